From an optimization exercise on the open Yosys and OpenROAD flow, aimed at small area; shortcuts taken in it are not production practice.
Where RTL was checked, it was by simulation tests only, not by an equivalence proof against the original.
Runs are listed by start time; runs that overlapped did not see each other's results, and the first one shown may already differ from the original design.
Some runs may be left out. An edit can pass the tests and still lose a function that they never use.
For runs 2, 3, 9, 10 and 14, only the layout was checked, not whether the RTL still works.
No driver is modelled on the clock port, so clocking that relies on it looks cheaper here than on a real chip.

$ cat flow/run.sh
#!/bin/bash
# synth_recipe.tcl (not shown) runs the flow's synth.tcl, then flattens the netlist and writes it again
# the make line also repeats each setting of config.mk as NAME=value (left out here)
make -C /OpenROAD-flow-scripts/flow DESIGN_CONFIG=/design/flow/config.mk WORK_HOME=/design/flow/orfs CLKGATE_MAP_FILE= SYNTH_SCRIPT=/design/flow/synth_recipe.tcl finish
$ cat flow/config.mk
export PLATFORM = sky130hd
export DESIGN_NAME = lmp_rx
export DESIGN_NICKNAME = lmp_rx
export VERILOG_FILES = /design/flow/design.v
export SDC_FILE = /design/flow/constraint.sdc
export NUM_CORES = 4
export LEC_CHECK = 0
export CAP_MARGIN = 20
export CORE_MARGIN = 2
export CORE_UTILIZATION = 40
export PLACE_DENSITY = 0.6
export SLEW_MARGIN = 20
$ cat flow/constraint.sdc
create_clock -name core_clock -period 10.0 [get_ports {clk}]
set_input_delay 2.0000 -clock core_clock [delete_from_list [all_inputs] [get_ports {clk}]]
set_output_delay 2.0000 -clock core_clock [all_outputs]
set_load 0.01 [all_outputs]
$ cat flow/design.v
module lmp_rx #(
    parameter T_GUARD = 40,
    parameter T_BIT   = 24,
    parameter CNT_W   = 16
) (
    input  wire             clk,
    input  wire             rst,
    input  wire             line_in,
    input  wire             rpt_ack,
    output wire             busy,
    output wire             out_valid,
    output wire             out_err,
    output wire [1:0]       out_code,
    output wire             out_type,
    output wire [15:0]      out_payload,
    output wire             out_parity,
    output wire [CNT_W-1:0] out_old,
    output wire [CNT_W-1:0] cnt_out
);
    localparam T_MAX = (T_GUARD > T_BIT) ? T_GUARD : T_BIT;
    localparam W_TMR = (T_MAX <= 2) ? 1 : $clog2(T_MAX);
    localparam [2:0] S_IDLE = 3'd0;
    localparam [2:0] S_TYPE = 3'd1;
    localparam [2:0] S_PAY  = 3'd2;
    localparam [2:0] S_PAR  = 3'd3;
    localparam [2:0] S_STOP = 3'd4;
    localparam [2:0] S_RPT  = 3'd5;
    localparam [1:0] C_DATA     = 2'b00;
    localparam [1:0] C_MATCH    = 2'b01;
    localparam [1:0] C_MISMATCH = 2'b10;
    localparam [1:0] C_PARITY   = 2'b11;
    localparam [W_TMR-1:0] GUARD_LOAD = T_GUARD - 1;
    localparam [W_TMR-1:0] BIT_LOAD   = T_BIT - 1;
    reg [2:0]       phase;
    reg [W_TMR-1:0] tmr;
    reg [3:0]       idx;
    reg [15:0]      shreg;
    reg             mtype;
    reg             pbit;
    reg [CNT_W-1:0] cnt;
    reg [1:0]       o_code;
    reg             o_type;
    reg [15:0]      o_payload;
    reg             o_parity;
    reg [CNT_W-1:0] o_old;
    wire             expected_parity = ^shreg;
    wire             parity_ok       = (pbit == expected_parity);
    wire [CNT_W-1:0] payload_ext     = {{(CNT_W-16){1'b0}}, shreg};
    reg [1:0]       dec_code;
    reg [CNT_W-1:0] dec_cnt;
    always @(*) begin
        if (!parity_ok) begin
            dec_code = C_PARITY;
            dec_cnt  = cnt;
        end else if (mtype == 1'b0) begin
            dec_code = C_DATA;
            dec_cnt  = cnt + 1'b1;
        end else if (payload_ext == cnt) begin
            dec_code = C_MATCH;
            dec_cnt  = cnt;
        end else begin
            dec_code = C_MISMATCH;
            dec_cnt  = payload_ext;
        end
    end
    always @(posedge clk) begin
        if (rst) begin
            phase     <= S_IDLE;
            tmr       <= {W_TMR{1'b0}};
            idx       <= 4'd0;
            shreg     <= 16'd0;
            mtype     <= 1'b0;
            pbit      <= 1'b0;
            cnt       <= {CNT_W{1'b0}};
            o_code    <= 2'b00;
            o_type    <= 1'b0;
            o_payload <= 16'd0;
            o_parity  <= 1'b0;
            o_old     <= {CNT_W{1'b0}};
        end else begin
            case (phase)
                S_IDLE: begin
                    if (line_in) begin
                        phase <= S_TYPE;
                        tmr   <= GUARD_LOAD;
                        idx   <= 4'd0;
                        shreg <= 16'd0;
                        mtype <= 1'b0;
                        pbit  <= 1'b0;
                    end
                end
                S_TYPE: begin
                    if (tmr != 0) begin
                        tmr <= tmr - 1'b1;
                    end else begin
                        mtype <= line_in;
                        phase <= S_PAY;
                        tmr   <= GUARD_LOAD;
                        idx   <= 4'd0;
                    end
                end
                S_PAY: begin
                    if (tmr != 0) begin
                        tmr <= tmr - 1'b1;
                    end else begin
                        shreg[idx] <= line_in;
                        tmr        <= BIT_LOAD;
                        if (idx == 4'd15)
                            phase <= S_PAR;
                        else
                            idx <= idx + 1'b1;
                    end
                end
                S_PAR: begin
                    if (tmr != 0) begin
                        tmr <= tmr - 1'b1;
                    end else begin
                        pbit  <= line_in;
                        phase <= S_STOP;
                        tmr   <= BIT_LOAD;
                    end
                end
                S_STOP: begin
                    if (tmr != 0) begin
                        tmr <= tmr - 1'b1;
                    end else begin
                        o_code    <= dec_code;
                        o_type    <= mtype;
                        o_payload <= shreg;
                        o_parity  <= pbit;
                        o_old     <= cnt;
                        cnt       <= dec_cnt;
                        phase     <= S_RPT;
                    end
                end
                S_RPT: begin
                    if (rpt_ack)
                        phase <= S_IDLE;
                end
                default: begin
                    phase <= S_IDLE;
                end
            endcase
        end
    end
    assign busy        = (phase != S_IDLE);
    assign out_valid   = (phase == S_RPT);
    assign out_err     = o_code[1];
    assign out_code    = o_code;
    assign out_type    = o_type;
    assign out_payload = o_payload;
    assign out_parity  = o_parity;
    assign out_old     = o_old;
    assign cnt_out     = cnt;
endmodule
==> results.py, run 1 <==
metrics = {
    "cts": {
        "post_cts_buffers": 0,
        "root_buffer": "clkbuf_16",
        "htreeDepth": 3,
        "clk_latency_ns": 0.35,
        "numCtsBuffers": 9,
        "holdBufCountCts": 0,
        "cts_tree": "built",
        "clock_sinks": 83,
        "clk_pin_slew_worst_paths_ns": 0.06,
        "cts_buffer_depth": 2,
        "cts_resized": 0,
    },
    "logic_synthesis": {
        "avgSynthCellArea_um2": 7.61,
        "synth-async-reset-ratio": 0,
        "syn_inst": 616,
        "synth-main-ff-cell": "dfxtp_1",
        "yosysMostFrequentCell": "nand2_1",
        "yosysSeqAreaShare": 0.355,
        "yosysTopAreaCellShare": 0.355,
        "synth_cell_types": 61,
        "ys_warn_count": 1,
        "synthTopCellsByCount": "111 x nand2_1, 83 x dfxtp_1, 81 x a21oi_1",
        "synth-edff-count": 0,
        "synthesis.nets": 627,
        "synth_top_area_cell": "dfxtp_1",
        "synth_area_leaders": "dfxtp_1 35%, nand2_1 8.9%, a21oi_1 8.7%",
        "syn_area_um2": 4690,
        "ys_ff_latch": 83,
    },
    "global_route": {
        "grt_pass1_vias": 4317,
        "grt_start_max_net_pins": 85,
        "grt-busiest-layer": "met2",
        "grt_pass1_wl_mm": 21.2,
        "use_met2": 0.335,
        "met1_usage": 0.274,
        "track_usage": 0.204,
        "grtUsageMet3": 0.0302,
        "gr-total-overflow": 0,
        "antenna_found_initial": 0,
    },
    "routing": {
        "drt_iter0_markers": 308,
        "postRouteAntennaNets": 0,
        "viasPerCell": 5.76,
        "vias": 4547,
        "routed_wl_mm": 13.0,
        "drc_errors": 0,
        "wl_per_cell_um": 16.4,
        "first_pass_iters": 5,
    },
    "die": {
        "num_rows": 39,
        "ios": 59,
        "die_area_um2": 12600,
        "die_h_um": 112,
        "core_area_um2": 11400,
        "start_util": 0.410,
        "die_x_um": 112,
    },
    "worst_setup_path": {
        "critPathRequiredTime_ns": 8.00,
        "worst-path-max-fanout": 19,
        "worstSetupEndpointType": "primary output",
        "max_stage_delay_ns": 0.72,
        "path_cells": "nand2b_1 -> nor2_1 -> clkdlybuf4s50_1",
        "cp_num_buf_inv": 1,
        "crit_arrival_ns": 1.94,
        "startpoint_type": "flop",
        "critPathKind": "reg -> out",
        "crit_family": "flip-flops",
        "slowest_stage": "dfxtp_1",
    },
    "placed_design": {
        "dpl.hpwl_mm": 8.52,
        "place_congestion": 0.904,
        "portBuffers": 58,
    },
    "finish": {
        "fill_cells": 1131,
        "nNetsFinal": 652,
        "syn_to_final_growth_pct": 20.0,
        "n_antenna_cell": 0,
        "drive_above_1_share": 0.0542,
    },
    "sta": {
        "hold_violations": 0,
        "rsz0062_at_grt": "false",
        "tightest_slew_ns": 1.00,
        "slew_violations": 0,
        "fin_crit_sh": 0.394,
        "timing.fmax_ghz": 0.254,
        "period_needed_ns": 3.94,
        "fin_tns_setup_ns": 0,
        "skew_ns": 0.00732,
        "slew_headroom": 0.327,
        "setup_viol": 0,
    },
    "run": {
        "cap_violations": 0,
    },
    "hold_path": {
        "hp-class": "reg -> reg",
    },
    "status": {
        "outcome": "timing/DRC/antenna clean",
    },
}
-- layer usage --
metal | wire length, um | vias to the layer above
li1 | - | 2254
met1 | 6130 | 2146
met2 | 6060 | 130
met3 | 568 | 17
met4 | 199 | 0
met5 | 0 | -
-- sequential cells by signal, summed over array words and instances (netlist names) --
register and flops:
o_payload 16, o_parity 1, pbit 1, tmr 6
shreg 16, o_type 1, cnt 16, o_old 16
phase 3, o_code 2, mtype 1, idx 4
-- logic make-up (layout without fill, tap and decap cells) --
group	Yosys count	after routing	synth area share
AOI/OAI and AO/OA	176	176	0.229
and+or+nand+nor	245	245	0.255
xor gates and xnor gates	40	40	0.0844
buffers and inverters	63	93	0.0539
adders and majority gates	7	7	0.0187
muxes	2	2	0.00427
DFF	83	83	0.355
-- final timing paths --
kind	from	to	slack (ns)	depth (start not counted)
min	o_old[5]	o_old[5]	0.45	2
max reg2reg	tmr[0]	cnt[15]	6.84	9
min reg2reg	o_old[5]	o_old[5]	0.45	2
max	phase[2]	out_valid	6.06	3
-- stage by stage --
step | setup WS, ns | cells | utilization | instance area, um2 | hold WS [ns]
global placement | 6.37 | 773 | 0.464 | 5300 | 0.437
CTS | 6.07 | 789 | 0.492 | 5620 | 0.452
floorplan | 6.85 | 616 | - | 4690 | 0.450
detailed placement | 6.29 | 773 | 0.464 | 5300 | 0.443
global route | 5.95 | 789 | 0.492 | 5620 | 0.463
finish | 6.06 | 789 | 0.492 | 5620 | 0.449
-- cells in the final DEF (no fill, tap or decap), types with 8 or more instances in the layout --
cell,instances
a21oi_1,81
a31oi_1,13
clkbuf_16,9
clkdlybuf4s50_1,57
dfxtp_1,83
inv_1,14
nand2_1,111
nand2b_1,8
nand3_1,17
nand4_1,18
nor2_1,31
nor3_1,9
nor4_1,8
o21ai_0,29
o31ai_1,13
or4_1,9
xnor2_1,29
-- tightest hold or removal path: stages, from the launching register on --
cell and delay (ns):
dfxtp_1 0.31, nand2_1 0.05, a21oi_1 0.05
-- cell type report --
cell class | instances | area [um2] | share of cell area
well taps | 143 | 179 | 0.0318
flip-flops and latches | 83 | 1660 | 0.296
repair buffers | 63 | 613 | 0.109
clock buffers | 10 | 239 | 0.0425
inverters | 14 | 52.6 | 0.00935
clock inverters | 6 | 88.8 | 0.0158
multi-input cells | 470 | 2790 | 0.496
Power of run 1 is not shown: the default activity estimate is doubtful for this run.
==> inputs of run 2 (changes only) <==
==> flow/design.v (replaced) <==
module lmp_rx #(
    parameter T_GUARD = 40,
    parameter T_BIT   = 24,
    parameter CNT_W   = 16
) (
    input  wire             clk,
    input  wire             rst,
    input  wire             line_in,
    input  wire             rpt_ack,
    output wire             busy,
    output wire             out_valid,
    output wire             out_err,
    output wire [1:0]       out_code,
    output wire             out_type,
    output wire [15:0]      out_payload,
    output wire             out_parity,
    output wire [CNT_W-1:0] out_old,
    output wire [CNT_W-1:0] cnt_out
);
    reg        busy_r;
    reg        valid_r;
    reg [4:0]  tmr;
    reg [4:0]  step;
    reg [17:0] sr;
    reg        rp;
    reg [15:0] o_pay;
    reg [15:0] o_old;
    reg        o_type;
    reg        o_par;
    reg        o_perr;
    reg        fresh;
    wire rx     = busy_r & ~valid_r;
    wire wrap   = (tmr[4] & tmr[2] & tmr[1] & tmr[0]);
    wire st1    = (step == 5'd1);
    wire st_dec = (step == 5'd20);
    wire sample = rx & wrap & (step != 5'd0) & (step != 5'd2) & ~st_dec;
    wire decode = rx & wrap & st_dec;
    wire        match = (o_pay == o_old);
    wire        selp  = ~o_perr & o_type;
    wire        cin   = ~o_perr & ~o_type & ~fresh;
    wire [15:0] cnt   = selp ? o_pay : (o_old + {15'd0, cin});
    always @(posedge clk) begin
        if (!rx) begin
            tmr  <= 5'd8;
            step <= 5'd0;
        end else if (wrap) begin
            tmr  <= st1 ? 5'd8 : 5'd0;
            step <= step + 5'd1;
        end else begin
            tmr  <= tmr + 5'd1;
        end
        if (sample) begin
            sr <= {line_in, sr[17:1]};
            rp <= ~st1 & (rp ^ line_in);
        end
        if (rst) begin
            busy_r  <= 1'b0;
            valid_r <= 1'b0;
        end else if (!busy_r) begin
            busy_r  <= line_in;
        end else if (valid_r) begin
            if (rpt_ack) begin
                busy_r  <= 1'b0;
                valid_r <= 1'b0;
            end
        end else if (decode) begin
            valid_r <= 1'b1;
        end
        if (rst) begin
            o_pay  <= 16'd0;
            o_old  <= 16'd0;
            o_type <= 1'b0;
            o_par  <= 1'b0;
            o_perr <= 1'b0;
            fresh  <= 1'b1;
        end else if (decode) begin
            o_pay  <= sr[16:1];
            o_old  <= cnt;
            o_type <= sr[0];
            o_par  <= sr[17];
            o_perr <= rp;
            fresh  <= 1'b0;
        end
    end
    assign busy        = busy_r;
    assign out_valid   = valid_r;
    assign out_code    = {o_perr | (o_type & ~match), o_perr | (o_type & match)};
    assign out_err     = out_code[1];
    assign out_type    = o_type;
    assign out_payload = o_pay;
    assign out_parity  = o_par;
    assign out_old     = o_old;
    assign cnt_out     = cnt;
endmodule
==> flow/flow/run.sh (new file) <==
#!/bin/bash
set -uo pipefail
bash standard.sh \
  BUFFER_PORTS_ARGS="-buffer_cell sky130_fd_sc_hd__buf_1" \
  CTS_ARGS="-sink_clustering_enable -repair_clock_nets -dont_use_dummy_load -buf_list sky130_fd_sc_hd__clkbuf_4" \
  finish > standard.log 2>&1
==> flow/standard.sh (new file) <==
#!/bin/bash
# synth_recipe.tcl (not shown) runs the flow's synth.tcl, then flattens the netlist and writes it again
# the make line also repeats each setting of config.mk as NAME=value (left out here)
make -C /OpenROAD-flow-scripts/flow DESIGN_CONFIG=/design/flow/config.mk WORK_HOME=/design/flow/orfs CLKGATE_MAP_FILE= SYNTH_SCRIPT=/design/flow/synth_recipe.tcl "${@:-finish}"
removed: flow/run.sh
==> run 2 against run 1 <==
Net effect: still clean on timing, DRC and antenna; routed wire length shrank 40%; clock-buffer cell count shrank 1; critical path depth grew 4; hold slack worse by 0.024 ns; synthesized cell count is 41% lower; final area down 37%; clock skew increased by 0.025 ns; via count is 41% lower; flip-flop and latch count fell by 16; global-route usage decreased by 1.9 points; sequential share of layout area increased by 14 points.
==> results.py, run 2 <==
metrics = {
    "cts": {
        "cts_tree": "built",
        "root_buffer": "clkbuf_4",
        "cts_resized": 0,
        "cts_buffer_depth": 2,
        "post_cts_buffers": 0,
        "holdBufCountCts": 0,
        "htreeDepth": 3,
        "clock_sinks": 67,
        "clk_latency_ns": 0.39,
        "clk_pin_slew_worst_paths_ns": 0.12,
        "numCtsBuffers": 9,
    },
    "logic_synthesis": {
        "synth_fa_ha_area_frac": 0.0273,
        "synth_cell_types": 44,
        "ys_warn_count": 1,
        "yosysMostFrequentCell": "nand2_1",
        "syn_area_um2": 3210,
        "synth_comb_area_leader": "simple AND/OR/NAND/NOR gates",
        "synth-main-ff-cell": "dfxtp_1",
        "synth_simple_gate_area_share": 0.217,
        "synth-xor-area-share": 0.0902,
        "synth-async-reset-ratio": 0,
        "ys_ff_latch": 67,
        "yosysSeqAreaShare": 0.478,
        "avgSynthCellArea_um2": 8.81,
        "synth_top_area_cell": "dfxtp_1",
        "synth_mux_area_frac": 0.00312,
        "syn_inst": 364,
        "synthTopCellsByCount": "72 x nand2_1, 48 x dfxtp_1, 33 x a21oi_1",
        "yosysTopAreaCellShare": 0.300,
        "synthesis.nets": 375,
        "synth-edff-count": 19,
        "synth-compound-area-share": 0.138,
        "synth_area_leaders": "dfxtp_1 30%, edfxtp_1 18%, nand2_1 8.4%",
    },
    "worst_setup_path": {
        "regToRegEndpoint": "o_old[14]",
        "critPathRequiredTime_ns": 8.00,
        "r2r-start": "busy_r",
        "crit_arrival_ns": 2.59,
        "startpoint_type": "flop",
        "worst-path-max-fanout": 10,
        "r2r_slack_ns": 7.54,
        "startpoint": "o_perr",
        "critPathKind": "reg -> out",
        "endpoint": "cnt_out[11]",
        "worstSetupEndpointType": "primary output",
        "ff2ff_path_depth": 5,
    },
    "routing": {
        "first_pass_iters": 4,
        "vias": 2695,
        "wl_per_cell_um": 15.2,
        "drc_errors": 0,
        "routed_wl_mm": 7.79,
        "postRouteAntennaNets": 0,
        "drt_iter0_markers": 145,
        "viasPerCell": 5.25,
    },
    "sta": {
        "tightest_slew_ns": 0.714,
        "fin_crit_sh": 0.459,
        "slew_violations": 0,
        "period_needed_ns": 4.59,
        "worst_hold_slack_ns": 0.425,
        "setup_viol": 0,
        "fin_tns_setup_ns": 0,
        "fin_ws_ns": 5.41,
        "hold_violations": 0,
        "timing.fmax_ghz": 0.218,
        "rsz0062_at_grt": "false",
        "slew_headroom": 0.522,
        "skew_ns": 0.0322,
    },
    "finish": {
        "final_common_cell": "nand2_1",
        "mostFrequentLayoutCells": "72 x nand2_1, 58 x buf_1, 48 x dfxtp_1",
        "largest_reg_flops": 18,
        "finish.utilization": 0.460,
        "syn_to_final_growth_pct": 10.8,
        "largest_registers": "sr: 18 flops, o_old: 16 flops, o_pay: 16 flops",
        "n_antenna_cell": 0,
        "drive_above_1_share": 0.0487,
        "nNetsFinal": 424,
        "largest_register": "sr",
    },
    "placed_design": {
        "place_ws_ns": 5.79,
        "place_congestion": 0.841,
        "portBuffers": 58,
        "dpl.hpwl_mm": 5.41,
    },
    "hold_path": {
        "hp-class": "reg -> reg",
    },
    "run": {
        "cap_violations": 0,
    },
    "die": {
        "num_rows": 32,
        "core_area_um2": 7730,
        "die_area_um2": 8750,
        "die_x_um": 93.5,
        "start_util": 0.415,
        "die_h_um": 93.5,
        "ios": 59,
    },
    "status": {
        "outcome": "timing/DRC/antenna clean",
    },
    "global_route": {
        "grt_pass1_vias": 2501,
        "track_usage": 0.185,
        "gr-total-overflow": 0,
        "grt_pass1_wl_mm": 12.7,
        "antenna_found_initial": 0,
        "grt_start_max_net_pins": 40,
    },
}
-- run 2: cell count changes after synthesis, sizes merged, moves of 6 or more --
| cell | change |
|---|---|
| xnor2 | -6 |
| and2 | -6 |
| a21oi | -48 |
| a31oi | -10 |
| o21ai | -14 |
| clkbuf | -20 |
| o31ai | -11 |
| nand3 | -9 |
| edfxtp | +19 |
| nor2 | -7 |
| or4 | -8 |
| nand2 | -39 |
| dfxtp | -35 |
-- run 2: critical path, stage by stage, from the launching register on --
cell and delay (ns):
dfxtp_1 0.36, nor3_1 0.22, ha_1 0.24, nand2_1 0.11, or3_1 0.53, or4_1 0.51
nand3_1 0.10, buf_1 0.15
-- run 2: cell families after synthesis --
group | Yosys count
simple gates | 147
compound gates | 74
fa+ha+maj | 7
flops | 67
buf+inv | 35
xor+xnor | 33
mux | 1
-- run 2: how the worst min path moves through the flow --
stage | slack, ns | cells after the start | from | to
5_1_grt | 0.46 | 0 | sr[14] | sr[13]
3_5_place_dp | 0.43 | 0 | sr[16] | sr[15]
3_3_place_gp | 0.43 | 1 | fresh | fresh
2_1_floorplan | 0.43 | 0 | sr[1] | sr[0]
6_report | 0.42 | 0 | sr[5] | sr[4]
4_1_cts | 0.44 | 0 | sr[5] | sr[4]
-- run 2: cell type report --
class	instances	area (um2)
well taps	102	128
clock buffers	9	67.6
inverters	10	37.5
multi-input cells	262	1530
flip-flops and latches	67	1530
repair buffers	63	255
fillers	792	4180
-- run 2: metal layers --
metal | wire length (um) | track usage | part of all wire | vias up
met5 | 0 | 0 | 0 | -
met4 | 48 | 0.0711 | 0.0062 | 0
met3 | 300 | 0.0274 | 0.039 | 4
met2 | 3740 | 0.287 | 0.48 | 55
met1 | 3700 | 0.261 | 0.47 | 1278
li1 | - | - | - | 1358
-- run 2: through the flow --
step	instance area (um2)	std cells
2_1_floorplan	3210	364
3_3_place_gp	3480	504
3_5_place_dp	3480	504
4_1_cts	3550	513
5_1_grt	3550	513
6_report	3550	513
Power of run 2 is not shown: the default activity estimate is doubtful for this run.
==> inputs of run 3 (changes only) <==
--- a/flow/flow/run.sh
+++ b/flow/flow/run.sh
@@ -1,4 +1,12 @@
 #!/bin/bash
+# The standard layout flow with three changes:
+#  - synthesis is the standard one (same script, fsm/share skipped, same
+#    flattening and renaming, same registers) except that ABC maps the
+#    combinational logic with an area-oriented script (flow/area.abc);
+#  - the port buffers are the smallest buffer (buf_1);
+#  - the clock tree is built from clkbuf_4 without dummy balancing loads.
 set -uo pipefail
+export MY_ABC_SCRIPT=$PWD/flow/area.abc
 bash standard.sh \
+  SYNTH_SCRIPT=$PWD/flow/synth.tcl \
   BUFFER_PORTS_ARGS="-buffer_cell sky130_fd_sc_hd__buf_1" \
==> flow/flow/area.abc (new file) <==
strash
dc2
dch -f
amap -m
topo
dnsize
==> flow/flow/synth.tcl (new file) <==
proc synth {args} { yosys synth -nofsm -noshare {*}$args }
proc abc {args} {
  set i [lsearch $args -script]
  if {$i >= 0 && [info exists ::env(MY_ABC_SCRIPT)]} { lset args [expr {$i+1}] $::env(MY_ABC_SCRIPT) }
  yosys abc {*}$args
}
source $::env(SCRIPTS_DIR)/synth.tcl
# left out here: clear keep_hierarchy, flatten, clean up, hide names made inside functions, write 1_2_yosys.v
==> run 3 against run 2 <==
Net effect: fmax is 13% lower; via count is 6.2% lower; hold slack better by 0.026 ns; core utilization is 1.6 points higher; clock skew is 0.0047 ns lower; critical endpoint is now cnt_out[14]; highest routed layer unchanged.
==> results.py, run 3 <==
metrics = {
    "status": {
        "outcome": "timing/DRC/antenna clean",
    },
    "finish": {
        "drive_above_1_share": 0.0314,
        "syn_to_final_growth_pct": 14.9,
        "nNetsFinal": 395,
        "largest_register": "sr",
        "final_common_cell": "buf_1",
        "finish.utilization": 0.476,
        "final_cell_area_um2": 3250,
        "fill_cells": 697,
        "largest_registers": "sr: 18 flops, o_old: 16 flops, o_pay: 16 flops",
        "mostFrequentLayoutCells": "58 x buf_1, 48 x dfxtp_1, 42 x a21oi_1",
        "largest_reg_flops": 18,
        "n_antenna_cell": 0,
    },
    "logic_synthesis": {
        "synthesis.nets": 324,
        "yosysTopAreaCellShare": 0.340,
        "synth_fa_ha_area_frac": 0.0309,
        "syn_area_um2": 2830,
        "yosysMostFrequentCell": "dfxtp_1",
        "avgSynthCellArea_um2": 9.04,
        "synth_mux_area_frac": 0,
        "ys_warn_count": 1,
        "ys_ff_latch": 67,
        "yosysSeqAreaShare": 0.541,
        "synth-edff-count": 19,
        "synthTopCellsByCount": "48 x dfxtp_1, 42 x a21oi_1, 39 x clkinv_1, 39 x o21ai_0, 32 x nor2_1",
        "synth_cell_types": 26,
        "synth-async-reset-ratio": 0,
        "synth-main-ff-cell": "dfxtp_1",
        "synth_area_leaders": "dfxtp_1 34%, edfxtp_1 20%, a21oi_1 7.4%",
        "syn_inst": 313,
        "synth-xor-area-share": 0,
        "synth_top_area_cell": "dfxtp_1",
        "synth-compound-area-share": 0.260,
        "synth_simple_gate_area_share": 0.114,
        "synth_comb_area_leader": "compound AO/OA/AOI/OAI gates",
    },
    "routing": {
        "postRouteAntennaNets": 0,
        "drc_errors": 0,
        "vias": 2527,
        "routed_wl_mm": 7.03,
        "drt_iter0_markers": 175,
        "first_pass_iters": 4,
        "wl_per_cell_um": 14.7,
        "viasPerCell": 5.29,
    },
    "die": {
        "die_h_um": 88.1,
        "core_area_um2": 6830,
        "num_rows": 30,
        "start_util": 0.414,
        "ios": 59,
        "die_area_um2": 7760,
        "die_x_um": 88.1,
    },
    "cts": {
        "post_cts_buffers": 0,
        "cts_resized": 0,
        "clock_sinks": 67,
        "cts_tree": "built",
        "root_buffer": "clkbuf_4",
        "cts_buffer_depth": 2,
        "clk_latency_ns": 0.40,
        "htreeDepth": 3,
        "clk_pin_slew_worst_paths_ns": 0.11,
        "numCtsBuffers": 9,
        "holdBufCountCts": 0,
    },
    "worst_setup_path": {
        "startpoint_type": "flop",
        "slowest_stage": "dfxtp_1",
        "max_stage_delay_ns": 0.36,
        "crit_family": "simple AND/OR/NAND/NOR gates",
        "crit_arrival_ns": 3.25,
        "cpMostUsedCell": "nand2_1",
        "critPathKind": "reg -> out",
        "critPathRequiredTime_ns": 8.00,
        "worst-path-max-fanout": 5,
        "worstSetupEndpointType": "primary output",
        "path_cells": "nor3_1 -> ha_1 -> ha_1 -> nand2_1 -> nor2_1 -> nand2_1 -> nor2_1 -> clkinv_1 -> nor3_1 -> nand2_1 -> nor2_1 -> nand2_1 -> nor3_1 -> nand2_1 -> a21oi_1 -> nor2_1 -> a21oi_1 -> buf_1",
        "cp_num_buf_inv": 2,
    },
    "sta": {
        "worst_hold_slack_ns": 0.451,
        "hold_violations": 0,
        "timing.fmax_ghz": 0.190,
        "slew_violations": 0,
        "fin_crit_sh": 0.525,
        "fin_tns_setup_ns": 0,
        "rsz0062_at_grt": "false",
        "tightest_slew_ns": 0.931,
        "period_needed_ns": 5.25,
        "slew_headroom": 0.375,
        "setup_viol": 0,
        "skew_ns": 0.0275,
    },
    "run": {
        "cap_violations": 0,
    },
    "global_route": {
        "grt_pass1_wl_mm": 11.4,
        "antenna_found_initial": 0,
        "grt_start_max_net_pins": 38,
        "grt_pass1_vias": 2244,
        "track_usage": 0.194,
        "gr-total-overflow": 0,
    },
    "placed_design": {
        "dpl_cell_area_um2": 3180,
        "portBuffers": 58,
        "place_congestion": 0.894,
        "dpl.hpwl_mm": 5.10,
    },
    "hold_path": {
        "hp-class": "reg -> reg",
    },
}
run 3: metrics by stage:
| step | worst slack [ns] | cells |
|---|---|---|
| finish | 4.75 | 478 |
| global route | 4.29 | 478 |
| CTS | 4.73 | 478 |
| detailed placement | 5.19 | 469 |
| global placement | 5.28 | 469 |
| floorplan | 5.47 | 313 |
run 3: cell type report:
type                            instances  area (um2)  area share
Timing Repair Buffer                   61         240      0.0739
Clock buffer                            9        67.6      0.0208
Multi-Input combinational cell        206        1140       0.352
Tap cell                               96         120      0.0370
Sequential cell                        67        1530       0.471
Inverter                               39         146      0.0450
run 3: worst paths after layout:
path | to | cells after the start | slack [ns] | from
max | cnt_out[14] | 18 | 4.75 | o_perr
min | fresh | 2 | 0.45 | fresh
max reg2reg | o_pay[14] | 9 | 6.30 | busy_r
min reg2reg | fresh | 2 | 0.45 | fresh
run 3: worst register-to-register path: stages, from the launching register on:
cell and delay (ns):
dfxtp_1 0.38, nor2b_1 0.36, clkinv_1 0.20, nor2_1 0.21, clkinv_1 0.14, nor2_1 0.63, clkinv_1 0.86, buf_4 0.50
o21ai_0 0.22, a21oi_1 0.06
run 3: routing by layer:
metal,GRT usage,vias to the layer above,routed length (um)
met5,0,-,0
met3,0.0405,11,395
met1,0.266,1162,3330
met2,0.297,74,3180
met4,0.0854,0,124
li1,-,1280,-
run 3: kinds of logic (layout without fill, tap and decap cells):
| logic type | count (synthesis) | in the layout |
|---|---|---|
| AO/OA/AOI/OAI | 122 | 122 |
| adder cells (fa/ha/maj) | 7 | 7 |
| buffers and inverters | 40 | 109 |
| flip-flops | 67 | 67 |
| AND/OR/NAND/NOR | 77 | 77 |
Power of run 3 is not shown: the default activity estimate is doubtful for this run.
==> inputs of run 4 (changes only) <==
--- a/flow/design.v
+++ b/flow/design.v
@@ -19,4 +19,6 @@
 );
+    localparam [4:0] T_A = 5'b00111;
+    localparam [4:0] T_B = 5'b00110;
+    localparam [4:0] S_0 = 5'b10101;
     reg        busy_r;
-    reg        valid_r;
     reg [4:0]  tmr;
@@ -31,22 +33,36 @@
     reg        fresh;
-    wire rx     = busy_r & ~valid_r;
-    wire wrap   = (tmr[4] & tmr[2] & tmr[1] & tmr[0]);
-    wire st1    = (step == 5'd1);
-    wire st_dec = (step == 5'd20);
-    wire sample = rx & wrap & (step != 5'd0) & (step != 5'd2) & ~st_dec;
-    wire decode = rx & wrap & st_dec;
-    wire        match = (o_pay == o_old);
+    wire wrap    = ~tmr[0] & tmr[1] & ~tmr[2] & ~tmr[4];      
+    wire st1     = step[1] & ~step[2] & step[3];              
+    wire st_skip = step[2] & ~step[3] & step[4];              
+    wire st_dec  = ~step[0] & step[1] & step[4];              
+    wire st_rpt  = step[0] & ~step[1] & step[2] & ~step[4];   
+    wire rx      = busy_r & ~st_rpt;
+    wire tick    = rx & wrap;
+    wire sample  = tick & ~st_skip & ~st_dec;
+    wire decode  = tick & st_dec;
+    wire ack_rel = busy_r & st_rpt & rpt_ack;
     wire        selp  = ~o_perr & o_type;
     wire        cin   = ~o_perr & ~o_type & ~fresh;
-    wire [15:0] cnt   = selp ? o_pay : (o_old + {15'd0, cin});
+    wire [15:0] diff  = o_pay ^ o_old;
+    wire        match = ~|diff;
+    wire [16:0] carry;
+    assign carry[0] = cin;
+    genvar gi;
+    generate
+        for (gi = 0; gi < 16; gi = gi + 1) begin : g_cnt
+            assign carry[gi+1] = carry[gi] & o_old[gi];
+        end
+    endgenerate
+    wire [15:0] cnt = o_old ^ (({16{selp}} & diff) | carry[15:0]);
     always @(posedge clk) begin
-        if (!rx) begin
-            tmr  <= 5'd8;
-            step <= 5'd0;
-        end else if (wrap) begin
-            tmr  <= st1 ? 5'd8 : 5'd0;
-            step <= step + 5'd1;
-        end else begin
-            tmr  <= tmr + 5'd1;
-        end
+        if (!rx)
+            tmr <= T_B;
+        else if (wrap)
+            tmr <= st1 ? T_B : T_A;
+        else
+            tmr <= {tmr[3:0], ~(tmr[4] ^ tmr[1])};
+        if (rst || !busy_r || ack_rel)
+            step <= S_0;
+        else if (tick)
+            step <= {step[3:0], ~(step[4] ^ step[1])};
         if (sample) begin
@@ -55,15 +71,8 @@
         end
-        if (rst) begin
-            busy_r  <= 1'b0;
-            valid_r <= 1'b0;
-        end else if (!busy_r) begin
-            busy_r  <= line_in;
-        end else if (valid_r) begin
-            if (rpt_ack) begin
-                busy_r  <= 1'b0;
-                valid_r <= 1'b0;
-            end
-        end else if (decode) begin
-            valid_r <= 1'b1;
-        end
+        if (rst)
+            busy_r <= 1'b0;
+        else if (!busy_r)
+            busy_r <= line_in;
+        else if (ack_rel)
+            busy_r <= 1'b0;
         if (rst) begin
@@ -85,3 +94,3 @@
     assign busy        = busy_r;
-    assign out_valid   = valid_r;
+    assign out_valid   = busy_r & st_rpt;
     assign out_code    = {o_perr | (o_type & ~match), o_perr | (o_type & match)};
==> flow/flow/area.abc (replaced) <==
strash
dch -f
amap -m
topo
dnsize
==> run 4 against run 3 <==
Net effect: die area shrank 6.5%; clock-buffer cell count is the same; via count shrank 9.0%; critical path type unchanged; critical endpoint is now cnt_out[15].
==> results.py, run 4 <==
metrics = {
    "logic_synthesis": {
        "synthesis.nets": 270,
        "syn_area_um2": 2640,
        "synth_mux_area_frac": 0,
        "synth-main-ff-cell": "dfxtp_1",
        "synth_comb_area_leader": "compound AO/OA/AOI/OAI gates",
        "synth-edff-count": 19,
        "synthTopCellsByCount": "47 x dfxtp_1, 35 x a21oi_1, 32 x clkinv_1",
        "synth_area_leaders": "dfxtp_1 36%, edfxtp_1 22%, o221a_1 9.4%",
        "yosysMostFrequentCell": "dfxtp_1",
        "synth_simple_gate_area_share": 0.0977,
        "synth-xor-area-share": 0,
        "ys_warn_count": 1,
        "synth_fa_ha_area_frac": 0,
        "synth-async-reset-ratio": 0,
        "yosysSeqAreaShare": 0.573,
        "ys_ff_latch": 66,
        "avgSynthCellArea_um2": 9.92,
        "syn_inst": 266,
        "synth_cell_types": 24,
        "synth-compound-area-share": 0.281,
        "synth_top_area_cell": "dfxtp_1",
        "yosysTopAreaCellShare": 0.357,
    },
    "routing": {
        "postRouteAntennaNets": 0,
        "routed_wl_mm": 6.39,
        "wl_per_cell_um": 15.5,
        "viasPerCell": 5.57,
        "drc_errors": 0,
        "first_pass_iters": 5,
        "vias": 2299,
        "drt_iter0_markers": 157,
    },
    "hold_path": {
        "hp-class": "reg -> reg",
        "hp-start": "sr[10]",
        "holdPathEnd": "sr[9]",
        "whs_path_depth": 0,
    },
    "global_route": {
        "grt_start_max_net_pins": 50,
        "track_usage": 0.175,
        "antenna_found_initial": 0,
        "grt_pass1_vias": 1941,
        "grt_pass1_wl_mm": 9.87,
        "gr-total-overflow": 0,
    },
    "worst_setup_path": {
        "cpMostUsedCell": "nor2_1",
        "slowest_stage": "dfxtp_1",
        "r2r-start": "step[2]",
        "critPathRequiredTime_ns": 8.00,
        "max_stage_delay_ns": 0.41,
        "critPathKind": "reg -> out",
        "ff2ff_path_depth": 7,
        "startpoint_type": "flop",
        "worst-path-max-fanout": 5,
        "regToRegEndpoint": "o_old[11]",
        "startpoint": "o_old[0]",
        "path_cells": "clkinv_1 -> nor2_1 -> nand2_1 -> nor2_1 -> nand2_1 -> nor2_1 -> nand2_1 -> nor2_1 -> nand2_1 -> nor2_1 -> nand2_1 -> nor2_1 -> nand2_1 -> nor2_1 -> nand2_1 -> o22ai_1 -> nor2_1 -> a21oi_1 -> buf_1",
        "crit_arrival_ns": 3.38,
        "worstSetupEndpointType": "primary output",
        "r2r_slack_ns": 6.85,
    },
    "cts": {
        "numCtsBuffers": 9,
        "clk_pin_slew_worst_paths_ns": 0.10,
        "post_cts_buffers": 0,
        "cts_buffer_depth": 2,
        "clock_sinks": 66,
        "cts_resized": 0,
        "holdBufCountCts": 0,
        "root_buffer": "clkbuf_4",
        "clk_latency_ns": 0.40,
        "cts_tree": "built",
        "htreeDepth": 3,
    },
    "sta": {
        "timing.fmax_ghz": 0.186,
        "setup_viol": 0,
        "slew_headroom": 0.514,
        "slew_violations": 0,
        "period_needed_ns": 5.38,
        "fin_crit_sh": 0.538,
        "hold_violations": 0,
        "skew_ns": 0.0206,
        "worst_hold_slack_ns": 0.441,
        "rsz0062_at_grt": "false",
        "fin_tns_setup_ns": 0,
        "tightest_slew_ns": 0.724,
    },
    "run": {
        "cap_violations": 0,
    },
    "finish": {
        "nNetsFinal": 342,
        "largest_reg_flops": 18,
        "largest_registers": "sr: 18 flops, o_old: 16 flops, o_pay: 16 flops",
        "drive_above_1_share": 0.0417,
        "mostFrequentLayoutCells": "58 x buf_1, 47 x dfxtp_1, 35 x a21oi_1",
        "largest_register": "sr",
        "final_common_cell": "buf_1",
        "n_antenna_cell": 0,
        "syn_to_final_growth_pct": 16.3,
    },
    "placed_design": {
        "dpl.hpwl_mm": 4.18,
        "place_congestion": 0.797,
        "portBuffers": 58,
    },
    "die": {
        "num_rows": 29,
        "ios": 59,
        "die_x_um": 85.2,
        "start_util": 0.416,
        "die_h_um": 85.2,
        "die_area_um2": 7260,
        "core_area_um2": 6350,
    },
    "status": {
        "outcome": "timing/DRC/antenna clean",
    },
}
-- run 4: changes by cell type in the layout (fill, tap and decap cells not counted), sizes merged, moves of 2 or more --
cell / change
a211oi: -3
a21oi: -7
a221o: +3
a31oi: -2
and3: -2
clkinv: -7
ha: -7
nand2: -5
nor2: -11
nor3: -5
o21ai: -12
o221a: +14
o32ai: -4
or2: +3
-- run 4: cell type report --
class                   count  area (um2)
clock buffers               9        67.6
fillers                   627        3280
flip-flops and latches     66        1510
inverters                  32         120
repair buffers             62         268
well taps                  77        96.3
multi-input cells         167        1010
-- run 4: per-layer routing --
metal | global-route usage | wire length, um | part of all wire | up-vias
li1 | - | - | - | 1142
met1 | 0.260 | 3170 | 0.50 | 1072
met2 | 0.245 | 2740 | 0.43 | 75
met3 | 0.0340 | 380 | 0.059 | 10
met4 | 0.0837 | 98 | 0.015 | 0
met5 | 0 | 0 | 0 | -
-- run 4: how the worst max path moves through the flow --
stage	end	cells past startpoint	slack, ns
3_5_place_dp	cnt_out[15]	19	5.04
5_1_grt	cnt_out[15]	20	4.16
3_3_place_gp	cnt_out[15]	20	5.14
6_report	cnt_out[15]	19	4.62
4_1_cts	cnt_out[15]	20	4.58
2_1_floorplan	cnt_out[15]	18	5.44
-- run 4: critical path: cells and delay by family, from the launching register on --
family          cells  cell delay, ns
compound gates      2            0.36
buf+inv             2            0.27
flops               1            0.41
simple gates       15            1.95
-- run 4: through the flow --
| stage | util | cell area (um2) | worst slack (ns) | instances |
|---|---|---|---|---|
| 2_1_floorplan | - | 2640 | 5.44 | 266 |
| 3_3_place_gp | 0.468 | 2970 | 5.14 | 403 |
| 3_5_place_dp | 0.468 | 2970 | 5.04 | 403 |
| 4_1_cts | 0.479 | 3040 | 4.58 | 412 |
| 5_1_grt | 0.483 | 3070 | 4.16 | 413 |
| 6_report | 0.483 | 3070 | 4.62 | 413 |
-- run 4: cell families after synthesis --
| kind of cell | count (synthesis) |
|---|---|
| AOI/OAI and AO/OA | 109 |
| buffers and inverters | 33 |
| and+or+nand+nor | 58 |
| DFF | 66 |
Power of run 4 is not shown: the default activity estimate is doubtful for this run.
==> inputs of run 5 (changes only) <==
--- a/flow/config.mk
+++ b/flow/config.mk
@@ -7,3 +7,3 @@
 export LEC_CHECK = 0
-export CAP_MARGIN = 20
+export CAP_MARGIN = 0
 export CORE_MARGIN = 2
@@ -11,2 +11,2 @@
 export PLACE_DENSITY = 0.6
-export SLEW_MARGIN = 20
+export SLEW_MARGIN = 0
==> run 5 against run 4 <==
Net effect: still clean; non-clock buffer count decreased by 1; setup slack got worse by 0.016 ns; final area is 0.90% lower; synthesized area unchanged; core utilization decreased by 0.43 points; clock-buffer cell count is the same; sequential share of layout area increased by 0.45 points; via count decreased by 1.8%; first-iteration DRC count shrank 29%; synthesized cell count is the same; flip-flop and latch count did not move; critical endpoint unchanged.
==> results.py, run 5 <==
metrics = {
    "status": {
        "outcome": "timing/DRC/antenna clean",
    },
    "global_route": {
        "gr-total-overflow": 0,
        "grt_pass1_vias": 1941,
        "grt_start_max_net_pins": 50,
        "grt_pass1_wl_mm": 9.87,
        "track_usage": 0.175,
        "antenna_found_initial": 0,
    },
    "worst_setup_path": {
        "startpoint_type": "flop",
        "critPathKind": "reg -> out",
        "worst-path-max-fanout": 5,
        "crit_arrival_ns": 3.40,
        "ff2ff_path_depth": 7,
        "critPathRequiredTime_ns": 8.00,
        "endpoint": "cnt_out[15]",
        "worstSetupEndpointType": "primary output",
        "r2r-start": "step[2]",
        "r2r_slack_ns": 6.88,
        "startpoint": "o_old[0]",
        "regToRegEndpoint": "o_old[11]",
    },
    "cts": {
        "cts_resized": 0,
        "clk_pin_slew_worst_paths_ns": 0.10,
        "post_cts_buffers": 0,
        "htreeDepth": 3,
        "root_buffer": "clkbuf_4",
        "clk_latency_ns": 0.40,
        "cts_buffer_depth": 2,
        "holdBufCountCts": 0,
        "numCtsBuffers": 9,
        "clock_sinks": 66,
        "cts_tree": "built",
    },
    "finish": {
        "syn_to_final_growth_pct": 15.3,
        "largest_registers": "sr: 18 flops, o_old: 16 flops, o_pay: 16 flops",
        "drive_above_1_share": 0.0388,
        "largest_register": "sr",
        "largest_reg_flops": 18,
        "mostFrequentLayoutCells": "58 x buf_1, 47 x dfxtp_1, 35 x a21oi_1",
        "nNetsFinal": 341,
        "n_antenna_cell": 0,
        "final_common_cell": "buf_1",
    },
    "die": {
        "die_x_um": 85.2,
        "start_util": 0.416,
        "ios": 59,
        "die_area_um2": 7260,
        "num_rows": 29,
        "core_area_um2": 6350,
        "die_h_um": 85.2,
    },
    "sta": {
        "hold_violations": 0,
        "timing.fmax_ghz": 0.185,
        "tightest_slew_ns": 1.02,
        "skew_ns": 0.0254,
        "rsz0062_at_grt": "false",
        "setup_viol": 0,
        "slew_violations": 0,
        "slew_headroom": 0.313,
        "period_needed_ns": 5.40,
        "fin_crit_sh": 0.540,
        "fin_tns_setup_ns": 0,
    },
    "logic_synthesis": {
        "ys_ff_latch": 66,
        "synth_area_leaders": "dfxtp_1 36%, edfxtp_1 22%, o221a_1 9.4%",
        "syn_inst": 266,
        "synth-edff-count": 19,
        "avgSynthCellArea_um2": 9.92,
        "synth-main-ff-cell": "dfxtp_1",
        "yosysSeqAreaShare": 0.573,
        "synth_top_area_cell": "dfxtp_1",
        "yosysTopAreaCellShare": 0.357,
        "ys_warn_count": 1,
        "synthesis.nets": 270,
        "synth_cell_types": 24,
        "syn_area_um2": 2640,
        "synth-async-reset-ratio": 0,
        "synthTopCellsByCount": "47 x dfxtp_1, 35 x a21oi_1, 32 x clkinv_1",
        "yosysMostFrequentCell": "dfxtp_1",
    },
    "placed_design": {
        "place_congestion": 0.797,
        "portBuffers": 58,
        "dpl.hpwl_mm": 4.18,
    },
    "routing": {
        "drc_errors": 0,
        "vias": 2257,
        "drt_iter0_markers": 111,
        "routed_wl_mm": 6.34,
        "first_pass_iters": 5,
        "viasPerCell": 5.48,
        "postRouteAntennaNets": 0,
        "wl_per_cell_um": 15.4,
    },
    "run": {
        "cap_violations": 0,
    },
    "hold_path": {
        "hp-class": "reg -> reg",
    },
}
[run 5: cells by family after synthesis]
logic type | count (synthesis) | synth area share
simple gates | 58 | 0.0977
buf+inv | 33 | 0.0484
flops | 66 | 0.573
compound gates | 109 | 0.281
[run 5: worst min-delay path by stage]
stage / start / end / slack [ns] / depth (start not counted)
after global placement: tmr[3] / tmr[4] / 0.42 / 1
final: sr[10] / sr[9] / 0.44 / 0
after global routing: sr[10] / sr[9] / 0.45 / 0
after CTS: sr[10] / sr[9] / 0.44 / 0
after floorplan: tmr[3] / tmr[4] / 0.41 / 1
after detailed placement: sr[9] / sr[8] / 0.43 / 0
[run 5: layout make-up]
cell class,instances,area [um2]
Fill cell,631,3310
Sequential cell,66,1510
Multi-Input combinational cell,167,1010
Timing Repair Buffer,61,240
Inverter,32,120
Tap cell,77,96.3
Clock buffer,9,67.6
[run 5: stage by stage]
step	util	hold slack (ns)	cell area, um2	std cells	setup WS (ns)
floorplan	-	0.414	2640	266	5.44
global placement	0.468	0.419	2970	403	5.14
detailed placement	0.468	0.431	2970	403	5.04
CTS	0.479	0.439	3040	412	4.58
global route	0.479	0.451	3040	412	4.16
finish	0.479	0.438	3040	412	4.60
[run 5: per-layer routing]
metal,up-vias,routed length [um],GRT usage
met3,7,335,0.0340
met4,0,61,0.0837
met5,-,0,0
li1,1140,-,-
met2,65,2760,0.245
met1,1045,3180,0.260
[run 5: critical path, cell delays in order, from the launching register on]
cell and delay (ns):
dfxtp_1 0.41, clkinv_1 0.10, nor2_1 0.18, nand2_1 0.10
nor2_1 0.17, nand2_1 0.10, nor2_1 0.16, nand2_1 0.09
nor2_1 0.15, nand2_1 0.10, nor2_1 0.19, nand2_1 0.10
nor2_1 0.18, nand2_1 0.10, nor2_1 0.18, nand2_1 0.11
o22ai_1 0.21, nor2_1 0.06, a21oi_1 0.15, buf_1 0.17
Power of run 5 is not shown: the default activity estimate is doubtful for this run.
==> inputs of run 6 (changes only) <==
--- a/flow/config.mk
+++ b/flow/config.mk
@@ -9,4 +9,5 @@
 export CORE_MARGIN = 2
-export CORE_UTILIZATION = 40
-export PLACE_DENSITY = 0.6
+export CORE_UTILIZATION = 65
+export GPL_TIMING_DRIVEN = 0
+export PLACE_DENSITY = 0.8
 export SLEW_MARGIN = 0
==> run 6 against run 5 <==
Net effect: register-to-register slack worse by 0.45 ns; first-iteration DRC count rose by 50%; final cell count fell by 6.8%; critical endpoint unchanged; highest routed layer unchanged.
==> results.py, run 6 <==
metrics = {
    "status": {
        "outcome": "timing/DRC/antenna clean",
    },
    "sta": {
        "timing.fmax_ghz": 0.180,
        "setup_viol": 0,
        "hold_violations": 0,
        "slew_violations": 0,
        "skew_ns": 0.0249,
        "tightest_slew_ns": 1.21,
        "rsz0062_at_grt": "false",
        "period_needed_ns": 5.54,
        "fin_tns_setup_ns": 0,
        "slew_headroom": 0.191,
        "fin_crit_sh": 0.554,
    },
    "cts": {
        "holdBufCountCts": 0,
        "post_cts_buffers": 0,
        "cts_tree": "built",
        "numCtsBuffers": 9,
        "cts_resized": 0,
        "htreeDepth": 3,
        "root_buffer": "clkbuf_4",
        "cts_buffer_depth": 2,
        "clk_latency_ns": 0.42,
        "clock_sinks": 66,
        "clk_pin_slew_worst_paths_ns": 0.10,
    },
    "logic_synthesis": {
        "yosysMostFrequentCell": "dfxtp_1",
        "yosysSeqAreaShare": 0.573,
        "yosysTopAreaCellShare": 0.357,
        "synth-main-ff-cell": "dfxtp_1",
        "synth_cell_types": 24,
        "synth-async-reset-ratio": 0,
        "avgSynthCellArea_um2": 9.92,
        "synth-edff-count": 19,
        "synthesis.nets": 270,
        "synth_area_leaders": "dfxtp_1 36%, edfxtp_1 22%, o221a_1 9.4%",
        "synthTopCellsByCount": "47 x dfxtp_1, 35 x a21oi_1, 32 x clkinv_1",
        "syn_area_um2": 2640,
        "synth_top_area_cell": "dfxtp_1",
        "syn_inst": 266,
        "ys_warn_count": 1,
        "ys_ff_latch": 66,
    },
    "routing": {
        "routed_wl_mm": 5.97,
        "drt_iter0_markers": 166,
        "vias": 2322,
        "first_pass_iters": 6,
        "wl_per_cell_um": 15.5,
        "viasPerCell": 6.05,
        "dr.max_layer_used": "met4",
        "wl_met2_mm": 2.70,
        "drc_errors": 0,
        "postRouteAntennaNets": 0,
        "wl_met1_mm": 2.68,
        "met3_length_um": 479,
    },
    "finish": {
        "final_common_cell": "buf_1",
        "syn_to_final_growth_pct": 14.5,
        "largest_register": "sr",
        "stdcell_count": 384,
        "mostFrequentLayoutCells": "58 x buf_1, 47 x dfxtp_1, 35 x a21oi_1",
        "n_antenna_cell": 0,
        "largest_reg_flops": 18,
        "drive_above_1_share": 0.0389,
        "nNetsFinal": 340,
        "final_cell_area_um2": 3020,
        "largest_registers": "sr: 18 flops, o_old: 16 flops, o_pay: 16 flops",
        "finish.utilization": 0.766,
        "fill_cells": 301,
    },
    "die": {
        "start_util": 0.669,
        "die_x_um": 67.7,
        "die_h_um": 67.7,
        "core_area_um2": 3940,
        "ios": 59,
        "num_rows": 23,
        "die_area_um2": 4590,
    },
    "global_route": {
        "track_usage": 0.277,
        "antenna_found_initial": 0,
        "gr-total-overflow": 0,
        "grt_pass1_wl_mm": 9.07,
        "grt_start_max_net_pins": 50,
        "grt_pass1_vias": 1919,
    },
    "run": {
        "cap_violations": 0,
    },
    "worst_setup_path": {
        "ff2ff_path_depth": 6,
        "max_stage_delay_ns": 0.41,
        "cpMostUsedCell": "nor2_1",
        "worst-path-max-fanout": 5,
        "critPathKind": "reg -> out",
        "crit_arrival_ns": 3.54,
        "worstSetupEndpointType": "primary output",
        "critPathRequiredTime_ns": 8.00,
        "slowest_stage": "dfxtp_1",
        "path_cells": "clkinv_1 -> nor2_1 -> nand2_1 -> nor2_1 -> nand2_1 -> nor2_1 -> nand2_1 -> nor2_1 -> nand2_1 -> nor2_1 -> nand2_1 -> nor2_1 -> nand2_1 -> nor2_1 -> nand2_1 -> o22ai_1 -> nor2_1 -> a21oi_1 -> buf_1",
        "startpoint_type": "flop",
    },
    "hold_path": {
        "hp-class": "reg -> reg",
        "whs_path_depth": 0,
    },
    "placed_design": {
        "place_congestion": 0.760,
        "dpl_cell_area_um2": 2950,
        "dpl.hpwl_mm": 3.88,
        "portBuffers": 58,
        "place_inst": 375,
    },
}
## run 6: cell families (layout without fill, tap and decap cells)
logic type      count (synthesis)  in the layout  synth area share
flops                          66             66             0.573
compound gates                109            109             0.281
simple gates                   58             58            0.0977
buf+inv                        33            101            0.0484
## run 6: cell type report
cell class / count / area, um2 / share of cell area
Sequential cell: 66 / 1510 / 0.500
Multi-Input combinational cell: 167 / 1020 / 0.337
Timing Repair Buffer: 59 / 233 / 0.0770
Inverter: 32 / 120 / 0.0398
Clock buffer: 9 / 67.6 / 0.0224
Tap cell: 50 / 62.6 / 0.0207
Buffer: 1 / 7.51 / 0.00248
## run 6: through the flow
stage / worst slack, ns / hold slack (ns)
final: 4.46 / 0.442
after global routing: 4.02 / 0.459
after CTS: 4.48 / 0.444
after detailed placement: 4.97 / 0.432
after global placement: 5.05 / 0.426
after floorplan: 5.44 / 0.414
## run 6: worst paths after layout
check / from / end / slack (ns)
max: o_old[0] / cnt_out[15] / 4.46
min: sr[9] / sr[8] / 0.44
max reg2reg: step[2] / o_old[10] / 6.43
min reg2reg: sr[9] / sr[8] / 0.44
## run 6: critical path, delay by kind of cell, from the launching register on
| family | cells | cell delay, ns |
|---|---|---|
| AO/OA/AOI/OAI | 2 | 0.42 |
| buffers and inverters | 2 | 0.29 |
| flip-flops | 1 | 0.41 |
| AND/OR/NAND/NOR | 15 | 2.02 |
## run 6: routing by layer
metal | global-route usage | vias up
li1 | - | 1148
met4 | 0.117 | 0
met5 | 0 | -
met2 | 0.400 | 102
met3 | 0.0850 | 12
met1 | 0.386 | 1060
Power of run 6 is not shown: the default activity estimate is doubtful for this run.
==> inputs of run 7 (changes only) <==
==> flow/flow/area.abc (replaced) <==
strash
&get -n
&dc2
&dch -f
&put
amap -m
topo
==> run 7 against run 6 <==
Net effect: synthesized area fell by 0.43%; largest cell class unchanged; clock skew fell by 0.0042 ns; final area fell by 1.3%; hold slack improved by 0.0085 ns; first-iteration DRC count fell by 8.4%; via count fell by 4.4%; synthesized cell count fell by 9.0%; flip-flop and latch count did not move; non-clock buffer count fell by 1; sequential share of layout area rose by 0.65 points; critical path depth fell by 4; critical path type unchanged.
==> results.py, run 7 <==
metrics = {
    "status": {
        "outcome": "timing/DRC/antenna clean",
    },
    "cts": {
        "clock_sinks": 66,
        "clk_pin_slew_worst_paths_ns": 0.09,
        "root_buffer": "clkbuf_4",
        "clk_latency_ns": 0.42,
        "holdBufCountCts": 0,
        "cts_buffer_depth": 2,
        "post_cts_buffers": 0,
        "htreeDepth": 3,
        "numCtsBuffers": 9,
        "cts_resized": 0,
        "cts_tree": "built",
    },
    "die": {
        "ios": 59,
        "die_x_um": 67.6,
        "die_h_um": 67.6,
        "core_area_um2": 3940,
        "num_rows": 23,
        "start_util": 0.666,
        "die_area_um2": 4570,
    },
    "routing": {
        "drc_errors": 0,
        "viasPerCell": 6.18,
        "postRouteAntennaNets": 0,
        "routed_wl_mm": 5.93,
        "wl_per_cell_um": 16.5,
        "first_pass_iters": 4,
        "drt_iter0_markers": 152,
        "vias": 2219,
    },
    "finish": {
        "largest_registers": "sr: 18 flops, o_old: 16 flops, o_pay: 16 flops",
        "nNetsFinal": 315,
        "syn_to_final_growth_pct": 13.5,
        "largest_register": "sr",
        "final_cell_area_um2": 2980,
        "fill_cells": 293,
        "drive_above_1_share": 0.0356,
        "final_common_cell": "buf_1",
        "n_antenna_cell": 0,
        "largest_reg_flops": 18,
        "mostFrequentLayoutCells": "58 x buf_1, 47 x dfxtp_1, 34 x o221a_1",
    },
    "sta": {
        "timing.fmax_ghz": 0.176,
        "setup_viol": 0,
        "hold_violations": 0,
        "slew_headroom": 0.175,
        "skew_ns": 0.0207,
        "period_needed_ns": 5.69,
        "tightest_slew_ns": 1.23,
        "slew_violations": 0,
        "fin_crit_sh": 0.569,
        "fin_tns_setup_ns": 0,
        "rsz0062_at_grt": "false",
    },
    "placed_design": {
        "dpl.hpwl_mm": 3.79,
        "dpl_cell_area_um2": 2920,
        "portBuffers": 58,
        "place_congestion": 0.807,
    },
    "logic_synthesis": {
        "synthTopCellsByCount": "47 x dfxtp_1, 34 x o221a_1, 26 x a21oi_1",
        "synth-main-ff-cell": "dfxtp_1",
        "ys_ff_latch": 66,
        "synth-async-reset-ratio": 0,
        "avgSynthCellArea_um2": 10.9,
        "syn_inst": 242,
        "yosysSeqAreaShare": 0.575,
        "synth_cell_types": 24,
        "yosysTopAreaCellShare": 0.358,
        "synth_area_leaders": "dfxtp_1 36%, edfxtp_1 22%, o221a_1 15%",
        "syn_area_um2": 2630,
        "synth_top_area_cell": "dfxtp_1",
        "ys_warn_count": 1,
        "synth-edff-count": 19,
        "synthesis.nets": 246,
        "yosysMostFrequentCell": "dfxtp_1",
    },
    "global_route": {
        "gr-total-overflow": 0,
        "antenna_found_initial": 0,
        "grt_pass1_wl_mm": 9.00,
        "grt_pass1_vias": 1900,
        "grt_start_max_net_pins": 37,
        "track_usage": 0.276,
    },
    "worst_setup_path": {
        "crit_arrival_ns": 3.69,
        "worstSetupEndpointType": "primary output",
        "worst-path-max-fanout": 5,
        "startpoint_type": "flop",
        "ff2ff_path_depth": 7,
        "critPathKind": "reg -> out",
        "critPathRequiredTime_ns": 8.00,
    },
    "hold_path": {
        "whs_path_depth": 0,
        "hp-class": "reg -> reg",
    },
    "run": {
        "cap_violations": 0,
    },
}
==> run 7: changes by cell type after synthesis, moves of 4 or more <==
| cell | previous run | this run |
|---|---|---|
| o21ai_0 | 27 | 8 |
| clkinv_1 | 32 | 18 |
| o221a_1 | 22 | 34 |
| a21oi_1 | 35 | 26 |
| a221oi_1 | 3 | 10 |
| o22ai_1 | 14 | 7 |
| and3_1 | 0 | 6 |
| nand2_1 | 21 | 17 |
==> run 7: final timing paths <==
kind,from,slack [ns],end
max,o_type,4.31,cnt_out[15]
min,sr[13],0.45,sr[12]
max reg2reg,tmr[4],6.39,o_old[1]
min reg2reg,sr[13],0.45,sr[12]
==> run 7: stage by stage <==
step	util	hold WS, ns	instances	setup slack (ns)
finish	0.757	0.451	359	4.31
detailed placement	0.739	0.437	350	4.77
global placement	0.738	0.422	350	4.65
CTS	0.757	0.446	359	4.34
global route	0.757	0.454	359	3.92
floorplan	-	0.414	242	5.30
==> run 7: cells by family (layout without fill, tap and decap cells) <==
logic type             count (synthesis)  in the layout  synth area share
AO/OA/AOI/OAI                         92             92             0.282
flip-flops                            66             66             0.575
XOR/XNOR                               1              1           0.00333
buffers and inverters                 19             86            0.0286
AND/OR/NAND/NOR                       64             64             0.110
==> run 7: cell type report <==
cell class / instances / area, um2 / share of cell area
Sequential cell: 66 / 1510 / 0.507
Multi-Input combinational cell: 157 / 1050 / 0.352
Inverter: 18 / 67.6 / 0.0227
Timing Repair Buffer: 58 / 218 / 0.0730
Clock buffer: 9 / 67.6 / 0.0227
Tap cell: 50 / 62.6 / 0.0210
Buffer: 1 / 7.51 / 0.00252
==> run 7: layer usage <==
layer,share of wire,up-vias,GRT usage
met5,0,-,0
li1,-,1098,-
met4,0.025,0,0.107
met3,0.069,12,0.112
met2,0.45,88,0.415
met1,0.46,1021,0.354
==> run 7: worst max-delay path: stages, from the launching register on <==
cell and delay [ns]:
dfxtp_1 0.35, clkinv_1 0.08, nand3_1 0.10, nor2_1 0.30, and3_1 0.31, and3_1 0.28, and3_1 0.28, and3_1 0.25
nand2_1 0.10, nor2_1 0.22, nand2_1 0.11, clkinv_1 0.07, and3_1 0.22, a22oi_1 0.13, o21ai_0 0.29, buf_1 0.18
Power of run 7 is not shown: the default activity estimate is doubtful for this run.
==> inputs of run 8 (changes only) <==
==> flow/flow/area.abc (replaced) <==
strash
dch -f
amap -m
topo
dnsize
--- a/flow/config.mk
+++ b/flow/config.mk
@@ -10,3 +10,2 @@
 export CORE_UTILIZATION = 65
-export GPL_TIMING_DRIVEN = 0
 export PLACE_DENSITY = 0.8
==> run 8 against run 7 <==
Net effect: critical path depth is 4 higher; sequential share of layout area is 0.30 points lower; synthesized cell count is 9.9% higher; non-clock buffer count is 1 higher; global-route usage is 0.23 points lower; routed wire length is 1.7% lower; via count is 4.2% higher; synthesized area is 0.43% higher; die area is 0.40% higher; final area is 0.59% higher; flip-flop and latch count stayed put; critical endpoint unchanged.
==> results.py, run 8 <==
metrics = {
    "sta": {
        "fin_crit_sh": 0.549,
        "skew_ns": 0.0295,
        "timing.fmax_ghz": 0.182,
        "period_needed_ns": 5.49,
        "fin_ws_ns": 4.51,
        "fin_tns_setup_ns": 0,
        "slew_headroom": 0.192,
        "setup_viol": 0,
        "tightest_slew_ns": 1.21,
        "rsz0062_at_grt": "false",
        "slew_violations": 0,
        "worst_hold_slack_ns": 0.433,
        "hold_violations": 0,
    },
    "logic_synthesis": {
        "ys_warn_count": 1,
        "avgSynthCellArea_um2": 9.92,
        "yosysMostFrequentCell": "dfxtp_1",
        "synth-edff-count": 19,
        "synth_area_leaders": "dfxtp_1 36%, edfxtp_1 22%, o221a_1 9.4%",
        "syn_inst": 266,
        "syn_area_um2": 2640,
        "yosysTopAreaCellShare": 0.357,
        "synthTopCellsByCount": "47 x dfxtp_1, 35 x a21oi_1, 32 x clkinv_1",
        "synthesis.nets": 270,
        "synth_top_area_cell": "dfxtp_1",
        "yosysSeqAreaShare": 0.573,
        "synth-main-ff-cell": "dfxtp_1",
        "synth-async-reset-ratio": 0,
        "ys_ff_latch": 66,
        "synth_cell_types": 24,
    },
    "global_route": {
        "gr-total-overflow": 0,
        "grt_pass1_wl_mm": 9.10,
        "grt_pass1_vias": 2016,
        "antenna_found_initial": 0,
        "grt_start_max_net_pins": 50,
        "track_usage": 0.273,
    },
    "finish": {
        "largest_register": "sr",
        "largest_registers": "sr: 18 flops, o_old: 16 flops, o_pay: 16 flops",
        "syn_to_final_growth_pct": 13.7,
        "final_cell_area_um2": 3000,
        "largest_reg_flops": 18,
        "nNetsFinal": 340,
        "mostFrequentLayoutCells": "58 x buf_1, 47 x dfxtp_1, 35 x a21oi_1",
        "n_antenna_cell": 0,
        "drive_above_1_share": 0.0359,
        "final_common_cell": "buf_1",
    },
    "worst_setup_path": {
        "cp_num_buf_inv": 2,
        "critPathRequiredTime_ns": 8.00,
        "max_stage_delay_ns": 0.42,
        "crit_arrival_ns": 3.49,
        "critPathKind": "reg -> out",
        "worst-path-max-fanout": 5,
        "path_cells": "clkinv_1 -> nor2_1 -> nand2_1 -> nor2_1 -> nand2_1 -> nor2_1 -> nand2_1 -> nor2_1 -> nand2_1 -> nor2_1 -> nand2_1 -> nor2_1 -> nand2_1 -> nor2_1 -> nand2_1 -> o22ai_1 -> nor2_1 -> a21oi_1 -> buf_1",
        "cpMostUsedCell": "nor2_1",
        "worstSetupEndpointType": "primary output",
        "slowest_stage": "dfxtp_1",
        "crit_family": "simple AND/OR/NAND/NOR gates",
        "startpoint_type": "flop",
    },
    "cts": {
        "clk_pin_slew_worst_paths_ns": 0.10,
        "clk_latency_ns": 0.39,
        "cts_buffer_depth": 2,
        "post_cts_buffers": 0,
        "cts_tree": "built",
        "htreeDepth": 3,
        "holdBufCountCts": 0,
        "cts_resized": 0,
        "clock_sinks": 66,
        "root_buffer": "clkbuf_4",
        "numCtsBuffers": 9,
    },
    "run": {
        "cap_violations": 0,
    },
    "placed_design": {
        "portBuffers": 58,
        "place_ws_ns": 5.01,
        "place_congestion": 0.777,
        "dpl_cell_area_um2": 2930,
        "dpl.hpwl_mm": 3.91,
    },
    "die": {
        "die_area_um2": 4590,
        "ios": 59,
        "die_x_um": 67.7,
        "die_h_um": 67.7,
        "num_rows": 23,
        "start_util": 0.669,
        "core_area_um2": 3940,
    },
    "routing": {
        "viasPerCell": 6.02,
        "first_pass_iters": 4,
        "vias": 2312,
        "wl_per_cell_um": 15.2,
        "postRouteAntennaNets": 0,
        "drt_iter0_markers": 125,
        "routed_wl_mm": 5.84,
        "drc_errors": 0,
    },
    "status": {
        "outcome": "timing/DRC/antenna clean",
    },
    "hold_path": {
        "hp-class": "reg -> reg",
    },
}
## run 8: changes by cell type in the layout (fill, tap and decap cells not counted), moves of 4 or more
cell and delta:
o221a_1 -12, o21ai_0 +19, a21oi_1 +9, nand2_1 +4, a221oi_1 -7, o22ai_1 +7, clkinv_1 +14, and3_1 -6
## run 8: layer usage
metal  wire, um  part of all wire  GRT usage  vias to the layer above
met1       2790              0.48      0.388                     1078
met3        349             0.060     0.0817                        9
met5          0                 0          0                        -
li1           -                 -          -                     1145
met4         82             0.014      0.125                        0
met2       2610              0.45      0.384                       80
## run 8: path summary, 6_finish.rpt
| check | startpoint | end | depth (start not counted) | slack (ns) |
|---|---|---|---|---|
| setup reg to reg | o_old[0] | o_old[14] | 20 | 6.79 |
| setup / recovery | o_old[0] | cnt_out[15] | 19 | 4.51 |
| hold reg to reg | sr[9] | sr[8] | 0 | 0.43 |
| hold / removal | sr[9] | sr[8] | 0 | 0.43 |
## run 8: cell families (layout without fill, tap and decap cells)
group,count (synthesis),in the layout,share of synthesized area
buf+inv,33,101,0.0484
simple gates,58,58,0.0977
compound gates,109,109,0.281
flops,66,66,0.573
## run 8: per-stage QoR
| step | utilization | cells |
|---|---|---|
| after floorplan | - | 266 |
| after global placement | 0.744 | 375 |
| after detailed placement | 0.744 | 375 |
| after CTS | 0.761 | 384 |
| after global routing | 0.761 | 384 |
| final | 0.761 | 384 |
## run 8: worst reg2reg max path: cells and delay by family, from the launching register on
family	cells	cell delay, ns
AOI/OAI and AO/OA	3	0.39
buffers and inverters	2	0.18
DFF	1	0.42
and+or+nand+nor	15	2.07
## run 8: final cells by class
| class | count | area, um2 |
|---|---|---|
| clock buffer | 9 | 67.6 |
| inverter | 32 | 120 |
| multi-input combinational | 167 | 1010 |
| tap | 50 | 62.6 |
| sequential | 66 | 1510 |
| timing repair buffer | 60 | 233 |
| fill | 293 | 942 |
Power of run 8 is not shown: the default activity estimate is doubtful for this run.
==> inputs of run 9 (changes only) <==
--- a/flow/design.v
+++ b/flow/design.v
@@ -21,4 +21,4 @@
     localparam [4:0] T_B = 5'b00110;
-    localparam [4:0] S_0 = 5'b10101;
-    reg        busy_r;
+    localparam [4:0] S_0    = 5'b10101;
+    localparam [4:0] S_IDLE = 5'b11111;
     reg [4:0]  tmr;
@@ -38,3 +38,4 @@
     wire st_rpt  = step[0] & ~step[1] & step[2] & ~step[4];   
-    wire rx      = busy_r & ~st_rpt;
+    wire st_idle = step[0] & step[1] & step[3];               
+    wire rx      = ~st_idle & ~st_rpt;
     wire tick    = rx & wrap;
@@ -42,3 +43,2 @@
     wire decode  = tick & st_dec;
-    wire ack_rel = busy_r & st_rpt & rpt_ack;
     wire        selp  = ~o_perr & o_type;
@@ -63,3 +63,5 @@
             tmr <= {tmr[3:0], ~(tmr[4] ^ tmr[1])};
-        if (rst || !busy_r || ack_rel)
+        if (rst || (st_rpt && rpt_ack))
+            step <= S_IDLE;
+        else if (st_idle && line_in)
             step <= S_0;
@@ -71,8 +73,2 @@
         end
-        if (rst)
-            busy_r <= 1'b0;
-        else if (!busy_r)
-            busy_r <= line_in;
-        else if (ack_rel)
-            busy_r <= 1'b0;
         if (rst) begin
@@ -93,4 +89,4 @@
     end
-    assign busy        = busy_r;
-    assign out_valid   = busy_r & st_rpt;
+    assign busy        = ~st_idle;
+    assign out_valid   = st_rpt;
     assign out_code    = {o_perr | (o_type & ~match), o_perr | (o_type & match)};
==> flow/flow/area.abc (replaced) <==
strash
&get -n
&dc2
&dch -f
&put
amap -m
topo
==> run 9 against run 8 <==
Net effect: still clean; flip-flop and latch count shrank 1; final cell count shrank 2.6%; register-to-register slack lost 0.40 ns; synthesized area shrank 0.57%; final area shrank 0.25%; via count grew 1.9%; sequential share of layout area shrank 0.54 points; die area shrank 0.53%; critical endpoint unchanged.
==> results.py, run 9 <==
metrics = {
    "placed_design": {
        "place_ws_ns": 4.63,
        "place_congestion": 0.794,
        "dpl.hpwl_mm": 4.09,
        "place_inst": 365,
        "portBuffers": 58,
    },
    "sta": {
        "timing.fmax_ghz": 0.170,
        "fin_crit_sh": 0.587,
        "skew_ns": 0.0277,
        "slew_headroom": 0.335,
        "hold_violations": 0,
        "slew_violations": 0,
        "fin_tns_setup_ns": 0,
        "rsz0062_at_grt": "false",
        "fin_ws_ns": 4.13,
        "period_needed_ns": 5.87,
        "tightest_slew_ns": 0.991,
        "setup_viol": 0,
    },
    "worst_setup_path": {
        "crit_arrival_ns": 3.87,
        "ff2ff_path_depth": 9,
        "critPathKind": "reg -> out",
        "worst-path-max-fanout": 4,
        "startpoint": "o_type",
        "critPathRequiredTime_ns": 8.00,
        "startpoint_type": "flop",
        "regToRegEndpoint": "o_pay[6]",
        "endpoint": "cnt_out[15]",
        "r2r_slack_ns": 6.39,
        "worstSetupEndpointType": "primary output",
        "r2r-start": "step[0]",
    },
    "logic_synthesis": {
        "syn_area_um2": 2620,
        "yosysSeqAreaShare": 0.568,
        "yosysTopAreaCellShare": 0.351,
        "ys_ff_latch": 65,
        "synth-async-reset-ratio": 0,
        "synthTopCellsByCount": "46 x dfxtp_1, 31 x a21oi_1, 26 x o221a_1",
        "yosysMostFrequentCell": "dfxtp_1",
        "syn_inst": 255,
        "synth-main-ff-cell": "dfxtp_1",
        "synth-edff-count": 19,
        "synth_cell_types": 28,
        "synthesis.nets": 259,
        "avgSynthCellArea_um2": 10.3,
        "synth_area_leaders": "dfxtp_1 35%, edfxtp_1 22%, o221a_1 11%",
        "ys_warn_count": 1,
        "synth_top_area_cell": "dfxtp_1",
    },
    "finish": {
        "mostFrequentLayoutCells": "58 x buf_1, 46 x dfxtp_1, 31 x a21oi_1",
        "finish.utilization": 0.759,
        "largest_reg_flops": 18,
        "largest_register": "sr",
        "n_antenna_cell": 0,
        "drive_above_1_share": 0.0401,
        "stdcell_count": 374,
        "final_common_cell": "buf_1",
        "largest_registers": "sr: 18 flops, o_old: 16 flops, o_pay: 16 flops",
        "syn_to_final_growth_pct": 14.1,
        "nNetsFinal": 330,
        "fill_cells": 288,
    },
    "die": {
        "die_h_um": 67.5,
        "die_area_um2": 4560,
        "ios": 59,
        "core_area_um2": 3940,
        "start_util": 0.666,
        "die_x_um": 67.5,
        "num_rows": 23,
    },
    "cts": {
        "holdBufCountCts": 0,
        "cts_buffer_depth": 2,
        "cts_resized": 0,
        "htreeDepth": 3,
        "clk_pin_slew_worst_paths_ns": 0.09,
        "numCtsBuffers": 9,
        "clk_latency_ns": 0.41,
        "cts_tree": "built",
        "clock_sinks": 65,
        "post_cts_buffers": 0,
        "root_buffer": "clkbuf_4",
    },
    "routing": {
        "first_pass_iters": 7,
        "vias": 2355,
        "drc_errors": 0,
        "drt_iter0_markers": 263,
        "postRouteAntennaNets": 0,
        "viasPerCell": 6.30,
        "wl_per_cell_um": 16.1,
        "routed_wl_mm": 6.00,
    },
    "global_route": {
        "grt_pass1_vias": 2025,
        "antenna_found_initial": 0,
        "grt_pass1_wl_mm": 9.30,
        "gr-total-overflow": 0,
        "grt_start_max_net_pins": 46,
        "track_usage": 0.282,
    },
    "hold_path": {
        "hp-class": "reg -> reg",
    },
    "run": {
        "cap_violations": 0,
    },
    "status": {
        "outcome": "timing/DRC/antenna clean",
    },
}
run 9: changes by cell type after synthesis, moves of 2 or more:
cell / previous run / this run
o221ai_1: 1 / 4
o21ai_0: 27 / 17
a21oi_1: 35 / 31
o221a_1: 22 / 26
nor3_1: 3 / 5
o22ai_1: 14 / 6
a221oi_1: 3 / 8
a221o_1: 3 / 0
a2111oi_0: 0 / 3
nand2_1: 21 / 19
clkinv_1: 32 / 25
nor2_1: 21 / 25
run 9: final cells by class:
type | instances | area, um2 | area share
sequential | 65 | 1490 | 0.498
timing repair buffer | 61 | 240 | 0.0803
multi-input combinational | 164 | 1040 | 0.347
tap | 50 | 62.6 | 0.0209
inverter | 25 | 93.8 | 0.0314
clock buffer | 9 | 67.6 | 0.0226
run 9: metrics by stage:
stage | hold slack [ns] | cell area, um2
after floorplan | 0.414 | 2620
after global placement | 0.421 | 2930
after detailed placement | 0.428 | 2930
after CTS | 0.432 | 2990
after global routing | 0.432 | 2990
final | 0.422 | 2990
run 9: worst max-delay path, stage by stage, from the launching register on:
cell      delay (ns)
dfxtp_1         0.34
clkinv_1        0.08
nand3_1         0.10
nor2_1          0.23
nand2_1         0.11
nor2_1          0.23
nand2_1         0.11
nor2_1          0.22
nand2_1         0.11
nor2_1          0.21
nand2_1         0.11
nor2_1          0.21
nand2_1         0.10
nor2_1          0.20
nand2_1         0.13
nor3_1          0.39
a22oi_1         0.18
o21ai_0         0.22
buf_1           0.18
run 9: logic make-up after synthesis:
logic type | Yosys count | share of synthesized area
AOI/OAI and AO/OA | 103 | 0.291
DFF | 65 | 0.568
and+or+nand+nor | 60 | 0.0982
buffers and inverters | 26 | 0.0386
xor gates and xnor gates | 1 | 0.00334
run 9: how the worst min path moves through the flow:
stage	startpoint	endpoint	slack, ns	depth (start not counted)
CTS	tmr[3]	tmr[4]	0.43	1
finish	tmr[3]	tmr[4]	0.42	1
global route	tmr[3]	tmr[4]	0.43	1
global placement	tmr[3]	tmr[4]	0.42	1
detailed placement	tmr[3]	tmr[4]	0.43	1
floorplan	tmr[3]	tmr[4]	0.41	1
run 9: per-layer routing:
metal | GRT usage | wire length (um) | up-vias
met2 | 0.418 | 2710 | 116
met3 | 0.0633 | 504 | 16
li1 | - | - | 1133
met1 | 0.385 | 2690 | 1090
met5 | 0 | 0 | -
met4 | 0.145 | 105 | 0
Power of run 9 is not shown: the default activity estimate is doubtful for this run.
==> inputs of run 10 (changes only) <==
--- a/flow/config.mk
+++ b/flow/config.mk
@@ -9,4 +9,4 @@
 export CORE_MARGIN = 2
-export CORE_UTILIZATION = 65
-export PLACE_DENSITY = 0.8
+export CORE_UTILIZATION = 55
+export PLACE_DENSITY = 0.7
 export SLEW_MARGIN = 0
==> run 10 against run 9 <==
Net effect: still clean on timing, DRC and antenna; synthesized area is the same; non-clock buffer count stayed put; final cell count rose by 1.1%; clock skew increased by 0.0099 ns; critical path depth unchanged; flip-flop and latch count did not move; clock-buffer cell count is the same; routed wire length fell by 0.90%; setup slack better by 0.0075 ns; global-route usage down 5.1 points; highest routed layer unchanged.
==> results.py, run 10 <==
metrics = {
    "status": {
        "outcome": "timing/DRC/antenna clean",
    },
    "cts": {
        "clk_pin_slew_worst_paths_ns": 0.09,
        "cts_resized": 0,
        "clk_latency_ns": 0.40,
        "post_cts_buffers": 0,
        "htreeDepth": 3,
        "clock_sinks": 65,
        "cts_buffer_depth": 2,
        "holdBufCountCts": 0,
        "root_buffer": "clkbuf_4",
        "cts_tree": "built",
        "numCtsBuffers": 9,
    },
    "routing": {
        "postRouteAntennaNets": 0,
        "first_pass_iters": 4,
        "drt_iter0_markers": 200,
        "vias": 2260,
        "drc_errors": 0,
        "viasPerCell": 5.98,
        "routed_wl_mm": 5.95,
        "wl_per_cell_um": 15.7,
    },
    "global_route": {
        "grt_start_max_net_pins": 46,
        "track_usage": 0.231,
        "antenna_found_initial": 0,
        "gr-total-overflow": 0,
        "grt_pass1_vias": 1929,
        "grt_pass1_wl_mm": 9.35,
    },
    "worst_setup_path": {
        "crit_arrival_ns": 3.86,
        "startpoint": "o_type",
        "r2r_slack_ns": 6.45,
        "slowest_stage": "nor3_1",
        "regToRegEndpoint": "o_old[15]",
        "critPathRequiredTime_ns": 8.00,
        "path_cells": "clkinv_1 -> nand3_1 -> nor2_1 -> nand2_1 -> nor2_1 -> nand2_1 -> nor2_1 -> nand2_1 -> nor2_1 -> nand2_1 -> nor2_1 -> nand2_1 -> nor2_1 -> nand2_1 -> nor3_1 -> a22oi_1 -> o21ai_0 -> buf_1",
        "r2r-start": "o_type",
        "max_stage_delay_ns": 0.38,
        "endpoint": "cnt_out[15]",
        "worstSetupEndpointType": "primary output",
        "critPathKind": "reg -> out",
        "ff2ff_path_depth": 18,
        "worst-path-max-fanout": 4,
        "startpoint_type": "flop",
    },
    "die": {
        "ios": 59,
        "num_rows": 25,
        "die_area_um2": 5340,
        "die_x_um": 73.1,
        "core_area_um2": 4660,
        "die_h_um": 73.1,
        "start_util": 0.563,
    },
    "logic_synthesis": {
        "synth_cell_types": 28,
        "ys_ff_latch": 65,
        "synth_area_leaders": "dfxtp_1 35%, edfxtp_1 22%, o221a_1 11%",
        "avgSynthCellArea_um2": 10.3,
        "ys_warn_count": 1,
        "synthTopCellsByCount": "46 x dfxtp_1, 31 x a21oi_1, 26 x o221a_1",
        "synthesis.nets": 259,
        "yosysSeqAreaShare": 0.568,
        "yosysMostFrequentCell": "dfxtp_1",
        "syn_area_um2": 2620,
        "yosysTopAreaCellShare": 0.351,
        "synth-edff-count": 19,
        "syn_inst": 255,
        "synth-main-ff-cell": "dfxtp_1",
        "synth_top_area_cell": "dfxtp_1",
        "synth-async-reset-ratio": 0,
    },
    "finish": {
        "final_common_cell": "buf_1",
        "nNetsFinal": 330,
        "fill_cells": 426,
        "mostFrequentLayoutCells": "58 x buf_1, 46 x dfxtp_1, 31 x a21oi_1",
        "largest_register": "sr",
        "drive_above_1_share": 0.0401,
        "largest_registers": "sr: 18 flops, o_old: 16 flops, o_pay: 16 flops",
        "syn_to_final_growth_pct": 14.3,
        "n_antenna_cell": 0,
        "stdcell_count": 378,
        "largest_reg_flops": 18,
    },
    "run": {
        "cap_violations": 0,
    },
    "placed_design": {
        "portBuffers": 58,
        "place_inst": 369,
        "dpl.hpwl_mm": 4.10,
        "place_congestion": 0.814,
    },
    "sta": {
        "tightest_slew_ns": 1.01,
        "hold_violations": 0,
        "timing.fmax_ghz": 0.171,
        "setup_viol": 0,
        "slew_violations": 0,
        "rsz0062_at_grt": "false",
        "slew_headroom": 0.325,
        "skew_ns": 0.0376,
        "period_needed_ns": 5.86,
        "fin_tns_setup_ns": 0,
        "fin_crit_sh": 0.586,
    },
    "hold_path": {
        "hp-class": "reg -> reg",
    },
}
==> run 10: cell families after synthesis <==
| logic type | count (synthesis) | synth area share |
|---|---|---|
| compound gates | 103 | 0.291 |
| flops | 65 | 0.568 |
| simple gates | 60 | 0.0982 |
| buf+inv | 26 | 0.0386 |
| xor+xnor | 1 | 0.00334 |
==> run 10: layout make-up <==
class	count	area [um2]	share of cell area
inverter	25	93.8	0.0313
sequential	65	1490	0.497
multi-input combinational	164	1040	0.346
tap	54	67.6	0.0225
timing repair buffer	61	240	0.0801
clock buffer	9	67.6	0.0225
==> run 10: how the worst min path moves through the flow <==
stage            from      to  cells past startpoint
2_1_floorplan  tmr[3]  tmr[4]                      1
4_1_cts         sr[5]   sr[4]                      0
3_5_place_dp   tmr[0]  tmr[1]                      1
5_1_grt         sr[5]   sr[4]                      0
3_3_place_gp   tmr[3]  tmr[4]                      1
6_report        sr[5]   sr[4]                      0
==> run 10: critical path, delay by kind of cell (launching register included) <==
| family | cells | cell delay (ns) |
|---|---|---|
| DFF | 1 | 0.35 |
| and+or+nand+nor | 14 | 2.42 |
| buffers and inverters | 2 | 0.27 |
| AOI/OAI and AO/OA | 2 | 0.44 |
==> run 10: through the flow <==
stage / area, um2 / utilization / hold WS [ns] / worst slack (ns)
floorplan: 2620 / - / 0.414 / 4.99
global placement: 2930 / 0.629 / 0.427 / 4.74
detailed placement: 2930 / 0.629 / 0.433 / 4.60
CTS: 3000 / 0.643 / 0.457 / 4.17
global route: 3000 / 0.643 / 0.450 / 3.74
finish: 3000 / 0.643 / 0.450 / 4.14
==> run 10: routing by layer <==
| layer | track usage | wire length [um] | part of all wire |
|---|---|---|---|
| met1 | 0.329 | 2830 | 0.48 |
| met2 | 0.328 | 2620 | 0.44 |
| met3 | 0.0580 | 377 | 0.063 |
| met4 | 0.109 | 116 | 0.019 |
| met5 | 0 | 0 | 0 |
Power of run 10 is not shown: the default activity estimate is doubtful for this run.
==> inputs of run 11 (changes only) <==
--- a/flow/design.v
+++ b/flow/design.v
@@ -21,4 +21,4 @@
     localparam [4:0] T_B = 5'b00110;
-    localparam [4:0] S_0    = 5'b10101;
-    localparam [4:0] S_IDLE = 5'b11111;
+    localparam [4:0] S_0 = 5'b10101;
+    reg        busy_r;
     reg [4:0]  tmr;
@@ -38,4 +38,3 @@
     wire st_rpt  = step[0] & ~step[1] & step[2] & ~step[4];   
-    wire st_idle = step[0] & step[1] & step[3];               
-    wire rx      = ~st_idle & ~st_rpt;
+    wire rx      = busy_r & ~st_rpt;
     wire tick    = rx & wrap;
@@ -43,2 +42,3 @@
     wire decode  = tick & st_dec;
+    wire ack_rel = busy_r & st_rpt & rpt_ack;
     wire        selp  = ~o_perr & o_type;
@@ -63,5 +63,3 @@
             tmr <= {tmr[3:0], ~(tmr[4] ^ tmr[1])};
-        if (rst || (st_rpt && rpt_ack))
-            step <= S_IDLE;
-        else if (st_idle && line_in)
+        if (rst || !busy_r || ack_rel)
             step <= S_0;
@@ -73,2 +71,8 @@
         end
+        if (rst)
+            busy_r <= 1'b0;
+        else if (!busy_r)
+            busy_r <= line_in;
+        else if (ack_rel)
+            busy_r <= 1'b0;
         if (rst) begin
@@ -89,4 +93,4 @@
     end
-    assign busy        = ~st_idle;
-    assign out_valid   = st_rpt;
+    assign busy        = busy_r;
+    assign out_valid   = busy_r & st_rpt;
     assign out_code    = {o_perr | (o_type & ~match), o_perr | (o_type & match)};
--- a/flow/config.mk
+++ b/flow/config.mk
@@ -9,4 +9,4 @@
 export CORE_MARGIN = 2
-export CORE_UTILIZATION = 55
-export PLACE_DENSITY = 0.7
+export CORE_UTILIZATION = 65
+export PLACE_DENSITY = 0.8
 export SLEW_MARGIN = 0
==> run 11 against run 10 <==
Net effect: still clean; critical path depth decreased by 4; synthesized area increased by 0.14%; die area decreased by 14%; first-iteration DRC count increased by 13%; critical endpoint unchanged.
==> results.py, run 11 <==
metrics = {
    "status": {
        "outcome": "timing/DRC/antenna clean",
    },
    "logic_synthesis": {
        "syn_inst": 242,
        "yosysMostFrequentCell": "dfxtp_1",
        "synthesis.nets": 246,
        "synthTopCellsByCount": "47 x dfxtp_1, 34 x o221a_1, 26 x a21oi_1",
        "synth-edff-count": 19,
        "yosysSeqAreaShare": 0.575,
        "synth-main-ff-cell": "dfxtp_1",
        "synth_cell_types": 24,
        "syn_area_um2": 2630,
        "synth_area_leaders": "dfxtp_1 36%, edfxtp_1 22%, o221a_1 15%",
        "ys_ff_latch": 66,
        "ys_warn_count": 1,
        "avgSynthCellArea_um2": 10.9,
        "yosysTopAreaCellShare": 0.358,
        "synth-async-reset-ratio": 0,
        "synth_top_area_cell": "dfxtp_1",
    },
    "placed_design": {
        "place_congestion": 0.786,
        "dpl.hpwl_mm": 4.01,
        "place_ws_ns": 5.02,
        "portBuffers": 58,
    },
    "routing": {
        "wl_per_cell_um": 16.9,
        "viasPerCell": 6.22,
        "postRouteAntennaNets": 0,
        "routed_wl_mm": 6.09,
        "vias": 2239,
        "drc_errors": 0,
        "first_pass_iters": 4,
        "drt_iter0_markers": 226,
    },
    "run": {
        "cap_violations": 0,
    },
    "cts": {
        "cts_buffer_depth": 2,
        "clk_pin_slew_worst_paths_ns": 0.10,
        "holdBufCountCts": 0,
        "post_cts_buffers": 0,
        "cts_resized": 0,
        "cts_tree": "built",
        "clock_sinks": 66,
        "root_buffer": "clkbuf_4",
        "htreeDepth": 3,
        "clk_latency_ns": 0.41,
        "numCtsBuffers": 9,
    },
    "sta": {
        "worst_hold_slack_ns": 0.436,
        "tightest_slew_ns": 1.04,
        "skew_ns": 0.0146,
        "slew_headroom": 0.303,
        "setup_viol": 0,
        "fin_ws_ns": 4.53,
        "fin_tns_setup_ns": 0,
        "slew_violations": 0,
        "rsz0062_at_grt": "false",
        "hold_violations": 0,
        "fin_crit_sh": 0.547,
        "timing.fmax_ghz": 0.183,
        "period_needed_ns": 5.47,
    },
    "die": {
        "die_h_um": 67.6,
        "num_rows": 23,
        "die_area_um2": 4570,
        "ios": 59,
        "start_util": 0.666,
        "core_area_um2": 3940,
        "die_x_um": 67.6,
    },
    "finish": {
        "largest_register": "sr",
        "fill_cells": 283,
        "syn_to_final_growth_pct": 13.6,
        "largest_registers": "sr: 18 flops, o_old: 16 flops, o_pay: 16 flops",
        "final_common_cell": "buf_1",
        "nNetsFinal": 316,
        "multi_input_area_um2": 1040,
        "n_antenna_cell": 0,
        "ff_latch_area_um2": 1510,
        "drive_above_1_share": 0.0387,
        "finish.utilization": 0.757,
        "largest_reg_flops": 18,
        "mostFrequentLayoutCells": "58 x buf_1, 47 x dfxtp_1, 34 x o221a_1",
    },
    "hold_path": {
        "whs_path_depth": 1,
        "hp-class": "reg -> reg",
    },
    "worst_setup_path": {
        "critPathRequiredTime_ns": 8.00,
        "worst-path-max-fanout": 5,
        "critPathKind": "reg -> out",
        "slowest_stage": "dfxtp_1",
        "ff2ff_path_depth": 15,
        "cpMostUsedCell": "and3_1",
        "path_cells": "clkinv_1 -> nor2_1 -> and3_1 -> and3_1 -> and3_1 -> and3_1 -> nand2_1 -> nor2_1 -> nand2_1 -> clkinv_1 -> and3_1 -> a22oi_1 -> o21ai_0 -> buf_1",
        "max_stage_delay_ns": 0.37,
        "worstSetupEndpointType": "primary output",
        "crit_arrival_ns": 3.47,
        "startpoint_type": "flop",
    },
    "global_route": {
        "antenna_found_initial": 0,
        "grt_pass1_wl_mm": 9.96,
        "gr-total-overflow": 0,
        "grt_pass1_vias": 1985,
        "grt_start_max_net_pins": 37,
        "track_usage": 0.297,
    },
}
==> run 11: cell count changes in the layout (fill, tap and decap cells not counted), moves of 3 or more <==
cell | previous run | this run
o221a_1 | 26 | 34
and3_1 | 0 | 6
a2111oi_0 | 3 | 0
clkinv_1 | 25 | 18
a21oi_1 | 31 | 26
o21ai_0 | 17 | 8
==> run 11: cells by family (layout without fill, tap and decap cells) <==
| kind of cell | after synthesis | count (layout) | share of synthesized area |
|---|---|---|---|
| AOI/OAI and AO/OA | 92 | 92 | 0.282 |
| DFF | 66 | 66 | 0.575 |
| xor gates and xnor gates | 1 | 1 | 0.00333 |
| buffers and inverters | 19 | 87 | 0.0286 |
| and+or+nand+nor | 64 | 64 | 0.110 |
==> run 11: area by class of cell <==
class | instances | area share
Sequential cell | 66 | 0.506
Multi-Input combinational cell | 157 | 0.350
Timing Repair Buffer | 60 | 0.0780
Clock buffer | 9 | 0.0226
Inverter | 18 | 0.0226
Tap cell | 50 | 0.0210
==> run 11: layer usage <==
metal | vias up | part of all wire | global-route usage
met2 | 89 | 0.46 | 0.430
met3 | 12 | 0.072 | 0.0650
met1 | 1037 | 0.45 | 0.417
met5 | - | 0 | 0
li1 | 1101 | - | -
met4 | 0 | 0.021 | 0.145
==> run 11: worst max-delay path: cells and delay by family, from the launching register on <==
kind            cells  cell delay (ns)
buf+inv             3             0.39
simple gates        9             1.97
compound gates      2             0.36
flops               1             0.37
==> run 11: path summary, 6_finish.rpt <==
check             startpoint     endpoint  slack (ns)
setup reg to reg    o_old[0]    o_old[15]        6.83
hold reg to reg       tmr[3]       tmr[4]        0.44
hold / removal        tmr[3]       tmr[4]        0.44
setup / recovery    o_old[0]  cnt_out[15]        4.53
==> run 11: through the flow <==
step,cell area [um2],cells
after global routing,2990,360
after floorplan,2630,242
final,2990,360
after global placement,2920,351
after CTS,2990,360
after detailed placement,2920,351
Power of run 11 is not shown: the default activity estimate is doubtful for this run.
==> inputs of run 12 (changes only) <==
--- a/flow/flow/run.sh
+++ b/flow/flow/run.sh
@@ -1,3 +1,3 @@
 #!/bin/bash
-# The standard layout flow with three changes:
+# The standard layout flow with these changes:
 #  - synthesis is the standard one (same script, fsm/share skipped, same
@@ -6,3 +6,4 @@
 #  - the port buffers are the smallest buffer (buf_1);
-#  - the clock tree is built from clkbuf_4 without dummy balancing loads.
+#  - the clock tree is built by flow/clktree.tcl (four clkbuf_8, each
+#    driving a quarter of the flip-flops) before CTS, which then adds nothing.
 set -uo pipefail
@@ -12,2 +13,3 @@
   BUFFER_PORTS_ARGS="-buffer_cell sky130_fd_sc_hd__buf_1" \
+  PRE_CTS_TCL=$PWD/flow/clktree.tcl \
   CTS_ARGS="-sink_clustering_enable -repair_clock_nets -dont_use_dummy_load -buf_list sky130_fd_sc_hd__clkbuf_4" \
==> flow/flow/clktree.tcl (new file) <==
# Clock tree, run before CTS (PRE_CTS_TCL). The flip-flops are split into
# four groups of equal size by position (capacity-limited k-means); each group
# gets one clkbuf_8 at its centroid that drives the group's clock pins. The
# clock port drives only these four buffers. CTS then finds the clock nets
# already buffered and leaves them as they are.
set clk_k 4
set clk_leaf sky130_fd_sc_hd__clkbuf_8

set block [ord::get_db_block]
set dbu [$block getDbUnitsPerMicron]
set clk_port [lindex [get_ports -quiet clk] 0]
set clknet [$block findNet clk]
set sinks {}
foreach it [$clknet getITerms] {
  set inst [$it getInst]
  set bb [$inst getBBox]
  lappend sinks [list [expr {([$bb xMin] + [$bb xMax]) / 2.0 / $dbu}] \
                      [expr {([$bb yMin] + [$bb yMax]) / 2.0 / $dbu}] \
                      "[$inst getName]/[[$it getMTerm] getName]"]
}
set n [llength $sinks]
set cap [expr {int(ceil(double($n) / $clk_k))}]
# initial centres spread along x
set sorted [lsort -real -index 0 $sinks]
set cents {}
for {set i 0} {$i < $clk_k} {incr i} {
  set s [lindex $sorted [expr {int(($i + 0.5) * $n / $clk_k)}]]
  lappend cents [list [lindex $s 0] [lindex $s 1]]
}
proc clk_dist {s c} {
  return [expr {abs([lindex $s 0] - [lindex $c 0]) + abs([lindex $s 1] - [lindex $c 1])}]
}
for {set iter 0} {$iter < 50} {incr iter} {
  set groups {}
  set cnt {}
  for {set i 0} {$i < $clk_k} {incr i} { lappend groups {}; lappend cnt 0 }
  # sinks far from every centre choose first
  set order {}
  foreach s $sinks {
    set bd 1e30
    foreach c $cents { set d [clk_dist $s $c]; if {$d < $bd} { set bd $d } }
    lappend order [list $bd $s]
  }
  foreach e [lsort -real -decreasing -index 0 $order] {
    set s [lindex $e 1]
    set best -1; set bd 1e30
    for {set i 0} {$i < $clk_k} {incr i} {
      if {[lindex $cnt $i] >= $cap} continue
      set d [clk_dist $s [lindex $cents $i]]
      if {$d < $bd} { set bd $d; set best $i }
    }
    lset groups $best [concat [lindex $groups $best] [list $s]]
    lset cnt $best [expr {[lindex $cnt $best] + 1}]
  }
  set newc {}
  for {set i 0} {$i < $clk_k} {incr i} {
    set g [lindex $groups $i]
    if {[llength $g] == 0} { lappend newc [lindex $cents $i]; continue }
    set sx 0; set sy 0
    foreach s $g { set sx [expr {$sx + [lindex $s 0]}]; set sy [expr {$sy + [lindex $s 1]}] }
    lappend newc [list [expr {$sx / [llength $g]}] [expr {$sy / [llength $g]}]]
  }
  set cents $newc
}
for {set i 0} {$i < $clk_k} {incr i} {
  set g [lindex $groups $i]
  if {[llength $g] == 0} continue
  set pins {}
  foreach s $g { lappend pins [get_pins [lindex $s 2]] }
  set c [lindex $cents $i]
  puts "clock group $i: [llength $g] sinks, buffer at $c"
  insert_buffer -buffer_cell $clk_leaf -load_pins $pins -location $c \
    -buffer_name clkbuf_leaf_$i -net_name clknet_leaf_$i
}
foreach net [$block getNets] {
  if {[string match clknet_leaf_* [$net getName]] || [$net getName] eq "clk"} {
    $net setSigType CLOCK
  }
}
set_propagated_clock [all_clocks]
==> run 12 against run 11 <==
Net effect: die area is the same; hold slack gained 0.0085 ns; global-route usage is 0.48 points higher.
==> results.py, run 12 <==
metrics = {
    "sta": {
        "slew_headroom": 0.310,
        "rsz0062_at_grt": "false",
        "tightest_slew_ns": 1.03,
        "fin_tns_setup_ns": 0,
        "slew_violations": 0,
        "timing.fmax_ghz": 0.174,
        "period_needed_ns": 5.75,
        "fin_crit_sh": 0.575,
        "hold_violations": 0,
        "setup_viol": 0,
        "skew_ns": 0.0350,
    },
    "run": {
        "cap_violations": 0,
    },
    "finish": {
        "ff_latch_area_um2": 1510,
        "final_common_cell": "buf_1",
        "multi_input_area_um2": 1040,
        "n_antenna_cell": 0,
        "nNetsFinal": 326,
        "mostFrequentLayoutCells": "58 x buf_1, 47 x dfxtp_1, 34 x o221a_1",
        "fill_cells": 270,
        "largest_register": "sr",
        "largest_reg_flops": 18,
        "largest_registers": "sr: 18 flops, o_old: 16 flops, o_pay: 16 flops",
        "drive_above_1_share": 0.0688,
        "syn_to_final_growth_pct": 17.4,
    },
    "die": {
        "core_area_um2": 3940,
        "die_x_um": 67.6,
        "start_util": 0.666,
        "ios": 59,
        "die_area_um2": 4570,
        "die_h_um": 67.6,
        "num_rows": 23,
    },
    "status": {
        "outcome": "timing/DRC/antenna clean",
    },
    "logic_synthesis": {
        "synth_top_area_cell": "dfxtp_1",
        "synthTopCellsByCount": "47 x dfxtp_1, 34 x o221a_1, 26 x a21oi_1",
        "yosysMostFrequentCell": "dfxtp_1",
        "yosysTopAreaCellShare": 0.358,
        "synth_area_leaders": "dfxtp_1 36%, edfxtp_1 22%, o221a_1 15%",
        "synthesis.nets": 246,
        "ys_ff_latch": 66,
        "ys_warn_count": 1,
        "syn_area_um2": 2630,
        "yosysSeqAreaShare": 0.575,
        "synth-main-ff-cell": "dfxtp_1",
        "synth-async-reset-ratio": 0,
        "synth-edff-count": 19,
        "synth_cell_types": 24,
        "avgSynthCellArea_um2": 10.9,
        "syn_inst": 242,
    },
    "worst_setup_path": {
        "critPathRequiredTime_ns": 8.00,
        "worst-path-max-fanout": 5,
        "path_cells": "clkinv_1 -> nor2_1 -> and3_1 -> and3_1 -> and3_1 -> and3_1 -> nand2_1 -> nor2_1 -> nand2_1 -> clkinv_1 -> and3_1 -> a22oi_1 -> o21ai_0 -> buf_1",
        "crit_family": "simple AND/OR/NAND/NOR gates",
        "max_stage_delay_ns": 0.37,
        "cpMostUsedCell": "and3_1",
        "r2r-start": "tmr[4]",
        "slowest_stage": "dfxtp_1",
        "crit_arrival_ns": 3.75,
        "critPathKind": "reg -> out",
        "startpoint_type": "flop",
        "worstSetupEndpointType": "primary output",
        "cp_num_buf_inv": 3,
        "startpoint": "o_old[0]",
    },
    "cts": {
        "post_cts_buffers": 0,
        "clk_pin_slew_worst_paths_ns": 0.09,
        "holdBufCountCts": 0,
        "cts_tree": "built",
        "clk_latency_ns": 0.68,
        "cts_resized": 0,
    },
    "hold_path": {
        "hp-class": "reg -> reg",
        "hp-start": "sr[11]",
    },
    "global_route": {
        "grt_pass1_wl_mm": 10.2,
        "gr-total-overflow": 0,
        "antenna_found_initial": 0,
        "grt_start_max_net_pins": 37,
        "grt_pass1_vias": 2043,
        "track_usage": 0.301,
    },
    "placed_design": {
        "portBuffers": 58,
        "dpl.hpwl_mm": 4.01,
        "place_congestion": 0.786,
    },
    "routing": {
        "vias": 2330,
        "viasPerCell": 6.30,
        "postRouteAntennaNets": 0,
        "first_pass_iters": 5,
        "routed_wl_mm": 6.27,
        "drc_errors": 0,
        "wl_per_cell_um": 16.9,
        "drt_iter0_markers": 281,
    },
}
## run 12: cell counts after synthesis
No cell type changed its count.
## run 12: kinds of logic (layout without fill, tap and decap cells)
kind of cell,Yosys count,after routing,share of synthesized area
AO/OA/AOI/OAI,92,92,0.282
XOR/XNOR,1,1,0.00333
flip-flops,66,66,0.575
AND/OR/NAND/NOR,64,64,0.110
buffers and inverters,19,97,0.0286
## run 12: worst reg2reg max path, cell delays in order (launching register included)
cell and delay (ns):
dfxtp_1 0.31, clkinv_1 0.05, nand2_1 0.06, nor3_1 0.24, nand3_1 0.30, nor2_2 0.22
buf_4 0.39, clkinv_1 0.93, o221a_1 0.61
## run 12: final timing paths
| kind | endpoint | slack (ns) | cells after the start |
|---|---|---|---|
| worst max-delay path | cnt_out[15] | 4.25 | 14 |
| worst min-delay path | sr[10] | 0.44 | 0 |
| worst max register to register | o_old[1] | 6.80 | 8 |
| worst min register to register | sr[10] | 0.44 | 0 |
## run 12: area by class of cell, clock buffers not listed
type / instances / area share
inverters: 18 / 0.0219
well taps: 50 / 0.0203
flip-flops and latches: 66 / 0.490
repair buffers: 60 / 0.0754
multi-input cells: 157 / 0.338
## run 12: routing by layer
metal	wire (um)	vias up	GRT usage
met5	0	-	0
met1	2740	1089	0.419
met2	2910	108	0.434
li1	-	1120	-
met4	91	0	0.120
met3	527	13	0.0967
## run 12: through the flow
step | utilization | std cells | area, um2 | hold slack [ns] | setup slack, ns
3_5_place_dp | 0.740 | 351 | 2920 | 0.437 | 5.02
6_report | 0.783 | 370 | 3090 | 0.445 | 4.25
2_1_floorplan | - | 242 | 2630 | 0.414 | 5.30
5_1_grt | 0.783 | 370 | 3090 | 0.464 | 3.76
3_3_place_gp | 0.740 | 351 | 2920 | 0.426 | 5.17
4_1_cts | 0.783 | 370 | 3090 | 0.438 | 4.26
Power of run 12 is not shown: the default activity estimate is doubtful for this run.
==> inputs of run 13 (changes only) <==
--- a/flow/flow/run.sh
+++ b/flow/flow/run.sh
@@ -7,3 +7,3 @@
 #  - the clock tree is built by flow/clktree.tcl (four clkbuf_8, each
-#    driving a quarter of the flip-flops) before CTS, which then adds nothing.
+#    driving a quarter of the flip-flops) before CTS; CTS, given the same buffer, then adds nothing.
 set -uo pipefail
@@ -14,3 +14,3 @@
   PRE_CTS_TCL=$PWD/flow/clktree.tcl \
-  CTS_ARGS="-sink_clustering_enable -repair_clock_nets -dont_use_dummy_load -buf_list sky130_fd_sc_hd__clkbuf_4" \
+  CTS_ARGS="-sink_clustering_enable -repair_clock_nets -dont_use_dummy_load -buf_list sky130_fd_sc_hd__clkbuf_8" \
   finish > standard.log 2>&1
==> run 13 against run 12 <==
Net effect: flip-flop and latch count did not move; die area did not move; final area fell by 3.6%; hold slack improved by 0.0081 ns; register-to-register slack improved by 0.03 ns; synthesized cell count did not move; still clean; final cell count fell by 4.1%; critical path depth did not move; fmax rose by 10%.
==> results.py, run 13 <==
metrics = {
    "die": {
        "ios": 59,
        "num_rows": 23,
        "start_util": 0.666,
        "die_area_um2": 4570,
        "die_x_um": 67.6,
        "core_area_um2": 3940,
        "die_h_um": 67.6,
    },
    "sta": {
        "hold_violations": 0,
        "timing.fmax_ghz": 0.191,
        "slew_violations": 0,
        "fin_tns_setup_ns": 0,
        "slew_headroom": 0.322,
        "tightest_slew_ns": 1.01,
        "setup_viol": 0,
        "fin_crit_sh": 0.522,
        "skew_ns": 0.00666,
        "rsz0062_at_grt": "false",
        "period_needed_ns": 5.22,
    },
    "global_route": {
        "track_usage": 0.269,
        "antenna_found_initial": 0,
        "grt_pass1_wl_mm": 9.69,
        "gr-total-overflow": 0,
        "grt_pass1_vias": 1905,
        "grt_start_max_net_pins": 37,
    },
    "logic_synthesis": {
        "yosysMostFrequentCell": "dfxtp_1",
        "syn_inst": 242,
        "synth_area_leaders": "dfxtp_1 36%, edfxtp_1 22%, o221a_1 15%",
        "yosysSeqAreaShare": 0.575,
        "synth-async-reset-ratio": 0,
        "synth_top_area_cell": "dfxtp_1",
        "synth-main-ff-cell": "dfxtp_1",
        "synthTopCellsByCount": "47 x dfxtp_1, 34 x o221a_1, 26 x a21oi_1",
        "synth-edff-count": 19,
        "syn_area_um2": 2630,
        "synthesis.nets": 246,
        "avgSynthCellArea_um2": 10.9,
        "ys_warn_count": 1,
        "synth_cell_types": 24,
        "yosysTopAreaCellShare": 0.358,
        "ys_ff_latch": 66,
    },
    "worst_setup_path": {
        "critPathKind": "reg -> out",
        "worstSetupEndpointType": "primary output",
        "r2r-start": "o_old[0]",
        "ff2ff_path_depth": 15,
        "crit_arrival_ns": 3.22,
        "r2r_slack_ns": 6.83,
        "startpoint_type": "flop",
        "worst-path-max-fanout": 5,
        "regToRegEndpoint": "o_old[15]",
        "critPathRequiredTime_ns": 8.00,
    },
    "cts": {
        "clk_pin_slew_worst_paths_ns": 0.10,
        "post_cts_buffers": 0,
        "holdBufCountCts": 0,
        "clk_latency_ns": 0.16,
        "cts_resized": 0,
    },
    "finish": {
        "nNetsFinal": 311,
        "ff_latch_area_um2": 1510,
        "final_common_cell": "buf_1",
        "drive_above_1_share": 0.0230,
        "stdcell_count": 355,
        "syn_to_final_growth_pct": 13.1,
        "largest_registers": "sr: 18 flops, o_old: 16 flops, o_pay: 16 flops",
        "mostFrequentLayoutCells": "58 x buf_1, 47 x dfxtp_1, 34 x o221a_1",
        "fill_cells": 285,
        "largest_register": "sr",
        "n_antenna_cell": 0,
        "multi_input_area_um2": 1040,
        "largest_reg_flops": 18,
    },
    "placed_design": {
        "dpl.hpwl_mm": 4.01,
        "portBuffers": 58,
        "place_congestion": 0.786,
        "place_inst": 351,
    },
    "hold_path": {
        "hp-start": "tmr[3]",
        "whs_path_depth": 1,
        "holdPathEnd": "tmr[4]",
        "hp-class": "reg -> reg",
    },
    "routing": {
        "drc_errors": 0,
        "postRouteAntennaNets": 0,
        "drt_iter0_markers": 174,
        "viasPerCell": 6.21,
        "wl_per_cell_um": 16.4,
        "routed_wl_mm": 5.84,
        "vias": 2204,
        "first_pass_iters": 4,
    },
    "run": {
        "cap_violations": 0,
    },
    "status": {
        "outcome": "timing/DRC/antenna clean",
    },
}
## run 13: logic make-up after synthesis
logic type / Yosys count / synth area share
AO/OA/AOI/OAI: 92 / 0.282
XOR/XNOR: 1 / 0.00333
buffers and inverters: 19 / 0.0286
flip-flops: 66 / 0.575
AND/OR/NAND/NOR: 64 / 0.110
## run 13: final cells by class, clock buffers not listed
| class | instances | area share |
|---|---|---|
| multi-input cells | 157 | 0.351 |
| inverters | 18 | 0.0227 |
| well taps | 50 | 0.0210 |
| repair buffers | 60 | 0.0783 |
| flip-flops and latches | 66 | 0.508 |
## run 13: worst max-delay path, cell delays in order (launching register included)
cell	delay (ns)
dfxtp_1	0.37
clkinv_1	0.14
nor2_1	0.27
and3_1	0.29
and3_1	0.27
and3_1	0.26
and3_1	0.24
nand2_1	0.09
nor2_1	0.21
nand2_1	0.10
clkinv_1	0.07
and3_1	0.22
a22oi_1	0.12
o21ai_0	0.24
buf_1	0.18
## run 13: worst max path at each step
stage	from	to	slack (ns)	cells past startpoint
detailed placement	o_old[0]	cnt_out[15]	5.02	14
floorplan	o_old[0]	cnt_out[15]	5.30	13
CTS	o_old[0]	cnt_out[15]	4.80	14
global placement	o_type	cnt_out[15]	5.17	15
finish	o_old[0]	cnt_out[15]	4.78	14
global route	o_type	cnt_out[15]	4.31	15
## run 13: routing by layer
layer	track usage	share of wire	up-vias
met5	0	0	-
met4	0.0204	0.0075	0
met3	0.0317	0.059	6
met2	0.422	0.47	76
met1	0.414	0.47	1037
li1	-	-	1085
## run 13: metrics by stage
stage / instance area [um2] / utilization / worst slack [ns] / hold slack, ns
after detailed placement: 2920 / 0.740 / 5.02 / 0.437
after global placement: 2920 / 0.740 / 5.17 / 0.426
final: 2970 / 0.754 / 4.78 / 0.453
after floorplan: 2630 / - / 5.30 / 0.414
after global routing: 2970 / 0.754 / 4.31 / 0.470
after CTS: 2970 / 0.754 / 4.80 / 0.461
Power of run 13 is not shown: the default activity estimate is doubtful for this run.
==> inputs of run 14 (changes only) <==
--- a/flow/design.v
+++ b/flow/design.v
@@ -21,4 +21,4 @@
     localparam [4:0] T_B = 5'b00110;
-    localparam [4:0] S_0 = 5'b10101;
-    reg        busy_r;
+    localparam [4:0] S_0    = 5'b10101;
+    localparam [4:0] S_IDLE = 5'b11111;
     reg [4:0]  tmr;
@@ -38,3 +38,4 @@
     wire st_rpt  = step[0] & ~step[1] & step[2] & ~step[4];   
-    wire rx      = busy_r & ~st_rpt;
+    wire st_idle = step[0] & step[1] & step[3];               
+    wire rx      = ~st_idle & ~st_rpt;
     wire tick    = rx & wrap;
@@ -42,3 +43,2 @@
     wire decode  = tick & st_dec;
-    wire ack_rel = busy_r & st_rpt & rpt_ack;
     wire        selp  = ~o_perr & o_type;
@@ -63,3 +63,5 @@
             tmr <= {tmr[3:0], ~(tmr[4] ^ tmr[1])};
-        if (rst || !busy_r || ack_rel)
+        if (rst || (st_rpt && rpt_ack))
+            step <= S_IDLE;
+        else if (st_idle && line_in)
             step <= S_0;
@@ -71,8 +73,2 @@
         end
-        if (rst)
-            busy_r <= 1'b0;
-        else if (!busy_r)
-            busy_r <= line_in;
-        else if (ack_rel)
-            busy_r <= 1'b0;
         if (rst) begin
@@ -93,4 +89,4 @@
     end
-    assign busy        = busy_r;
-    assign out_valid   = busy_r & st_rpt;
+    assign busy        = ~st_idle;
+    assign out_valid   = st_rpt;
     assign out_code    = {o_perr | (o_type & ~match), o_perr | (o_type & match)};
==> run 14 against run 13 <==
Net effect: synthesized area down 0.14%; still clean; via count is 3.4% higher; fmax down 6.5%; setup slack lost 0.36 ns; flip-flop and latch count is 1 lower; die area is 0.13% lower; hold slack got worse by 0.0093 ns; final cell count up 3.9%; core utilization grew 0.19 points.
==> results.py, run 14 <==
metrics = {
    "status": {
        "outcome": "timing/DRC/antenna clean",
    },
    "placed_design": {
        "portBuffers": 58,
        "place_congestion": 0.794,
        "dpl.hpwl_mm": 4.09,
    },
    "logic_synthesis": {
        "ys_warn_count": 1,
        "ys_ff_latch": 65,
        "syn_area_um2": 2620,
        "synthesis.nets": 259,
        "syn_inst": 255,
        "avgSynthCellArea_um2": 10.3,
        "yosysMostFrequentCell": "dfxtp_1",
        "synthTopCellsByCount": "46 x dfxtp_1, 31 x a21oi_1, 26 x o221a_1",
        "yosysTopAreaCellShare": 0.351,
        "synth_area_leaders": "dfxtp_1 35%, edfxtp_1 22%, o221a_1 11%",
        "synth-async-reset-ratio": 0,
        "yosysSeqAreaShare": 0.568,
        "synth_cell_types": 28,
        "synth-main-ff-cell": "dfxtp_1",
        "synth-edff-count": 19,
        "synth_top_area_cell": "dfxtp_1",
    },
    "worst_setup_path": {
        "startpoint": "o_old[0]",
        "path_cells": "clkinv_1 -> nor2_1 -> nand2_1 -> nor2_1 -> nand2_1 -> nor2_1 -> nand2_1 -> nor2_1 -> nand2_1 -> nor2_1 -> nand2_1 -> nor2_1 -> nand2_1 -> nor3_1 -> a22oi_1 -> o21ai_0 -> buf_1",
        "critPathRequiredTime_ns": 8.00,
        "worstSetupEndpointType": "primary output",
        "max_stage_delay_ns": 0.39,
        "startpoint_type": "flop",
        "crit_arrival_ns": 3.59,
        "worst-path-max-fanout": 4,
        "slowest_stage": "nor3_1",
        "crit_family": "simple AND/OR/NAND/NOR gates",
        "cp_num_buf_inv": 2,
        "critPathKind": "reg -> out",
        "r2r-start": "step[0]",
    },
    "cts": {
        "clk_latency_ns": 0.16,
        "clk_pin_slew_worst_paths_ns": 0.10,
        "holdBufCountCts": 0,
        "post_cts_buffers": 0,
        "cts_resized": 0,
    },
    "hold_path": {
        "hp-start": "tmr[3]",
        "hp-class": "reg -> reg",
    },
    "die": {
        "die_x_um": 67.5,
        "num_rows": 23,
        "start_util": 0.666,
        "die_h_um": 67.5,
        "ios": 59,
        "die_area_um2": 4560,
        "core_area_um2": 3940,
    },
    "finish": {
        "largest_reg_flops": 18,
        "nNetsFinal": 325,
        "n_antenna_cell": 0,
        "ff_latch_area_um2": 1490,
        "mostFrequentLayoutCells": "58 x buf_1, 46 x dfxtp_1, 31 x a21oi_1",
        "drive_above_1_share": 0.0251,
        "syn_to_final_growth_pct": 13.6,
        "multi_input_area_um2": 1040,
        "fill_cells": 288,
        "largest_registers": "sr: 18 flops, o_old: 16 flops, o_pay: 16 flops",
        "largest_register": "sr",
        "final_common_cell": "buf_1",
    },
    "global_route": {
        "grt_start_max_net_pins": 46,
        "grt_pass1_vias": 1928,
        "track_usage": 0.260,
        "grt_pass1_wl_mm": 9.17,
        "gr-total-overflow": 0,
        "antenna_found_initial": 0,
    },
    "routing": {
        "first_pass_iters": 6,
        "drt_iter0_markers": 223,
        "vias": 2278,
        "drc_errors": 0,
        "routed_wl_mm": 5.89,
        "postRouteAntennaNets": 0,
        "viasPerCell": 6.17,
        "wl_per_cell_um": 16.0,
    },
    "sta": {
        "skew_ns": 0.0146,
        "rsz0062_at_grt": "false",
        "period_needed_ns": 5.59,
        "tightest_slew_ns": 1.03,
        "setup_viol": 0,
        "slew_headroom": 0.311,
        "fin_crit_sh": 0.559,
        "timing.fmax_ghz": 0.179,
        "fin_tns_setup_ns": 0,
        "slew_violations": 0,
        "hold_violations": 0,
    },
    "run": {
        "cap_violations": 0,
    },
}
==> run 14: cell types whose count changed after synthesis, moves of 3 or more <==
cell       change
o21ai_0        +9
and3_1         -6
a21oi_1        +5
o221a_1        -8
a2111oi_0      +3
clkinv_1       +7
==> run 14: path summary, 6_finish.rpt <==
kind	endpoint	cells after the start	slack (ns)
worst min-delay path	tmr[4]	1	0.44
worst min register to register	tmr[4]	1	0.44
worst max register to register	o_pay[2]	9	6.31
worst max-delay path	cnt_out[15]	17	4.41
==> run 14: logic make-up after synthesis <==
group	synth area share
buffers and inverters	0.0386
DFF	0.568
AOI/OAI and AO/OA	0.291
and+or+nand+nor	0.0982
xor gates and xnor gates	0.00334
==> run 14: per-layer routing <==
metal / up-vias / GRT usage / wire length, um
li1: 1120 / - / -
met1: 1035 / 0.397 / 2630
met2: 116 / 0.404 / 2650
met3: 7 / 0.0317 / 546
met4: 0 / 0.0408 / 63
met5: - / 0 / 0
==> run 14: cell type report, clock buffers not listed <==
type                            count  area share
Inverter                           25      0.0315
Multi-Input combinational cell    164       0.348
Sequential cell                    65       0.500
Tap cell                           50      0.0210
Timing Repair Buffer               61      0.0806
==> run 14: stage by stage <==
step                      area, um2   util  setup slack [ns]  hold slack, ns  cells
after floorplan                2620      -              4.99           0.414    255
after global placement         2930  0.742              4.79           0.421    365
after detailed placement       2930  0.742              4.63           0.428    365
after CTS                      2980  0.756              4.42           0.449    369
after global routing           2980  0.756              3.90           0.459    369
final                          2980  0.756              4.41           0.444    369
Power of run 14 is not shown: the default activity estimate is doubtful for this run.
==> inputs of run 15 (changes only) <==
--- a/flow/design.v
+++ b/flow/design.v
@@ -21,4 +21,4 @@
     localparam [4:0] T_B = 5'b00110;
-    localparam [4:0] S_0    = 5'b10101;
-    localparam [4:0] S_IDLE = 5'b11111;
+    localparam [4:0] S_0 = 5'b10101;
+    reg        busy_r;
     reg [4:0]  tmr;
@@ -38,4 +38,3 @@
     wire st_rpt  = step[0] & ~step[1] & step[2] & ~step[4];   
-    wire st_idle = step[0] & step[1] & step[3];               
-    wire rx      = ~st_idle & ~st_rpt;
+    wire rx      = busy_r & ~st_rpt;
     wire tick    = rx & wrap;
@@ -43,2 +42,3 @@
     wire decode  = tick & st_dec;
+    wire ack_rel = busy_r & st_rpt & rpt_ack;
     wire        selp  = ~o_perr & o_type;
@@ -63,5 +63,3 @@
             tmr <= {tmr[3:0], ~(tmr[4] ^ tmr[1])};
-        if (rst || (st_rpt && rpt_ack))
-            step <= S_IDLE;
-        else if (st_idle && line_in)
+        if (rst || !busy_r || ack_rel)
             step <= S_0;
@@ -73,2 +71,8 @@
         end
+        if (rst)
+            busy_r <= 1'b0;
+        else if (!busy_r)
+            busy_r <= line_in;
+        else if (ack_rel)
+            busy_r <= 1'b0;
         if (rst) begin
@@ -89,4 +93,4 @@
     end
-    assign busy        = ~st_idle;
-    assign out_valid   = st_rpt;
+    assign busy        = busy_r;
+    assign out_valid   = busy_r & st_rpt;
     assign out_code    = {o_perr | (o_type & ~match), o_perr | (o_type & match)};
--- a/flow/config.mk
+++ b/flow/config.mk
@@ -9,4 +9,4 @@
 export CORE_MARGIN = 2
-export CORE_UTILIZATION = 65
-export PLACE_DENSITY = 0.8
+export CORE_UTILIZATION = 50
+export PLACE_DENSITY = 0.7
 export SLEW_MARGIN = 0
==> run 15 against run 14 <==
Net effect: still clean on timing, DRC and antenna; hold slack better by 0.012 ns; routed wire length is 2.0% higher; global-route usage decreased by 6.0 points; critical path type unchanged; critical endpoint unchanged.
==> results.py, run 15 <==
metrics = {
    "status": {
        "outcome": "timing/DRC/antenna clean",
    },
    "die": {
        "die_x_um": 76.5,
        "num_rows": 26,
        "ios": 59,
        "die_h_um": 76.5,
        "die_area_um2": 5850,
        "core_area_um2": 5070,
        "start_util": 0.518,
    },
    "global_route": {
        "grt_pass1_vias": 1908,
        "grt_start_max_net_pins": 37,
        "antenna_found_initial": 0,
        "gr-total-overflow": 0,
        "track_usage": 0.200,
        "grt_pass1_wl_mm": 9.87,
    },
    "logic_synthesis": {
        "synth_area_leaders": "dfxtp_1 36%, edfxtp_1 22%, o221a_1 15%",
        "ys_warn_count": 1,
        "syn_inst": 242,
        "synth_cell_types": 24,
        "synthTopCellsByCount": "47 x dfxtp_1, 34 x o221a_1, 26 x a21oi_1",
        "avgSynthCellArea_um2": 10.9,
        "synth-main-ff-cell": "dfxtp_1",
        "yosysSeqAreaShare": 0.575,
        "syn_area_um2": 2630,
        "synth_top_area_cell": "dfxtp_1",
        "synth-async-reset-ratio": 0,
        "synth-edff-count": 19,
        "synthesis.nets": 246,
        "yosysMostFrequentCell": "dfxtp_1",
        "yosysTopAreaCellShare": 0.358,
        "ys_ff_latch": 66,
    },
    "run": {
        "cap_violations": 0,
    },
    "worst_setup_path": {
        "worstSetupEndpointType": "primary output",
        "startpoint": "o_type",
        "critPathRequiredTime_ns": 8.00,
        "regToRegEndpoint": "o_old[15]",
        "worst-path-max-fanout": 5,
        "ff2ff_path_depth": 16,
        "r2r_slack_ns": 6.84,
        "critPathKind": "reg -> out",
        "r2r-start": "o_type",
        "endpoint": "cnt_out[15]",
        "crit_arrival_ns": 3.21,
        "startpoint_type": "flop",
    },
    "routing": {
        "vias": 2212,
        "routed_wl_mm": 6.00,
        "first_pass_iters": 4,
        "drt_iter0_markers": 144,
        "wl_per_cell_um": 16.0,
        "postRouteAntennaNets": 0,
        "viasPerCell": 5.90,
        "drc_errors": 0,
    },
    "placed_design": {
        "dpl.hpwl_mm": 4.01,
        "place_congestion": 0.819,
        "portBuffers": 58,
    },
    "cts": {
        "clk_latency_ns": 0.16,
        "cts_resized": 0,
        "clk_pin_slew_worst_paths_ns": 0.11,
        "post_cts_buffers": 0,
        "holdBufCountCts": 0,
    },
    "sta": {
        "skew_ns": 0.0112,
        "period_needed_ns": 5.21,
        "slew_violations": 0,
        "fin_tns_setup_ns": 0,
        "timing.fmax_ghz": 0.192,
        "slew_headroom": 0.294,
        "setup_viol": 0,
        "hold_violations": 0,
        "tightest_slew_ns": 1.05,
        "rsz0062_at_grt": "false",
        "fin_crit_sh": 0.521,
    },
    "finish": {
        "syn_to_final_growth_pct": 14.1,
        "n_antenna_cell": 0,
        "finish.utilization": 0.591,
        "largest_registers": "sr: 18 flops, o_old: 16 flops, o_pay: 16 flops",
        "drive_above_1_share": 0.0230,
        "nNetsFinal": 311,
        "final_common_cell": "buf_1",
        "mostFrequentLayoutCells": "58 x buf_1, 47 x dfxtp_1, 34 x o221a_1",
        "largest_register": "sr",
        "largest_reg_flops": 18,
    },
    "hold_path": {
        "hp-class": "reg -> reg",
    },
}
## run 15: changes by cell type after synthesis, moves of 2 or more
cell       before  now
a2111oi_0       3    0
a21oi_1        31   26
a221oi_1        8   10
and3_1          0    6
clkinv_1       25   18
nand2_1        19   17
nand3_1         1    3
nor3_1          5    3
nor4_1          2    4
o21ai_0        17    8
o221a_1        26   34
## run 15: kinds of logic after synthesis
logic type | count (synthesis) | synth area share
DFF | 66 | 0.575
xor gates and xnor gates | 1 | 0.00333
and+or+nand+nor | 64 | 0.110
buffers and inverters | 19 | 0.0286
AOI/OAI and AO/OA | 92 | 0.282
## run 15: worst max-delay path, cell delays in order, from the launching register on
cell and delay (ns):
dfxtp_1 0.35, clkinv_1 0.07, nand3_1 0.09, nor2_1 0.25, and3_1 0.29, and3_1 0.26, and3_1 0.27, and3_1 0.25
nand2_1 0.08, nor2_1 0.20, nand2_1 0.11, clkinv_1 0.07, and3_1 0.21, a22oi_1 0.11, o21ai_0 0.25, buf_1 0.18
## run 15: how the worst min path moves through the flow
stage / startpoint / end / slack, ns / cells after the start
final: sr[4] / sr[3] / 0.46 / 0
after global routing: sr[13] / sr[12] / 0.46 / 0
after CTS: sr[7] / sr[6] / 0.45 / 0
after detailed placement: sr[10] / sr[9] / 0.44 / 0
after global placement: tmr[3] / tmr[4] / 0.43 / 1
after floorplan: tmr[3] / tmr[4] / 0.41 / 1
## run 15: cell type report, clock buffers not listed
class,count,area (um2)
fill,451,2080
sequential,66,1510
multi-input combinational,157,1040
timing repair buffer,60,233
tap,70,87.6
inverter,18,67.6
## run 15: metal layers
metal,vias to the layer above,routed length [um],GRT usage
li1,1088,-,-
met1,1058,2910,0.293
met2,59,2750,0.329
met3,7,257,0.0201
met4,0,81,0.0291
met5,-,0,0
## run 15: metrics by stage
step,hold WS [ns],instances,cell area (um2),setup slack [ns]
floorplan,0.414,242,2630,5.30
global placement,0.427,371,2940,5.15
detailed placement,0.437,371,2940,5.03
CTS,0.454,375,3000,4.79
global route,0.457,375,3000,4.37
finish,0.456,375,3000,4.79
Power of run 15 is not shown: the default activity estimate is doubtful for this run.
==> inputs of run 16 (changes only) <==
--- a/flow/config.mk
+++ b/flow/config.mk
@@ -9,4 +9,4 @@
 export CORE_MARGIN = 2
-export CORE_UTILIZATION = 50
-export PLACE_DENSITY = 0.7
+export CORE_UTILIZATION = 75
+export PLACE_DENSITY = 0.85
 export SLEW_MARGIN = 0
==> run 16 against run 15 <==
Net effect: still clean; via count up 8.7%; final area down 1.0%; first-iteration DRC count up 140%; global-route usage up 12 points; synthesized area unchanged; critical path depth unchanged; largest cell class unchanged.
==> results.py, run 16 <==
metrics = {
    "cts": {
        "clk_pin_slew_worst_paths_ns": 0.09,
        "clk_latency_ns": 0.16,
        "holdBufCountCts": 0,
        "cts_resized": 0,
        "post_cts_buffers": 0,
    },
    "hold_path": {
        "hp-start": "tmr[3]",
        "hp-class": "reg -> reg",
        "holdPathEnd": "tmr[4]",
        "whs_path_depth": 1,
    },
    "sta": {
        "fin_tns_setup_ns": 0,
        "tightest_slew_ns": 1.07,
        "setup_viol": 0,
        "timing.fmax_ghz": 0.186,
        "slew_headroom": 0.285,
        "rsz0062_at_grt": "false",
        "slew_violations": 0,
        "hold_violations": 0,
        "skew_ns": 0.00622,
        "fin_crit_sh": 0.537,
        "period_needed_ns": 5.37,
    },
    "logic_synthesis": {
        "yosysSeqAreaShare": 0.575,
        "synth-main-ff-cell": "dfxtp_1",
        "syn_area_um2": 2630,
        "ys_warn_count": 1,
        "synthesis.nets": 246,
        "synth_top_area_cell": "dfxtp_1",
        "yosysMostFrequentCell": "dfxtp_1",
        "syn_inst": 242,
        "yosysTopAreaCellShare": 0.358,
        "ys_ff_latch": 66,
        "avgSynthCellArea_um2": 10.9,
        "synth_cell_types": 24,
        "synthTopCellsByCount": "47 x dfxtp_1, 34 x o221a_1, 26 x a21oi_1",
        "synth_area_leaders": "dfxtp_1 36%, edfxtp_1 22%, o221a_1 15%",
        "synth-async-reset-ratio": 0,
        "synth-edff-count": 19,
    },
    "finish": {
        "fill_cells": 165,
        "largest_registers": "sr: 18 flops, o_old: 16 flops, o_pay: 16 flops",
        "largest_register": "sr",
        "syn_to_final_growth_pct": 13.0,
        "final_common_cell": "buf_1",
        "drive_above_1_share": 0.0230,
        "largest_reg_flops": 18,
        "nNetsFinal": 311,
        "mostFrequentLayoutCells": "58 x buf_1, 47 x dfxtp_1, 34 x o221a_1",
        "n_antenna_cell": 0,
    },
    "worst_setup_path": {
        "worst-path-max-fanout": 5,
        "critPathRequiredTime_ns": 8.00,
        "path_cells": "clkinv_1 -> nand3_1 -> nor2_1 -> and3_1 -> and3_1 -> and3_1 -> and3_1 -> nand2_1 -> nor2_1 -> nand2_1 -> clkinv_1 -> and3_1 -> a22oi_1 -> o21ai_0 -> buf_1",
        "cpMostUsedCell": "and3_1",
        "slowest_stage": "dfxtp_1",
        "regToRegEndpoint": "o_old[15]",
        "r2r_slack_ns": 6.68,
        "startpoint_type": "flop",
        "crit_family": "simple AND/OR/NAND/NOR gates",
        "crit_arrival_ns": 3.37,
        "r2r-start": "o_type",
        "worstSetupEndpointType": "primary output",
        "cp_num_buf_inv": 3,
        "critPathKind": "reg -> out",
        "ff2ff_path_depth": 16,
        "max_stage_delay_ns": 0.34,
    },
    "die": {
        "num_rows": 21,
        "die_area_um2": 3990,
        "start_util": 0.781,
        "ios": 59,
        "die_h_um": 63.2,
        "die_x_um": 63.2,
        "core_area_um2": 3360,
    },
    "routing": {
        "first_pass_iters": 6,
        "wl_per_cell_um": 17.8,
        "postRouteAntennaNets": 0,
        "drt_iter0_markers": 340,
        "vias": 2405,
        "viasPerCell": 6.85,
        "routed_wl_mm": 6.24,
        "drc_errors": 0,
    },
    "global_route": {
        "grt_pass1_wl_mm": 10.3,
        "antenna_found_initial": 0,
        "grt_start_max_net_pins": 37,
        "gr-total-overflow": 0,
        "grt_pass1_vias": 2185,
        "track_usage": 0.315,
    },
    "run": {
        "cap_violations": 0,
    },
    "placed_design": {
        "dpl.hpwl_mm": 4.17,
        "portBuffers": 58,
        "place_congestion": 0.834,
    },
    "status": {
        "outcome": "timing/DRC/antenna clean",
    },
}
run 16: cell counts after synthesis:
No cell type changed its count.
run 16: worst max path at each step:
stage / start / end / slack, ns / cells past startpoint
global route: o_perr / cnt_out[15] / 4.35 / 15
floorplan: o_old[0] / cnt_out[15] / 5.30 / 13
CTS: o_type / cnt_out[15] / 4.72 / 15
global placement: o_type / cnt_out[15] / 5.18 / 15
finish: o_type / cnt_out[15] / 4.63 / 15
detailed placement: o_type / cnt_out[15] / 4.93 / 15
run 16: final cells by class, clock buffers not listed:
| class | instances | area, um2 | area share |
|---|---|---|---|
| tap | 46 | 57.6 | 0.0194 |
| inverter | 18 | 67.6 | 0.0228 |
| sequential | 66 | 1510 | 0.509 |
| timing repair buffer | 60 | 233 | 0.0784 |
| multi-input combinational | 157 | 1040 | 0.352 |
run 16: cell families (layout without fill, tap and decap cells):
kind of cell,count (synthesis),after routing,share of synthesized area
and+or+nand+nor,64,64,0.110
DFF,66,66,0.575
xor gates and xnor gates,1,1,0.00333
AOI/OAI and AO/OA,92,92,0.282
buffers and inverters,19,82,0.0286
run 16: routing by layer:
| metal | global-route usage | up-vias | share of wire | wire, um |
|---|---|---|---|---|
| met5 | 0 | - | 0 | 0 |
| met4 | 0.0842 | 0 | 0.022 | 138 |
| met3 | 0.0339 | 17 | 0.085 | 532 |
| met2 | 0.541 | 153 | 0.49 | 3070 |
| met1 | 0.431 | 1147 | 0.40 | 2490 |
| li1 | - | 1088 | - | - |
run 16: per-stage QoR:
| step | cells | cell area [um2] | util | hold WS [ns] | setup slack (ns) |
|---|---|---|---|---|---|
| after floorplan | 242 | 2630 | - | 0.414 | 5.30 |
| after global placement | 347 | 2910 | 0.866 | 0.431 | 5.18 |
| after CTS | 351 | 2970 | 0.882 | 0.460 | 4.72 |
| after detailed placement | 347 | 2910 | 0.866 | 0.437 | 4.93 |
| after global routing | 351 | 2970 | 0.882 | 0.479 | 4.35 |
| final | 351 | 2970 | 0.882 | 0.460 | 4.63 |
Power of run 16 is not shown: the default activity estimate is doubtful for this run.
==> inputs of run 17 (changes only) <==
--- a/flow/design.v
+++ b/flow/design.v
@@ -40,5 +40,5 @@
     wire tick    = rx & wrap;
-    wire sample  = tick & ~st_skip & ~st_dec;
+    wire sample  = tick & ~st_skip;      
     wire decode  = tick & st_dec;
-    wire ack_rel = busy_r & st_rpt & rpt_ack;
+    wire ack_rel = st_rpt & rpt_ack;
     wire        selp  = ~o_perr & o_type;
@@ -63,3 +63,3 @@
             tmr <= {tmr[3:0], ~(tmr[4] ^ tmr[1])};
-        if (rst || !busy_r || ack_rel)
+        if (!busy_r)
             step <= S_0;
--- a/flow/config.mk
+++ b/flow/config.mk
@@ -9,4 +9,4 @@
 export CORE_MARGIN = 2
-export CORE_UTILIZATION = 75
-export PLACE_DENSITY = 0.85
+export CORE_UTILIZATION = 65
+export PLACE_DENSITY = 0.8
 export SLEW_MARGIN = 0
==> run 17 against run 16 <==
Net effect: sequential share of layout area increased by 0.19 points; synthesized cell count increased by 3.7%; still clean; die area increased by 14%; global-route usage decreased by 6.5 points; clock skew increased by 0.0044 ns; setup slack got worse by 0.30 ns; synthesized area decreased by 0.76%; critical path depth increased by 3; hold slack got worse by 0.0031 ns.
==> results.py, run 17 <==
metrics = {
    "status": {
        "outcome": "timing/DRC/antenna clean",
    },
    "finish": {
        "drive_above_1_share": 0.0223,
        "n_antenna_cell": 0,
        "largest_register": "sr",
        "syn_to_final_growth_pct": 13.4,
        "mostFrequentLayoutCells": "58 x buf_1, 47 x dfxtp_1, 33 x a21oi_1",
        "stdcell_count": 364,
        "largest_reg_flops": 18,
        "largest_registers": "sr: 18 flops, o_old: 16 flops, o_pay: 16 flops",
        "nNetsFinal": 320,
        "final_common_cell": "buf_1",
    },
    "worst_setup_path": {
        "critPathKind": "reg -> out",
        "crit_arrival_ns": 3.67,
        "max_stage_delay_ns": 0.39,
        "startpoint_type": "flop",
        "critPathRequiredTime_ns": 8.00,
        "cpMostUsedCell": "nand2_1",
        "cp_num_buf_inv": 2,
        "worstSetupEndpointType": "primary output",
        "crit_family": "simple AND/OR/NAND/NOR gates",
        "worst-path-max-fanout": 4,
        "path_cells": "clkinv_1 -> nand3_1 -> nor2b_1 -> nand2_1 -> nor2_1 -> nand2_1 -> nor2_1 -> nand2_1 -> nor2_1 -> nand2_1 -> nor2_1 -> nand2_1 -> nor2_1 -> nand2_1 -> nor3_1 -> a22oi_1 -> o21ai_0 -> buf_1",
        "slowest_stage": "nor3_1",
    },
    "logic_synthesis": {
        "synth_top_area_cell": "dfxtp_1",
        "synthesis.nets": 255,
        "syn_inst": 251,
        "synth-main-ff-cell": "dfxtp_1",
        "ys_ff_latch": 66,
        "synth_cell_types": 24,
        "ys_warn_count": 1,
        "synth-edff-count": 19,
        "avgSynthCellArea_um2": 10.4,
        "yosysMostFrequentCell": "dfxtp_1",
        "yosysTopAreaCellShare": 0.361,
        "synthTopCellsByCount": "47 x dfxtp_1, 33 x a21oi_1, 28 x nor2_1, 28 x o221a_1, 20 x clkinv_1",
        "yosysSeqAreaShare": 0.580,
        "synth_area_leaders": "dfxtp_1 36%, edfxtp_1 22%, o221a_1 12%",
        "syn_area_um2": 2610,
        "synth-async-reset-ratio": 0,
    },
    "die": {
        "die_h_um": 67.3,
        "core_area_um2": 3940,
        "ios": 59,
        "die_area_um2": 4530,
        "die_x_um": 67.3,
        "num_rows": 23,
        "start_util": 0.661,
    },
    "run": {
        "cap_violations": 0,
    },
    "global_route": {
        "grt_pass1_vias": 1817,
        "track_usage": 0.250,
        "antenna_found_initial": 0,
        "grt_start_max_net_pins": 44,
        "gr-total-overflow": 0,
        "grt_pass1_wl_mm": 8.89,
    },
    "cts": {
        "clk_pin_slew_worst_paths_ns": 0.11,
        "cts_resized": 0,
        "clk_latency_ns": 0.16,
        "holdBufCountCts": 0,
        "post_cts_buffers": 0,
    },
    "sta": {
        "fin_crit_sh": 0.567,
        "period_needed_ns": 5.67,
        "slew_violations": 0,
        "tightest_slew_ns": 1.22,
        "rsz0062_at_grt": "false",
        "skew_ns": 0.0106,
        "slew_headroom": 0.185,
        "fin_ws_ns": 4.33,
        "fin_tns_setup_ns": 0,
        "timing.fmax_ghz": 0.176,
        "setup_viol": 0,
        "hold_violations": 0,
    },
    "placed_design": {
        "dpl.hpwl_mm": 3.89,
        "portBuffers": 58,
        "place_inst": 360,
        "place_congestion": 0.754,
        "place_ws_ns": 4.57,
    },
    "routing": {
        "postRouteAntennaNets": 0,
        "viasPerCell": 6.12,
        "drc_errors": 0,
        "vias": 2229,
        "routed_wl_mm": 5.86,
        "first_pass_iters": 4,
        "drt_iter0_markers": 107,
        "wl_per_cell_um": 16.1,
    },
    "hold_path": {
        "hp-class": "reg -> reg",
    },
}
## run 17: per-stage QoR
step	hold WS (ns)	area (um2)	util
final	0.456	2960	0.750
after global routing	0.466	2960	0.750
after CTS	0.460	2960	0.750
after detailed placement	0.439	2900	0.736
after global placement	0.424	2900	0.736
after floorplan	0.410	2610	-
## run 17: logic make-up (layout without fill, tap and decap cells)
group           after synthesis  count (layout)  share of synthesized area
flops                        66              66                      0.580
compound gates              101             101                      0.285
buf+inv                      21              84                     0.0317
simple gates                 63              63                      0.104
## run 17: layout make-up, clock buffers not listed
cell class              count  area (um2)
well taps                  50        62.6
repair buffers             60         233
multi-input cells         164        1020
inverters                  20        75.1
fillers                   298         986
flip-flops and latches     66        1510
## run 17: layer usage
layer	vias to the layer above	wire, um	track usage
met4	0	27	0.0255
met3	2	401	0.0300
met1	1055	2800	0.373
met5	-	0	0
met2	76	2630	0.408
li1	1096	-	-
## run 17: final timing paths
| path | start | to | slack [ns] | cells past startpoint |
|---|---|---|---|---|
| setup reg to reg | o_type | o_old[15] | 6.36 | 19 |
| hold / removal | sr[8] | sr[7] | 0.46 | 0 |
| setup / recovery | o_type | cnt_out[15] | 4.33 | 18 |
| hold reg to reg | sr[8] | sr[7] | 0.46 | 0 |
## run 17: worst reg2reg max path, delay by kind of cell, from the launching register on
family | cells | cell delay [ns]
AOI/OAI and AO/OA | 3 | 0.55
and+or+nand+nor | 15 | 2.55
DFF | 1 | 0.35
buffers and inverters | 1 | 0.07
Power of run 17 is not shown: the default activity estimate is doubtful for this run.

-- afterwards: timing with drivers on the ports --
No port has a modelled driver above. Below, the same layouts with a new extraction and two added sets of constraints.
Step 1, drivers: a clkbuf_16 drives clk and a buf_2 each remaining input, both assumed.
Step 2 times the ports against the registers' clock, not the clock port: input delays grow and output delays shrink by t, the midpoint of the rising clock arrivals with the driver on.
a / b / c = no drivers / after step 1 / after step 2; a / b = the first two.
| run | t (ns) | slack for setup (ns) | hold slack, ns | clock arrival spread, ns |
|---|---|---|---|---|
| run 1 | 0.379 | 6.060 / 6.024 / 6.288 | 0.449 / 0.449 / 0.449 | 0.008 / 0.007 |
| run 2 | 0.403 | 5.411 / 5.380 / 5.783 | 0.425 / 0.425 / 0.425 | 0.034 / 0.034 |
| run 3 | 0.409 | 4.748 / 4.721 / 5.131 | 0.451 / 0.451 / 0.451 | 0.027 / 0.027 |
| run 4 | 0.412 | 4.617 / 4.590 / 5.002 | 0.441 / 0.441 / 0.441 | 0.021 / 0.021 |
| run 5 | 0.417 | 4.601 / 4.574 / 4.991 | 0.438 / 0.438 / 0.438 | 0.025 / 0.025 |
| run 6 | 0.431 | 4.458 / 4.432 / 4.863 | 0.442 / 0.442 / 0.442 | 0.025 / 0.025 |
| run 7 | 0.438 | 4.314 / 4.288 / 4.725 | 0.451 / 0.451 / 0.451 | 0.021 / 0.021 |
| run 8 | 0.405 | 4.515 / 4.490 / 4.895 | 0.433 / 0.433 / 0.433 | 0.029 / 0.030 |
| run 9 | 0.419 | 4.132 / 4.104 / 4.523 | 0.422 / 0.422 / 0.422 | 0.028 / 0.028 |
| run 10 | 0.408 | 4.139 / 4.114 / 4.522 | 0.450 / 0.450 / 0.450 | 0.038 / 0.037 |
| run 11 | 0.427 | 4.531 / 4.502 / 4.929 | 0.436 / 0.436 / 0.436 | 0.015 / 0.014 |
| run 12 | 0.690 | 4.249 / 4.222 / 4.911 | 0.445 / 0.445 / 0.445 | 0.035 / 0.035 |
| run 13 | 0.207 | 4.775 / 4.723 / 4.930 | 0.453 / 0.453 / 0.453 | 0.007 / 0.006 |
| run 14 | 0.206 | 4.412 / 4.357 / 4.563 | 0.444 / 0.444 / 0.444 | 0.014 / 0.015 |
| run 15 | 0.213 | 4.792 / 4.736 / 4.949 | 0.456 / 0.456 / 0.456 | 0.012 / 0.012 |
| run 16 | 0.207 | 4.632 / 4.578 / 4.785 | 0.460 / 0.460 / 0.460 | 0.007 / 0.006 |
| run 17 | 0.213 | 4.328 / 4.273 / 4.486 | 0.456 / 0.456 / 0.456 | 0.011 / 0.010 |
After both steps every run listed still meets setup and hold.
